What follows belongs to an exercise in optimizing a design on an open flow for small area, a short achievable clock period and few clock cycles; a production flow would make more cautious choices. Function was checked by simulation only, so behaviour that the tests miss may differ from the original. The runs stand in the order in which they began. Some may have run side by side, so a run need not build on the results above it, and the first need not be the original design. Not every run is shown, and edits may drop behaviour that the tests do not exercise. Power figures rest on the tool's default switching activity, not on a simulated workload.

### flow/design.v
module ulz_comp (
    input  wire        clk,
    input  wire        rst,         
    input  wire        start,       
    input  wire [15:0] in_len,      
    input  wire [15:0] out_cap,     
    output wire        ready,
    output reg         done,        
    output reg         ok,          
    output reg  [15:0] result,      
    output reg         in_re,
    output reg  [15:0] in_addr,
    input  wire [7:0]  in_rdata,
    output reg         out_we,
    output reg  [15:0] out_waddr,
    output reg  [7:0]  out_wdata,
    output reg         out_re,
    output reg  [15:0] out_raddr,
    input  wire [7:0]  out_rdata
);
    localparam S_IDLE     = 5'd0;
    localparam S_LEB      = 5'd1;    
    localparam S_CUR      = 5'd2;    
    localparam S_SRCH_RD  = 5'd3;    
    localparam S_SRCH_INI = 5'd4;    
    localparam S_SCAN_RD  = 5'd5;    
    localparam S_SCAN_CMP = 5'd6;    
    localparam S_EXT_CHK  = 5'd7;    
    localparam S_EXT_RD2  = 5'd8;    
    localparam S_EXT_CMP  = 5'd9;    
    localparam S_CAND     = 5'd10;   
    localparam S_NEXTP    = 5'd11;   
    localparam S_SDONE    = 5'd12;   
    localparam S_ZPUT     = 5'd13;   
    localparam S_BITS     = 5'd14;   
    localparam S_STEP     = 5'd15;   
    localparam S_LB_RD    = 5'd16;   
    localparam S_LB_WR    = 5'd17;   
    localparam S_FINAL    = 5'd18;   
    localparam S_FIN      = 5'd19;   
    localparam S_MV_RD    = 5'd20;   
    localparam S_MV_WR    = 5'd21;   
    localparam S_FAIL     = 5'd22;
    localparam S_OK       = 5'd23;
    localparam E_LITCNT = 2'd0;
    localparam E_LEN    = 2'd1;
    localparam E_OFF    = 2'd2;
    reg [4:0]  state;
    reg [15:0] n;
    reg [15:0] cap;
    reg [15:0] head;
    reg [15:0] tail;
    reg [7:0]  acc;
    reg [3:0]  nacc;
    reg [15:0] leb_v;
    reg [15:0] cur;                 
    reg [15:0] ls;                  
    reg [15:0] p;                   
    reg [7:0]  cb;                  
    reg [7:0]  tmp;                 
    reg [15:0] k;                   
    reg signed [21:0] bg;           
    reg [15:0] bl;                  
    reg [15:0] bo;                  
    reg [2:0]  extra;               
    reg [15:0] zv;                  
    reg [18:0] zf;                  
    reg [4:0]  zw;                  
    reg [4:0]  zi;                  
    reg [1:0]  estep;
    reg        final_lit;           
    reg [15:0] src;
    reg [15:0] cnt;
    wire [15:0] avail = tail - head;
    function [4:0] zbits;
        input [15:0] v;
        begin
            if (v <= 16'd3)        zbits = 5'd3;
            else if (v <= 16'd19)  zbits = 5'd6;
            else if (v <= 16'd275) zbits = 5'd11;
            else                   zbits = 5'd19;
        end
    endfunction
    wire [15:0] cand_off = cur - p;
    wire signed [21:0] cand_gain = $signed({3'd0, k, 3'd0})
                                 - $signed({17'd0, zbits(k - 16'd2)})
                                 - $signed({17'd0, zbits(cand_off - 16'd1)})
                                 - $signed({19'd0, extra});
    reg [18:0] zf_next;
    reg [4:0]  zw_next;
    always @(*) begin
        if (zv <= 16'd3) begin
            zw_next = 5'd3;
            zf_next = {16'd0, zv[1:0], 1'b0};
        end else if (zv <= 16'd19) begin
            zw_next = 5'd6;
            zf_next = {13'd0, zv[3:0] - 4'd4, 2'b01};
        end else if (zv <= 16'd275) begin
            zw_next = 5'd11;
            zf_next = {8'd0, zv[7:0] - 8'd20, 3'b011};
        end else begin
            zw_next = 5'd19;
            zf_next = {zv - 16'd276, 3'b111};
        end
    end
    assign ready = (state == S_IDLE);
    always @(*) begin
        in_re     = 1'b0;
        in_addr   = p;
        out_we    = 1'b0;
        out_waddr = head;
        out_wdata = in_rdata;
        out_re    = 1'b0;
        out_raddr = tail + cnt;
        case (state)
        S_LEB: begin
            out_we    = (avail != 16'd0);
            out_wdata = {(leb_v[15:7] != 9'd0), leb_v[6:0]};
        end
        S_SRCH_RD: begin
            in_re   = 1'b1;
            in_addr = cur;
        end
        S_SCAN_RD:
            in_re = 1'b1;
        S_EXT_CHK: begin
            in_re   = ({1'b0, cur} + {1'b0, k} < {1'b0, n});
            in_addr = p + k;
        end
        S_EXT_RD2: begin
            in_re   = 1'b1;
            in_addr = cur + k;
        end
        S_BITS: begin
            out_we    = (nacc == 4'd8) && (avail != 16'd0);
            out_waddr = tail - 16'd1;
            out_wdata = acc;
        end
        S_LB_RD: begin
            in_re   = 1'b1;
            in_addr = src;
        end
        S_LB_WR:
            out_we = 1'b1;
        S_FIN: begin
            out_we    = (nacc != 4'd0) && (avail != 16'd0);
            out_waddr = tail - 16'd1;
            out_wdata = acc;
        end
        S_MV_RD:
            out_re = 1'b1;
        S_MV_WR: begin
            out_we    = 1'b1;
            out_waddr = head + cnt;
            out_wdata = out_rdata;
        end
        default: ;
        endcase
    end
    always @(posedge clk) begin
        if (rst) begin
            state  <= S_IDLE;
            done   <= 1'b0;
            ok     <= 1'b0;
            result <= 16'd0;
        end else begin
            done <= 1'b0;
            case (state)
            S_IDLE: begin
                if (start) begin
                    n      <= in_len;
                    cap    <= out_cap;
                    head   <= 16'd0;
                    tail   <= out_cap;
                    acc    <= 8'd0;
                    nacc   <= 4'd0;
                    leb_v  <= in_len;
                    cur    <= 16'd0;
                    ls     <= 16'd0;
                    state  <= S_LEB;
                end
            end
            S_LEB: begin
                if (avail == 16'd0) begin
                    state <= S_FAIL;
                end else begin
                    head  <= head + 16'd1;
                    leb_v <= leb_v >> 7;
                    if (leb_v[15:7] == 9'd0)
                        state <= S_CUR;
                end
            end
            S_CUR: begin
                if (cur < n)
                    state <= S_SRCH_RD;
                else
                    state <= S_FINAL;
            end
            S_SRCH_RD:
                state <= S_SRCH_INI;
            S_SRCH_INI: begin
                cb    <= in_rdata;
                bg    <= 22'sd0;
                bl    <= 16'd0;
                bo    <= 16'd0;
                extra <= (cur == ls) ? 3'd3 : 3'd0;
                p     <= cur - 16'd1;
                if (cur == 16'd0)
                    state <= S_SDONE;
                else
                    state <= S_SCAN_RD;
            end
            S_SCAN_RD:
                state <= S_SCAN_CMP;
            S_SCAN_CMP: begin
                if (in_rdata == cb) begin
                    k     <= 16'd1;
                    state <= S_EXT_CHK;
                end else begin
                    state <= S_NEXTP;
                end
            end
            S_EXT_CHK: begin
                if ({1'b0, cur} + {1'b0, k} < {1'b0, n})
                    state <= S_EXT_RD2;
                else
                    state <= S_CAND;
            end
            S_EXT_RD2: begin
                tmp   <= in_rdata;
                state <= S_EXT_CMP;
            end
            S_EXT_CMP: begin
                if (in_rdata == tmp) begin
                    k     <= k + 16'd1;
                    state <= S_EXT_CHK;
                end else begin
                    state <= S_CAND;
                end
            end
            S_CAND: begin
                if (k >= 16'd2 && cand_gain > bg) begin
                    bg <= cand_gain;
                    bl <= k;
                    bo <= cand_off;
                end
                state <= S_NEXTP;
            end
            S_NEXTP: begin
                if (p == 16'd0) begin
                    state <= S_SDONE;
                end else begin
                    p     <= p - 16'd1;
                    state <= S_SCAN_RD;
                end
            end
            S_SDONE: begin
                if (bl == 16'd0) begin
                    cur   <= cur + 16'd1;
                    state <= S_CUR;
                end else begin
                    final_lit <= 1'b0;
                    estep     <= E_LITCNT;
                    zv        <= cur - ls;
                    state     <= S_ZPUT;
                end
            end
            S_ZPUT: begin
                zf    <= zf_next;
                zw    <= zw_next;
                zi    <= 5'd0;
                state <= S_BITS;
            end
            S_BITS: begin
                if (nacc == 4'd8) begin
                    if (avail == 16'd0) begin
                        state <= S_FAIL;
                    end else begin
                        tail <= tail - 16'd1;
                        acc  <= 8'd0;
                        nacc <= 4'd0;
                    end
                end else if (zi == zw) begin
                    state <= S_STEP;
                end else begin
                    acc[nacc[2:0]] <= zf[zi];
                    nacc <= nacc + 4'd1;
                    zi   <= zi + 5'd1;
                end
            end
            S_STEP: begin
                case (estep)
                E_LITCNT: begin
                    src <= ls;
                    cnt <= final_lit ? (n - ls) : (cur - ls);
                    if ((final_lit ? (n - ls) : (cur - ls)) > avail)
                        state <= S_FAIL;
                    else if (!final_lit && cur == ls) begin
                        estep <= E_LEN;
                        zv    <= bl - 16'd2;
                        state <= S_ZPUT;
                    end else
                        state <= S_LB_RD;
                end
                E_LEN: begin
                    estep <= E_OFF;
                    zv    <= bo - 16'd1;
                    state <= S_ZPUT;
                end
                default: begin
                    cur   <= cur + bl;
                    ls    <= cur + bl;
                    state <= S_CUR;
                end
                endcase
            end
            S_LB_RD: begin
                src   <= src + 16'd1;
                state <= S_LB_WR;
            end
            S_LB_WR: begin
                head <= head + 16'd1;
                cnt  <= cnt - 16'd1;
                if (cnt != 16'd1)
                    state <= S_LB_RD;
                else if (final_lit)
                    state <= S_FIN;
                else begin
                    estep <= E_LEN;
                    zv    <= bl - 16'd2;
                    state <= S_ZPUT;
                end
            end
            S_FINAL: begin
                if (n != ls) begin
                    final_lit <= 1'b1;
                    estep     <= E_LITCNT;
                    zv        <= n - ls;
                    state     <= S_ZPUT;
                end else begin
                    state <= S_FIN;
                end
            end
            S_FIN: begin
                cnt <= 16'd0;
                if (nacc != 4'd0) begin
                    if (avail == 16'd0) begin
                        state <= S_FAIL;
                    end else begin
                        tail  <= tail - 16'd1;
                        nacc  <= 4'd0;
                        state <= S_MV_RD;
                    end
                end else begin
                    state <= S_MV_RD;
                end
            end
            S_MV_RD: begin
                if ({1'b0, tail} + {1'b0, cnt} == {1'b0, cap}) begin
                    result <= head + cnt;
                    state  <= S_OK;
                end else begin
                    state  <= S_MV_WR;
                end
            end
            S_MV_WR: begin
                cnt   <= cnt + 16'd1;
                state <= S_MV_RD;
            end
            S_FAIL: begin
                done   <= 1'b1;
                ok     <= 1'b0;
                result <= 16'd0;
                state  <= S_IDLE;
            end
            S_OK: begin
                done  <= 1'b1;
                ok    <= 1'b1;
                state <= S_IDLE;
            end
            default: state <= S_IDLE;
            endcase
        end
    end
endmodule
### flow/run.sh
#!/bin/bash
# synth_recipe.tcl (not shown) runs the flow's synth.tcl, then flattens the netlist and writes it again
# the make line also repeats each setting of config.mk as NAME=value (left out here)
make -C /OpenROAD-flow-scripts/flow DESIGN_CONFIG=/design/flow/config.mk WORK_HOME=/design/flow/orfs CLKGATE_MAP_FILE= SYNTH_SCRIPT=/design/flow/synth_recipe.tcl finish
### flow/config.mk
export PLATFORM = sky130hd
export DESIGN_NAME = ulz_comp
export DESIGN_NICKNAME = ulz_comp
export VERILOG_FILES = /design/flow/design.v
export SDC_FILE = /design/flow/constraint.sdc
export NUM_CORES = 4
export LEC_CHECK = 0
export CAP_MARGIN = 20
export CORE_MARGIN = 2
export CORE_UTILIZATION = 40
export SLEW_MARGIN = 20
### flow/constraint.sdc
create_clock -name core_clock -period 10.0 [get_ports {clk}]
set_input_delay 2.0000 -clock core_clock [delete_from_list [all_inputs] [get_ports {clk}]]
set_output_delay 2.0000 -clock core_clock [all_outputs]
set_load 0.01 [all_outputs]
==> out/results.ini, run 1 <==
[synth]
syn_area_per_cell_um2 = 8.89
netlist_area_um2 = 27900
synth_seq_cells = 329
synth_flop_cell = edfxtp_1
syn_inst = 3134
synth_warnings = 1
synth_edf_count = 306
ys_types = 100
yosysSeqAreaShare_pct = 34.6
async_flop_share_pct = 0
synth_nets = 3434

[global_routing]
grt_pass1_vias = 22900
grt_max_degree = 40
track_usage_pct = 25.5
overflow = 0
antenna_found_initial = 1
grt_pass1_wl_mm = 140

[critical_path]
r2r_start = cur[0]
crit_family = compound AO/OA/AOI/OAI gates
r2r-end = bo[13]
path_class = reg -> reg
critPathMaxFanout = 34
arrival_ns = 8.56
cpMostUsedCell = a21oi_1
rr_worst_depth = 33
crit_path_start_kind = flip-flop
max_stage_delay_ns = 0.76
r2r_slack_ns = 1.69
cp.required_ns = 10.25
critPathSlowestCell = nor4b_1
crit_buf_inv = 4
end_kind = flip-flop

[die]
initial_core_util_pct = 40.5
die_h_um = 268
die_area_um2 = 71800
die-width_um = 268
core_area_um2 = 68800
rows = 96
pin_count = 129

[timing]
clock_skew_ns = 0.0282
setup_violations = 0
hold_viol_final = 0
holdWs_ns = 0.491
drv_slew = 0
setup_ws_ns = 1.69
rsz0062_at_grt = no
period_needed_ns = 8.31
max_freq_mhz = 120
tightest_slew_ns = 1.02
post-route-period-util_pct = 83.1
slew_headroom_pct = 31.4
setup_tns_ns = 0

[routing]
ant_nets = 0
firstDrtPassIters = 9
wl_mm = 92.6
drc = 0
wire_per_inst_um = 22.1
drtIter0Drc = 2584
vias = 24500
viasPerCell = 5.84

[run_status]
outcome = finished clean

[hold_path]
holdPathStages = 2
hp-start = result[15]
hold_path.class = reg -> reg
hold_end = result[15]

[place]
placedCellCount = 4115
io_buffers = 128
dp_slack_ns = 1.75
place_congestion = 0.957
place_hpwl_mm = 71.3

[finish]
nets = 3528
largest_reg_flops = 22
finalNonFillerCells = 4190
top_register = bg
area_growth_pct = 13.7
diodes = 0
drive_above_1_share_pct = 6.20
biggestRegsByFlops = bg x22, zf x19

[pwr]
p_seq_share_pct = 30.6
p_sw_mw = 2.38
powerDensity_nw_per_um2 = 191
switching_share_pct = 39.3
combPwrFrac_pct = 43.8
clockPowerShare_pct = 25.6
intPower_mw = 3.69
irDropWorstVdd_mv = 0.127
power_leakage_nw = 12.3

[cts]
cts_tree = built
cts_setup_buffers = 0
path_clk_slew_ns = 0.07
cts_resized = 0
clk_path_buf_depth = 3
cts-root-buf = clkbuf_16
holdBufCountCts = 0
htreeDepth = 2
cts_sinks = 329
numCtsBuffers = 39
clock_latency_ns = 0.59

[run]
max_cap_violations = 0

-- per-stage QoR --
step / instance area [um2] / util [%] / power (mW)
after floorplan: 27900 / - / 3.59
after global placement: 30300 / 44.0 / 4.47
after detailed placement: 30300 / 44.0 / 4.47
after CTS: 31600 / 45.9 / 6.04
after global routing: 31700 / 46.0 / 6.41
final: 31700 / 46.0 / 6.07
-- worst reg2reg max path: cells and delay by family, from the launching register on --
family / cells / cell delay, ns
xor gates and xnor gates: 2 / 0.34
DFF: 1 / 0.55
and+or+nand+nor: 6 / 1.78
adders and majority gates: 5 / 1.51
AOI/OAI and AO/OA: 16 / 3.14
buffers and inverters: 4 / 0.66
-- per-layer routing --
layer | global-route usage [%] | up-vias | wire length, um
met3 | 4.58 | 165 | 7340
met1 | 35.4 | 11700 | 40800
li1 | - | 11700 | -
met4 | 9.13 | 2 | 3400
met5 | 0 | - | 12
met2 | 39.9 | 927 | 41000
-- cell usage after synthesis, types with 20 or more instances --
library cell	count	area, um2
mux2_2	22	248
dfxtp_1	23	460
xnor2_1	173	1520
nor2b_1	40	250
nor2_1	318	1190
xor2_1	118	1030
o21ai_0	168	841
or3_1	35	219
o31ai_1	21	158
o21a_1	23	173
a21oi_1	209	1050
nor4_1	35	219
and2_1	59	369
nor3_1	98	490
nand3_1	92	460
nand3b_1	20	150
nand4_1	44	275
edfxtp_1	306	9190
ha_1	237	2970
a21o_1	76	571
o21bai_1	20	150
a31oi_1	38	238
clkbuf_1	107	402
inv_1	178	668
nand2b_1	32	200
and3_1	31	194
nand2_1	239	897
-- power by group through the flow --
| stage | logic (mW) | registers, mW | clock network [mW] |
|---|---|---|---|
| after global placement | 2.59 | 1.88 | 0 |
| final | 2.66 | 1.86 | 1.56 |
| after global routing | 2.91 | 1.87 | 1.63 |
| after detailed placement | 2.59 | 1.88 | 0 |
| after CTS | 2.61 | 1.85 | 1.59 |
| after floorplan | 1.77 | 1.82 | 0 |
-- layout by cell type, fill, tap and decap left out, types with 52 or more instances in the layout --
master           count
xnor2_1            173
xor2_1             118
inv_1              178
nand3_1             92
nand2_1            239
ha_1               237
a21o_1              76
a21oi_1            209
edfxtp_1           306
nor2_1             314
buf_4               52
and2_1              59
nor3_1              93
o21ai_0            167
clkdlybuf4s50_1    127
-- worst max-delay path by stage --
stage                     endpoint  slack (ns)  cells past startpoint   start
after floorplan              bg[0]        0.86                     32  cur[0]
after global placement      bo[13]        1.84                     33  cur[0]
after detailed placement    bo[13]        1.75                     33  cur[0]
after CTS                   bo[13]        1.68                     33  cur[0]
after global routing        bo[13]        0.98                     33  cur[0]
final                       bo[13]        1.69                     33  cur[0]
-- layout make-up --
| class | instances | area [um2] |
|---|---|---|
| fillers | 6695 | 37100 |
| multi-input cells | 2496 | 17100 |
| flip-flops and latches | 329 | 9650 |
| repair buffers | 184 | 1740 |
| well taps | 931 | 1160 |
| clock buffers | 44 | 995 |
| inverters | 178 | 668 |
| clock inverters | 28 | 362 |
-- logic make-up (layout without fill, tap and decap cells) --
kind of cell / after synthesis / count (layout) / synth area share, %
compound gates: 775 / 775 / 18.2
xor+xnor: 292 / 292 / 9.20
fa+ha+maj: 249 / 249 / 11.5
buf+inv: 309 / 434 / 4.30
flops: 329 / 329 / 34.6
mux: 46 / 46 / 1.94
simple gates: 1134 / 1134 / 20.2
Testbench counts, summed over its fixed seeds: cycles 6,248,839.
==> run 2: changes to the inputs <==
==> flow/design.v (replaced) <==
module ulz_comp #(
    parameter W = 8
) (
    input  wire        clk,
    input  wire        rst,         
    input  wire        start,       
    input  wire [15:0] in_len,      
    input  wire [15:0] out_cap,     
    output wire        ready,
    output reg         done,        
    output reg         ok,          
    output reg  [15:0] result,      
    output reg         in_re,
    output reg  [15:0] in_addr,
    input  wire [7:0]  in_rdata,
    output reg         out_we,
    output reg  [15:0] out_waddr,
    output reg  [7:0]  out_wdata,
    output reg         out_re,
    output reg  [15:0] out_raddr,
    input  wire [7:0]  out_rdata
);
    localparam S_IDLE   = 5'd0;
    localparam S_HDR    = 5'd1;    
    localparam S_INIT   = 5'd2;    
    localparam S_STEP   = 5'd3;    
    localparam S_SKIP   = 5'd4;    
    localparam S_FB_RD  = 5'd5;    
    localparam S_FB_CMP = 5'd6;
    localparam S_FB_X1  = 5'd7;    
    localparam S_FB_X2  = 5'd8;    
    localparam S_FB_X3  = 5'd9;    
    localparam S_FB_CND = 5'd10;
    localparam S_END    = 5'd11;   
    localparam S_END2   = 5'd12;   
    localparam S_FLUSH  = 5'd13;   
    localparam S_MV     = 5'd14;   
    localparam S_OK     = 5'd15;
    localparam S_FAIL   = 5'd16;
    localparam S_FB_G   = 5'd17;   
    localparam S_FB_U   = 5'd18;   
    reg [4:0]  state;
    reg [15:0] n;
    reg [15:0] cap;
    reg [15:0] leb_v;
    reg [16:0] tau;                 
    reg [15:0] c;                   
    reg [15:0] ls;                  
    reg [2:0]  off;                 
    reg [16:0] rem;                 
    reg [16:0] rc;                  
    reg [16:0] tc;                  
    reg [15:0] kq;                  
    reg [7:0]  b0;                  
    reg [19:0] bg;                  
    reg [15:0] bl;                  
    reg [15:0] bo;                  
    reg [10:0] be;                  
    reg [2:0]  boff;
    reg        bsrc;                
    reg        bg_nz, bg_gt3;       
    reg        em_q;                
    reg        skip_q;              
    reg        ex3;                 
    reg [19:0] cgq;                 
    localparam NA = (W + 31) / 32;
    reg [NA-1:0] anyg;              
    reg [15:0] fba;                 
    reg [15:0] fdq;                 
    reg [4:0]  fz;
    reg [19:0] fcg;
    reg        fgt;                 
    reg [2:0]  tmb;                 
    reg [2:0]  tcm1;                
    reg        tk_op;               
    reg        w_we;                
    reg [15:0] w_waddr;
    reg [7:0]  w_wdata;
    reg        fb_need;             
    reg        fb_done;
    reg [16:0] fbp;                 
    reg [15:0] fbk;                 
    reg [7:0]  tmp;
    reg [8*W-1:0] H;                
    reg [W-1:0]   A;                
    reg [7:0]  R0, R1;
    reg [1:0]  q;                   
    reg        pend;                
    reg [16:0] ra;                  
    reg [15:0] head;                
    reg [15:0] tail;                
    reg [15:0] tm1;                 
    reg [16:0] space;               
    reg [7:0]  lb;                  
    reg        lb_v;
    reg        tk_v;                
    reg [1:0]  tk_ph;
    reg        tk_fin;              
    reg [15:0] tk_lc, tk_len2, tk_off1;
    reg [31:0] bb;                  
    reg [5:0]  cnt;                 
    reg [15:0] mr, mw;              
    reg        mp;                  
    function [4:0] zbits;
        input [15:0] v;
        begin
            if (v <= 16'd3)        zbits = 5'd3;
            else if (v <= 16'd19)  zbits = 5'd6;
            else if (v <= 16'd275) zbits = 5'd11;
            else                   zbits = 5'd19;
        end
    endfunction
    function [19:0] cgain;
        input [15:0] k;
        begin
            cgain = {1'b0, k, 3'd0} - {15'd0, zbits(k - 16'd2)};
        end
    endfunction
    wire in_search = (state == S_INIT) || (state == S_STEP);
    wire any = |anyg;
    wire minit;                     
    wire [2:0] off_nx3;
    wire init = ((state == S_INIT) && (q != 2'd0)) || minit;
    wire step = init || ((state == S_STEP) && any);
    wire [2:0] eoff = minit ? off_nx3 : off;
    wire live = (eoff == 3'd0);
    wire kill = !init && (rem == 17'd0);
    wire live_g  = step &&  live && !kill;
    wire catch_g = step && !live && !kill;
    wire skip_push = (state == S_SKIP) && (q != 2'd0) && (tau[15:0] != c);
    wire push = live_g || skip_push;
    function [7:0] bsel;
        input [2:0] o;
        input [55:0] h;
        input [7:0] r;
        begin
            case (o)
            3'd1: bsel = h[7:0];
            3'd2: bsel = h[15:8];
            3'd3: bsel = h[23:16];
            3'd4: bsel = h[31:24];
            3'd5: bsel = h[39:32];
            3'd6: bsel = h[47:40];
            3'd7: bsel = h[55:48];
            default: bsel = r;
            endcase
        end
    endfunction
    wire [7:0] b_off = bsel(off, H[55:0], R0);
    wire [7:0] b_m   = bsel(tmb, H[55:0], R0);
    wire [7:0] b_l   = bsel(tcm1, H[55:0], R0);
    wire [7:0] bcast = minit ? (match ? b_m : b_l) : b_off;
    wire [10:0] tau_s = (tau > 17'd2047) ? 11'd2047 : tau[10:0];
    localparam NG = (W >> 5) + 1;
    wire [NG-1:0] lt_g, eq_g;
    wire [31:0]   le_r;
    genvar gi;
    generate
        for (gi = 0; gi < NG; gi = gi + 1) begin : g_grp
            assign lt_g[gi] = (gi < tau_s[10:5]);
            assign eq_g[gi] = (gi == tau_s[10:5]);
        end
        for (gi = 0; gi < 32; gi = gi + 1) begin : g_r
            assign le_r[gi] = (gi <= tau_s[4:0]);
        end
    endgenerate
    wire [W:0] t;                   
    assign t[W] = 1'b0;
    wire [W-1:0] A_nx;
    generate
        for (gi = 1; gi <= W; gi = gi + 1) begin : g_cell
            wire eq = (H[8*(gi-1) +: 8] == bcast);
            wire valid = lt_g[gi >> 5] | (eq_g[gi >> 5] & le_r[gi & 31]);
            wire m;
            if (gi <= 7) begin : g_lo
                assign m = valid & (gi > eoff);
            end else begin : g_hi
                assign m = valid;
            end
            assign t[gi-1] = (A[gi-1] | (init & m)) & eq;
            assign A_nx[gi-1] = (live_g & t[gi-1]) | (catch_g & t[gi]);
        end
    endgenerate
    reg  [4:0]    lidx [0:NA-1];
    reg  [4:0]    lidx_q [0:NA-1];
    reg  [NA-1:0] anyg_q;
    reg           upd_q;
    reg  [2:0]    off_q;
    integer li, lj;
    always @(*) begin
        for (li = 0; li < NA; li = li + 1) begin
            lidx[li] = 5'd0;
            for (lj = 31; lj >= 0; lj = lj - 1)
                if (32 * li + lj < W && A[32 * li + lj])
                    lidx[li] = lj;
        end
    end
    reg [4:0] gsel;
    integer gk;
    always @(*) begin
        gsel = 5'd0;
        for (gk = NA - 1; gk >= 0; gk = gk - 1)
            if (anyg_q[gk])
                gsel = gk;
    end
    always @(posedge clk) begin
        for (li = 0; li < NA; li = li + 1)
            lidx_q[li] <= lidx[li];
        anyg_q <= anyg;
        off_q  <= off;
        upd_q  <= upd_cam;
        if (upd_q) begin
            be   <= {1'b0, gsel, lidx_q[gsel]};
            boff <= off_q;
        end
    end
    reg cl0, cl1, cl2;
    integer ii;
    always @(*) begin
        cl0 = 1'b0; cl1 = 1'b0; cl2 = 1'b0;
        for (ii = 1; ii <= 4 + 7; ii = ii + 1)
            if (ii <= 4 + off && ii <= W) cl0 = cl0 | A[ii-1];
        for (ii = 1; ii <= 20 + 7; ii = ii + 1)
            if (ii <= 20 + off && ii <= W) cl1 = cl1 | A[ii-1];
        for (ii = 1; ii <= 276 + 7; ii = ii + 1)
            if (ii <= 276 + off && ii <= W) cl2 = cl2 | A[ii-1];
    end
    wire [4:0] zc = cl0 ? 5'd3 : cl1 ? 5'd6 : cl2 ? 5'd11 : 5'd19;
    wire [20:0] g_cam = {1'b0, cgq} - {16'd0, zc};
    wire gt3  = ({1'b0, cgq} > {1'b0, bg} + 21'd3);
    wire gt6  = ({1'b0, cgq} > {1'b0, bg} + 21'd6);
    wire gt11 = ({1'b0, cgq} > {1'b0, bg} + 21'd11);
    wire gt19 = ({1'b0, cgq} > {1'b0, bg} + 21'd19);
    wire gtz  = cl0 ? gt3 : cl1 ? gt6 : cl2 ? gt11 : gt19;
    wire upd_cam = (state == S_STEP) && any && (kq >= 16'd2) && gtz;
    wire [15:0] fb_d = c - fbp[15:0];
    wire [20:0] g_fb = {1'b0, fcg} - {16'd0, fz};
    wire upd_fb = (state == S_FB_U) && (fbk >= 16'd2) && fgt;
    wire        match = ex3 ? bg_gt3 : bg_nz;
    wire [15:0] adv = match ? bl : 16'd1;
    wire [15:0] c_nx = c + adv;
    assign      off_nx3 = match ? tmb : tcm1;
    wire        end_nx = match ? em_q : (rc == 17'd1);
    wire        skip_nx = match && skip_q;
    wire [16:0] tc_nx = tc - (dec_go ? {1'b0, adv} : 17'd0) + {16'd0, push};
    wire        dec = (state == S_STEP) && !any && (!fb_need || fb_done);
    wire        dec_go = dec && (match ? !tk_v : !lb_v);
    assign      minit = dec_go && !end_nx && !skip_nx && (q != 2'd0);
    wire running = (state >= S_INIT) && (state <= S_FLUSH);
    wire lit_w  = running && lb_v;
    wire fl_thr = (state == S_FLUSH) ? (cnt != 6'd0) : (cnt >= 6'd8);
    wire fl_w   = running && !lb_v && fl_thr;
    wire hdr_w  = (state == S_HDR);
    wire nospace = (space == 17'd0);
    wire wfail  = (lit_w || fl_w || hdr_w) && nospace;
    reg [15:0] zv;
    always @(*) begin
        case (tk_ph)
        2'd0:    zv = tk_lc;
        2'd1:    zv = tk_len2;
        default: zv = tk_off1;
        endcase
    end
    reg [18:0] zf;
    reg [4:0]  zw;
    always @(*) begin
        if (zv <= 16'd3) begin
            zw = 5'd3;
            zf = {16'd0, zv[1:0], 1'b0};
        end else if (zv <= 16'd19) begin
            zw = 5'd6;
            zf = {13'd0, zv[3:0] - 4'd4, 2'b01};
        end else if (zv <= 16'd275) begin
            zw = 5'd11;
            zf = {8'd0, zv[7:0] - 8'd20, 3'b011};
        end else begin
            zw = 5'd19;
            zf = {zv - 16'd276, 3'b111};
        end
    end
    wire [5:0] cnt_f = fl_w ? ((cnt > 6'd8) ? cnt - 6'd8 : 6'd0) : cnt;
    wire       ins = running && tk_v && ({1'b0, cnt_f} + {2'b0, zw} <= 7'd32);
    wire [31:0] bb_sh = fl_w ? {8'd0, bb[31:8]} : bb;
    wire [31:0] bb_nx = bb_sh | (ins ? ({13'd0, zf} << cnt_f) : 32'd0);
    wire fb_mode = ((state >= S_FB_RD) && (state <= S_FB_CND)) ||
                   (state == S_FB_G) || (state == S_FB_U);
    wire [1:0] q1 = q - {1'b0, push} + {1'b0, pend};
    wire       pf_issue = !fb_mode && (q1 != 2'd2);
    assign ready = (state == S_IDLE);
    always @(*) begin
        in_re     = 1'b1;
        in_addr   = ra[15:0];
        w_we      = 1'b0;
        w_waddr   = head;
        w_wdata   = lb;
        out_re    = 1'b0;
        out_raddr = mr;
        if (fb_mode)
            in_addr = fba;
        if (hdr_w) begin
            w_we      = !nospace;
            w_wdata   = {(leb_v[15:7] != 9'd0), leb_v[6:0]};
        end else if (lit_w) begin
            w_we      = !nospace;
        end else if (fl_w) begin
            w_we      = !nospace;
            w_waddr   = tm1;
            w_wdata   = bb[7:0];
        end
        if (state == S_MV) begin
            out_re    = (mr != cap);
            w_we      = mp;
            w_waddr   = mw;
            w_wdata   = out_rdata;
        end
    end
    always @(posedge clk) begin
        if (push)
            H <= {H[8*(W-1)-1:0], R0};
        A <= A_nx;
    end
    wire [32*NA-1:0] A_nxp = {{(32*NA-W){1'b0}}, A_nx};
    generate
        for (gi = 0; gi < NA; gi = gi + 1) begin : g_any
            always @(posedge clk)
                anyg[gi] <= |A_nxp[32*gi +: 32];
        end
    endgenerate
    always @(posedge clk) begin
        out_we    <= !rst && w_we;
        out_waddr <= w_waddr;
        out_wdata <= w_wdata;
    end
    always @(posedge clk) begin
        if (rst) begin
            state  <= S_IDLE;
            done   <= 1'b0;
            ok     <= 1'b0;
            result <= 16'd0;
            q      <= 2'd0;
            pend   <= 1'b0;
            lb_v   <= 1'b0;
            tk_v   <= 1'b0;
            cnt    <= 6'd0;
            bb     <= 32'd0;
        end else begin
            done <= 1'b0;
            if (fb_mode) begin
                q    <= 2'd0;
                pend <= 1'b0;
                ra   <= tau;
            end else begin
                pend <= pf_issue;
                if (pf_issue)
                    ra <= ra + 17'd1;
                q <= q1;
                case ({push, pend})
                2'b01: begin
                    if (q == 2'd0) R0 <= in_rdata;
                    else           R1 <= in_rdata;
                end
                2'b10: R0 <= R1;
                2'b11: begin
                    if (q == 2'd1) R0 <= in_rdata;
                    else begin
                        R0 <= R1;
                        R1 <= in_rdata;
                    end
                end
                default: ;
                endcase
            end
            if (push)
                tau <= tau + 17'd1;
            if (running) begin
                if (lit_w && !nospace) begin
                    lb_v  <= 1'b0;
                    head  <= head + 16'd1;
                    space <= space - 17'd1;
                end
                if (fl_w && !nospace) begin
                    tail  <= tail - 16'd1;
                    tm1   <= tm1 - 16'd1;
                    space <= space - 17'd1;
                end
                if (fl_w || ins) begin
                    bb  <= bb_nx;
                    cnt <= cnt_f + (ins ? {1'b0, zw} : 6'd0);
                end
                if (ins) begin
                    if (tk_fin || tk_ph == 2'd2) begin
                        tk_v  <= 1'b0;
                        tk_ph <= 2'd0;
                    end else begin
                        tk_ph <= tk_ph + 2'd1;
                    end
                end
            end
            if (step) begin
                rem <= kill ? rem : rem - 17'd1;
                off <= live ? 3'd0 : eoff - 3'd1;
            end
            tc   <= tc_nx;
            tcm1 <= tc_nx[2:0] - 3'd1;
            if (upd_cam)
                tmb <= tc[2:0] - kq[2:0] + {2'd0, push};
            else if (upd_fb)
                tmb <= tc[2:0] - fbk[2:0];
            else
                tmb <= tmb + {2'd0, push};
            if (tk_op) begin
                tk_op   <= 1'b0;
                tk_off1 <= bsrc ? bo - 16'd1 : {5'd0, be} - {13'd0, boff};
            end
            if (upd_cam) begin
                bg     <= g_cam[19:0];
                bl     <= kq;
                bsrc   <= 1'b0;
                bg_nz  <= 1'b1;
                bg_gt3 <= (g_cam[19:0] > 20'd3);
                em_q   <= (rc == {1'b0, kq});
                skip_q <= 1'b0;
            end
            if (upd_fb) begin
                bg     <= g_fb[19:0];
                bl     <= fbk;
                bo     <= fdq;
                bsrc   <= 1'b1;
                bg_nz  <= 1'b1;
                bg_gt3 <= (g_fb[19:0] > 20'd3);
                em_q   <= (rc == {1'b0, fbk});
                skip_q <= ({1'b0, fbk} > tc);
            end
            case (state)
            S_IDLE: begin
                if (start) begin
                    n      <= in_len;
                    cap    <= out_cap;
                    leb_v  <= in_len;
                    head   <= 16'd0;
                    tail   <= out_cap;
                    tm1    <= out_cap - 16'd1;
                    space  <= {1'b0, out_cap};
                    tau    <= 17'd0;
                    c      <= 16'd0;
                    ls     <= 16'd0;
                    ex3    <= 1'b1;
                    off    <= 3'd0;
                    rem    <= {1'b0, in_len};
                    rc     <= {1'b0, in_len};
                    tc     <= 17'd0;
                    tcm1   <= 3'd7;
                    tk_op  <= 1'b0;
                    q      <= 2'd0;
                    pend   <= 1'b0;
                    ra     <= 17'd0;
                    lb_v   <= 1'b0;
                    tk_v   <= 1'b0;
                    tk_ph  <= 2'd0;
                    cnt    <= 6'd0;
                    bb     <= 32'd0;
                    state  <= S_HDR;
                end
            end
            S_HDR: begin
                if (nospace) begin
                    state <= S_FAIL;
                end else begin
                    head  <= head + 16'd1;
                    space <= space - 17'd1;
                    leb_v <= leb_v >> 7;
                    if (leb_v[15:7] == 9'd0)
                        state <= (n == 16'd0) ? S_END : S_INIT;
                end
            end
            S_INIT: begin
                if (init) begin
                    b0      <= bcast;
                    bg      <= 20'd0;
                    bl      <= 16'd0;
                    bo      <= 16'd0;
                    bg_nz   <= 1'b0;
                    bg_gt3  <= 1'b0;
                    kq      <= 16'd1;
                    fb_need <= (tau > W);
                    fbp     <= tau - W - 1;
                    fb_done <= 1'b0;
                    state   <= S_STEP;
                end
            end
            S_STEP: begin
                if (any) begin
                    kq  <= kq + 16'd1;
                    cgq <= cgain(kq + 16'd1);
                end else if (fb_need && !fb_done) begin
                    fba   <= fbp[15:0];
                    state <= S_FB_RD;
                end else if (dec_go) begin
                    c   <= c_nx;
                    ex3 <= match;
                    if (match) begin
                        ls      <= c_nx;
                        tk_v    <= 1'b1;
                        tk_ph   <= 2'd0;
                        tk_fin  <= 1'b0;
                        tk_lc   <= c - ls;
                        tk_len2 <= bl - 16'd2;
                        tk_op   <= 1'b1;
                    end else begin
                        lb   <= b0;
                        lb_v <= 1'b1;
                    end
                    rc  <= rc - {1'b0, adv};
                    rem <= rc - {1'b0, adv};
                    if (end_nx)
                        state <= S_END;
                    else if (skip_nx)
                        state <= S_SKIP;
                    else if (minit) begin
                        rem     <= rc - {1'b0, adv} - 17'd1;
                        b0      <= bcast;
                        bg      <= 20'd0;
                        bl      <= 16'd0;
                        bo      <= 16'd0;
                        bg_nz   <= 1'b0;
                        bg_gt3  <= 1'b0;
                        kq      <= 16'd1;
                        fb_need <= (tau > W);
                        fbp     <= tau - W - 1;
                        fb_done <= 1'b0;
                    end else begin
                        off   <= off_nx3;
                        state <= S_INIT;
                    end
                end
            end
            S_SKIP: begin
                if (tau[15:0] == c) begin
                    off   <= 3'd0;
                    state <= S_INIT;
                end
            end
            S_FB_RD: begin
                fba   <= fbp[15:0] - 16'd1;
                state <= S_FB_CMP;
            end
            S_FB_CMP: begin
                fbk <= 16'd1;
                if (in_rdata == b0) begin
                    fba   <= fbp[15:0] + 16'd1;
                    state <= S_FB_X1;
                end else if (fbp == 17'd0) begin
                    fb_done <= 1'b1;
                    state   <= S_STEP;
                end else begin
                    fbp   <= fbp - 17'd1;
                    fba   <= fba - 16'd1;
                end
            end
            S_FB_X1: begin
                fba <= c + fbk;
                if ({1'b0, c} + {1'b0, fbk} < {1'b0, n})
                    state <= S_FB_X2;
                else
                    state <= S_FB_CND;
            end
            S_FB_X2: begin
                tmp   <= in_rdata;
                state <= S_FB_X3;
            end
            S_FB_X3: begin
                if (in_rdata == tmp) begin
                    fbk   <= fbk + 16'd1;
                    fba   <= fbp[15:0] + fbk + 16'd1;
                    state <= S_FB_X1;
                end else begin
                    state <= S_FB_CND;
                end
            end
            S_FB_CND: begin
                fdq   <= fb_d;
                fz    <= zbits(fb_d - 16'd1);
                fcg   <= cgain(fbk);
                state <= S_FB_G;
            end
            S_FB_G: begin
                fgt   <= ({1'b0, fcg} > {1'b0, bg} + {16'd0, fz});
                state <= S_FB_U;
            end
            S_FB_U: begin
                if (fbp == 17'd0) begin
                    fb_done <= 1'b1;
                    state   <= S_STEP;
                end else begin
                    fbp   <= fbp - 17'd1;
                    fba   <= fbp[15:0] - 16'd1;
                    state <= S_FB_RD;
                end
            end
            S_END: begin
                if (!tk_v) begin
                    if (n != ls) begin
                        tk_v    <= 1'b1;
                        tk_ph   <= 2'd0;
                        tk_fin  <= 1'b1;
                        tk_lc   <= n - ls;
                    end
                    state <= S_END2;
                end
            end
            S_END2: begin
                if (!tk_v && !lb_v && cnt < 6'd8)
                    state <= S_FLUSH;
            end
            S_FLUSH: begin
                if (cnt == 6'd0) begin
                    mr     <= tail;
                    mw     <= head;
                    mp     <= 1'b0;
                    result <= head + (cap - tail);
                    state  <= (tail == head) ? S_OK : S_MV;
                end
            end
            S_MV: begin
                if (mr != cap)
                    mr <= mr + 16'd1;
                if (mp)
                    mw <= mw + 16'd1;
                mp <= (mr != cap);
                if (mr == cap && !mp)
                    state <= S_OK;
            end
            S_FAIL: begin
                done   <= 1'b1;
                ok     <= 1'b0;
                result <= 16'd0;
                state  <= S_IDLE;
            end
            S_OK: begin
                done  <= 1'b1;
                ok    <= 1'b1;
                state <= S_IDLE;
            end
            default: state <= S_IDLE;
            endcase
            if (wfail && state != S_HDR)
                state <= S_FAIL;
        end
    end
endmodule
--- a/flow/config.mk
+++ b/flow/config.mk
@@ -8,4 +8,5 @@
 export CAP_MARGIN = 20
 export CORE_MARGIN = 2
-export CORE_UTILIZATION = 40
+export CORE_UTILIZATION = 45
+export SETUP_SLACK_MARGIN = 2
 export SLEW_MARGIN = 20
==> run 2 against run 1 <==
  * Still clean
  * Sequential cell count increased by 397
  * Synthesized cell count up 87%
  * Sequential share of layout area rose by 4.4 points
  * Design area is 88% higher
  * Wire length rose by 100%
  * Die area rose by 70%
  * Clock skew is 0.0013 ns lower
  * Final cell count is 78% higher
  * Count of clock-buffer cells in the layout grew 74
  * Critical path depth is 7 lower
  * Sequential power is 140% higher
  * Largest cell class unchanged
  * Largest power group unchanged
==> out/results.ini, run 2 <==
[critical_path]
cp.required_ns = 10.38
path_class = reg -> reg
r2r_slack_ns = 2.63
r2r_start = state[4]
rr_worst_depth = 26
end_kind = flip-flop
crit_path_start_kind = flip-flop
r2r-end = tc[16]
critPathMaxFanout = 48
arrival_ns = 7.75

[hold_path]
hold_end = lidx_q[0][0]
hold_path.class = reg -> reg
holdPathStages = 1
hp-start = A[0]

[finish]
largest_reg_flops = 64
nets = 6290
mostFrequentLayoutCell = edfxtp_1
finalNonFillerCells = 7471
area_growth_pct = 10.5
final_cell_mix = edfxtp_1, nand2_1, nor2_1
top_register = H
drive_above_1_share_pct = 6.03
biggestRegsByFlops = H x64, bb x32

[timing]
drv_slew = 0
tightest_slew_ns = 1.22
clock_skew_ns = 0.0269
max_freq_mhz = 136
hold_viol_final = 0
setup_tns_ns = 0
rsz0062_at_grt = no
period_needed_ns = 7.37
setup_violations = 0
slew_headroom_pct = 18.6
post-route-period-util_pct = 73.7

[cts]
cts_tree = built
cts_setup_buffers = 0
holdBufCountCts = 0
clock_latency_ns = 0.68
cts_resized = 0
clk_path_buf_depth = 3
htreeDepth = 3
numCtsBuffers = 87
cts-root-buf = clkbuf_16
cts_sinks = 726
path_clk_slew_ns = 0.06

[routing]
viasPerCell = 6.16
firstDrtPassIters = 5
ant_nets = 0
wire_per_inst_um = 25.0
vias = 46100
wl_mm = 187
drtIter0Drc = 5422
drc = 0

[global_routing]
antenna_found_initial = 10
grt_max_degree = 141
track_usage_pct = 30.0
grt_pass1_vias = 42900
grt_pass1_wl_mm = 277
overflow = 0

[synth]
yosys.area.top_type = edfxtp_1
synth.most_common_cell = edfxtp_1
synth_nets = 6276
syn_area_per_cell_um2 = 9.20
netlist_area_um2 = 53800
synth_flop_cell = edfxtp_1
synth_edf_count = 619
ys_types = 102
yosysSeqAreaShare_pct = 38.5
async_flop_share_pct = 0
synth_warnings = 324
synth_common_cells = edfxtp_1, nand2_1, nor2_1
syn_inst = 5849
synth_top_area_share_pct = 34.6
synth_seq_cells = 726
ys_top_cells_by_area = edfxtp_1, ha_1, xnor2_1, xor2_1, nand2_1

[die]
core_area_um2 = 118000
die_h_um = 350
rows = 126
die-width_um = 350
die_area_um2 = 122000
initial_core_util_pct = 45.5
pin_count = 129

[pwr]
irDropWorstVdd_mv = 0.123
powerDensity_nw_per_um2 = 212
power_leakage_nw = 22.5

[run]
max_cap_violations = 0

[place]
place_hpwl_mm = 141
io_buffers = 127
place_congestion = 0.977
placedCellCount = 7309

[run_status]
outcome = finished clean

==> run 2: changes by cell type in the layout (fill, tap and decap cells not counted), moves of 56 or more <==
cell      delta
nand2_1    +355
edfxtp_1   +313
nor2_1     +219
xor2_1     +208
xnor2_1    +165
a21oi_1    +130
inv_1      +115
o21ai_0    +115
ha_1       +109
nor3_1      +86
dfxtp_1     +84
mux2i_1     +78
nand3_1     +56
==> run 2: area by class of cell <==
type	instances	area (um2)
inverter	299	1130
antenna	1	2.50
clock buffer	118	2390
fill	11100	58800
tap	1536	1920
sequential	726	20700
clock inverter	42	364
timing repair buffer	216	1950
multi-input combinational	4533	31000
==> run 2: kinds of logic after synthesis <==
logic type      share of synthesized area (%)
compound gates                           16.1
mux                                      3.10
fa+ha+maj                                9.16
other cells                           0.00697
flops                                    38.5
buf+inv                                  4.30
xor+xnor                                 10.8
simple gates                             18.0
==> run 2: through the flow <==
step	setup WS [ns]	util, %	power [mW]	hold slack [ns]	area [um2]
6_report	2.63	50.3	12.6	0.469	59400
3_5_place_dp	2.54	47.9	9.39	0.453	56700
5_1_grt	2.04	50.3	13.3	0.502	59400
2_1_floorplan	2.24	-	7.79	0.343	53800
4_1_cts	2.53	50.3	12.5	0.466	59400
3_3_place_gp	2.65	47.9	9.33	0.456	56700
==> run 2: critical path, cell delays in order, from the launching register on <==
cell and delay, ns:
dfxtp_1 0.52, nor3_2 0.68, nand3_2 0.31, or3_1 0.52
nor3_4 0.14, buf_4 0.51, nand3_1 0.13, o21ai_0 0.26
ha_1 0.45, nand2_1 0.23, nand2_4 0.11, inv_1 0.18
ha_1 0.34, inv_1 0.04, ha_1 0.20, fa_1 0.42
a21o_1 0.18, a21o_1 0.19, a21o_1 0.19, a21o_1 0.20
a21oi_1 0.26, o211ai_1 0.19, a41oi_1 0.36, o21bai_1 0.10
a21oi_1 0.18, xnor2_1 0.13, nor2_1 0.05
==> run 2: how the worst max path moves through the flow <==
stage          startpoint     end  slack (ns)  depth (start not counted)
2_1_floorplan         rst   ls[0]        2.24                          5
3_3_place_gp     tk_ph[0]  cnt[5]        2.65                         29
3_5_place_dp     tk_ph[0]  cnt[5]        2.54                         29
4_1_cts          tk_ph[0]  cnt[5]        2.53                         29
5_1_grt          tk_ph[0]  cnt[5]        2.04                         28
6_report         state[4]  tc[16]        2.63                         26
==> run 2: routing by layer <==
layer | share of wire [%] | track usage [%] | vias up
met2 | 44 | 46.0 | 2058
met4 | 3.4 | 10.4 | 4
met3 | 9.2 | 5.13 | 307
li1 | - | - | 21300
met5 | 0.013 | 0 | -
met1 | 44 | 42.7 | 22300
==> run 2: report_power, final <==
part	switching (mW)	total, mW	internal [mW]
clock network	1.34	3.14	1.80
registers	0.526	4.39	3.86
logic	3.12	5.08	1.96
Testbench counts for the RTL of run 2, summed over its fixed seeds: cycles 2,658,608.
==> run 3: changes to the inputs <==
--- a/flow/config.mk
+++ b/flow/config.mk
@@ -9,4 +9,4 @@
 export CORE_MARGIN = 2
 export CORE_UTILIZATION = 45
-export SETUP_SLACK_MARGIN = 2
+export SETUP_SLACK_MARGIN = 4
 export SLEW_MARGIN = 20
==> run 3 against run 2 <==
  * Global-route usage increased by 0.36 points
  * Critical path depth decreased by 22
  * Synthesized area unchanged
  * Hold slack got worse by 0.087 ns
  * Sequential share of layout area fell by 0.47 points
  * Via count increased by 0.39%
  * Still clean on timing, DRC and antenna
  * Setup slack better by 1.6 ns
  * Highest routed layer is now met4
  * Combinational power grew 3%
  * Register-to-register slack improved by 1.6 ns
  * Clock power up 8.3%
  * Power rose by 3.1%
  * Critical endpoint is now out_re
  * First-iteration DRC count shrank 6.4%
==> out/results.ini, run 3 <==
[run_status]
outcome = finished clean

[finish]
finalNonFillerCells = 7515
nets = 6329
fillCellCount = 11200
area_growth_pct = 12.1
top_register = H
register_area_um2 = 20700
fin_util_pct = 51.0
mostFrequentLayoutCell = edfxtp_1
biggestRegsByFlops = H x64, bb x32
largest_reg_flops = 64
drive_above_1_share_pct = 7.86
multi_input_area_um2 = 31200
final_cell_mix = edfxtp_1, nand2_1, nor2_1

[critical_path]
crit_family = simple AND/OR/NAND/NOR gates
crit_buf_inv = 1
arrival_ns = 3.81
crit_path_start_kind = flip-flop
critPathMaxFanout = 57
max_stage_delay_ns = 0.90
r2r_start = rem[3]
critPathSlowestCell = nor2_1
rr_worst_depth = 23
r2r-end = tc[16]
path_class = reg -> out
cp.required_ns = 8.00
crit_path_cell_trace = and3b_1 > nand2_2 > nor2_1 > clkdlybuf4s50_1
end_kind = output pin
r2r_slack_ns = 4.23

[die]
die-width_um = 350
pin_count = 129
die_area_um2 = 122000
core_area_um2 = 118000
rows = 126
die_h_um = 350
initial_core_util_pct = 45.5

[timing]
tightest_slew_ns = 1.14
slew_headroom_pct = 24.2
max_freq_mhz = 172
period_needed_ns = 5.81
hold_viol_final = 0
drv_slew = 0
rsz0062_at_grt = yes
setup_violations = 0
setup_tns_ns = 0
post-route-period-util_pct = 58.1
clock_skew_ns = 0.0342

[global_routing]
track_usage_pct = 30.4
grt_pass1_wl_mm = 280
grt_pass1_vias = 42900
antenna_found_initial = 6
grt_max_degree = 85
overflow = 0

[synth]
synth_flop_cell = edfxtp_1
synth_top_area_share_pct = 34.6
synth_warnings = 324
yosys.area.top_type = edfxtp_1
synth.most_common_cell = edfxtp_1
synth_seq_cells = 726
yosysSeqAreaShare_pct = 38.5
synth_edf_count = 619
ys_types = 102
async_flop_share_pct = 0
syn_inst = 5849
ys_top_cells_by_area = edfxtp_1, ha_1, xnor2_1, xor2_1, nand2_1
synth_nets = 6276
netlist_area_um2 = 53800
syn_area_per_cell_um2 = 9.20
synth_common_cells = edfxtp_1, nand2_1, nor2_1

[routing]
drc = 0
viasPerCell = 6.15
drtIter0Drc = 5075
firstDrtPassIters = 8
ant_nets = 0
wire_per_inst_um = 25.3
wl_mm = 190
vias = 46200

[cts]
clk_path_buf_depth = 3
path_clk_slew_ns = 0.07
cts_tree = built
cts_sinks = 726
cts-root-buf = clkbuf_16
clock_latency_ns = 0.68
holdBufCountCts = 0
htreeDepth = 3
numCtsBuffers = 86

[place]
place_congestion = 0.982
io_buffers = 127
place_hpwl_mm = 144
placedCellCount = 7314

[hold_path]
hp-start = off[2]
hold_end = off_q[2]
hold_path.class = reg -> reg
holdPathStages = 0

[pwr]
powerDensity_nw_per_um2 = 216
power_leakage_nw = 23.0
irDropWorstVdd_mv = 0.153

[run]
max_cap_violations = 0

## run 3: cell types whose count changed in the layout (fill, tap and decap cells not counted), sizes merged
cell      before  now
buf           90  127
diode          1    3
inv          300  297
nand2        598  600
clkbuf       118  103
clkinvlp       6   11
bufinv         5   12
mux2          29   30
clkinv        30   38
## run 3: stage by stage
step	cell area (um2)	hold WS, ns	power, mW	setup slack, ns
final	60300	0.382	13.0	4.19
after global routing	60300	0.396	13.7	3.86
after CTS	59900	0.385	12.9	4.01
after detailed placement	56700	0.380	9.43	2.76
after global placement	56700	0.378	9.39	2.88
after floorplan	53800	0.343	7.80	4.01
## run 3: how the worst max path moves through the flow
stage | from | to | slack (ns) | cells past startpoint
6_report | state[2] | out_re | 4.19 | 4
5_1_grt | tk_ph[0] | cnt[5] | 3.86 | 31
4_1_cts | ex3 | tc[16] | 4.01 | 26
3_5_place_dp | tk_ph[0] | cnt[5] | 2.76 | 30
3_3_place_gp | tk_ph[0] | cnt[5] | 2.88 | 30
2_1_floorplan | rc[3] | tc[16] | 4.01 | 30
## run 3: layout make-up
class / count / share of cell area [%]
multi-input combinational: 4536 / 51.8
sequential: 726 / 34.4
clock buffer: 103 / 3.92
timing repair buffer: 253 / 3.71
tap: 1536 / 3.19
inverter: 299 / 1.88
clock inverter: 59 / 1.10
antenna: 3 / 0.0124
## run 3: what timing repair did
item,4_1_cts,5_1_grt
endpoints found under the hold margin,0,0
pin swaps,3,13
gates resized for setup,30,29
setup endpoints to repair,45,10
cloned,2,1
setup buffers,7,25
## run 3: worst register-to-register path, stage by stage, from the launching register on
cell and delay [ns]:
edfxtp_1 0.44, or3_4 0.46, or4b_2 0.62, or4b_1 0.57, nor2_1 0.19, o21bai_2 0.17
nand2_4 0.14, nand2_8 0.07, inv_4 0.14, ha_1 0.15, inv_1 0.04, ha_1 0.20
fa_1 0.41, a21o_1 0.17, a21o_1 0.20, a21o_1 0.18, a21o_1 0.21, a21oi_2 0.21
o211ai_1 0.19, a41oi_2 0.26, o21bai_1 0.09, a21oi_1 0.17, xnor2_1 0.13, nor2_1 0.05
## run 3: kinds of logic after synthesis
group	count (synthesis)	synth area share, %
xor gates and xnor gates	664	10.8
and+or+nand+nor	2026	18.0
adders and majority gates	376	9.16
muxes	143	3.10
buffers and inverters	590	4.30
AOI/OAI and AO/OA	1323	16.1
other	1	0.00697
DFF	726	38.5
## run 3: routing by layer
metal,vias to the layer above,GRT usage (%),routed length [um]
met2,2057,46.0,82600
met1,22500,44.0,84100
li1,21400,-,-
met4,0,8.51,5420
met5,-,0,0
met3,268,5.88,18000
## run 3: report_power, final
| group | internal (mW) | leakage [nW] | switching (mW) | total (mW) |
|---|---|---|---|---|
| Combinational | 2.02 | 14.8 | 3.21 | 5.23 |
| Clock | 2.01 | 1.46 | 1.40 | 3.40 |
| Sequential | 3.86 | 6.69 | 0.509 | 4.37 |
==> run 4: changes to the inputs <==
--- a/flow/design.v
+++ b/flow/design.v
@@ -243,5 +243,10 @@
     wire        end_nx = match ? em_q : (rc == 17'd1);
     wire        skip_nx = match && skip_q;
-    wire [16:0] tc_nx = tc - (dec_go ? {1'b0, adv} : 17'd0) + {16'd0, push};
+    wire [16:0] tc_m  = tc - {1'b0, bl};
+    wire [16:0] tc_m1 = tc - {1'b0, bl} + 17'd1;
+    wire [16:0] tc_p1 = tc + 17'd1;
+    wire [16:0] tc_l  = tc - 17'd1;
+    wire [16:0] tc_nx = dec_go ? (match ? (push ? tc_m1 : tc_m) : (push ? tc : tc_l))
+                               : (push ? tc_p1 : tc);
     wire        dec = (state == S_STEP) && !any && (!fb_need || fb_done);
     wire        dec_go = dec && (match ? !tk_v : !lb_v);
==> run 4 against run 3 <==
  * First-iteration DRC count rose by 10%
  * Sequential power rose by 1%
  * Final cell count rose by 2.6%
  * Global-route usage rose by 0.64 points
  * Die area rose by 0.79%
  * Wire length rose by 2.5%
  * Utilization fell by 0.16 points
  * Synthesized area rose by 0.80%
  * Hold slack improved by 0.0085 ns
  * Setup slack got worse by 0.057 ns
  * Largest cell class unchanged
  * Largest power group unchanged
==> out/results.ini, run 4 <==
[timing]
clock_skew_ns = 0.0369
rsz0062_at_grt = yes
period_needed_ns = 5.87
holdWs_ns = 0.390
tightest_slew_ns = 1.26
drv_slew = 0
hold_viol_final = 0
setup_violations = 0
slew_headroom_pct = 15.3
post-route-period-util_pct = 58.7
setup_tns_ns = 0
max_freq_mhz = 170

[routing]
ant_nets = 0
drtIter0Drc = 5604
vias = 47200
viasPerCell = 6.12
firstDrtPassIters = 6
wire_per_inst_um = 25.3
wl_mm = 195
drc = 0

[finish]
area_growth_pct = 12.2
diodes = 0
final_cell_mix = nand2_1, edfxtp_1, nor2_1
nets = 6444
mostFrequentLayoutCell = nand2_1
biggestRegsByFlops = H x64, bb x32
largest_reg_flops = 64
top_register = H
drive_above_1_share_pct = 7.52

[synth]
netlist_area_um2 = 54200
ys_types = 99
ys_top_cells_by_area = edfxtp_1, ha_1, xnor2_1, nand2_1, xor2_1
synth_seq_cells = 726
syn_inst = 5979
synth.most_common_cell = nand2_1
synth_edf_count = 619
yosys.area.top_type = edfxtp_1
async_flop_share_pct = 0
yosysSeqAreaShare_pct = 38.2
synth_warnings = 324
synth_common_cells = nand2_1, edfxtp_1, nor2_1
syn_area_per_cell_um2 = 9.07
synth_top_area_share_pct = 34.3
synth_flop_cell = edfxtp_1
synth_nets = 6393

[global_routing]
grt_pass1_vias = 44300
track_usage_pct = 31.0
grt_use_met1_pct = 42.7
met3_usage_pct = 4.09
busiest_layer = met2
use_met2_pct = 49.1
antenna_found_initial = 6
grt_max_degree = 135
overflow = 0
grt_pass1_wl_mm = 289

[pwr]
clockPowerShare_pct = 25.7
irDropWorstVdd_mv = 0.195
powerDensity_nw_per_um2 = 212
combPwrFrac_pct = 39.9
switching_share_pct = 39.9
intPower_mw = 7.75
power_leakage_nw = 22.7
p_sw_mw = 5.14
p_total_mw = 12.9
p_seq_share_pct = 34.4

[critical_path]
cpMostUsedCell = a21oi_1
max_stage_delay_ns = 0.74
crit_path_cell_trace = nand2b_1 > a21oi_1 > a21oi_1 > o32a_4 > o21ai_0 > clkdlybuf4s50_1
arrival_ns = 3.87
end_kind = output pin
critPathLaunch = state[1]
path_class = reg -> out
crit_path_start_kind = flip-flop
r2r_start = state[4]
critPathMaxFanout = 43
critPathSlowestCell = o21ai_0
cp.required_ns = 8.00

[die]
die_h_um = 351
die-width_um = 351
pin_count = 129
initial_core_util_pct = 45.3
rows = 127
core_area_um2 = 120000
die_area_um2 = 123000

[place]
io_buffers = 127
place_congestion = 1.01
place_hpwl_mm = 147

[cts]
cts-root-buf = clkbuf_16
cts_tree = built
path_clk_slew_ns = 0.06
clock_latency_ns = 0.70
cts_sinks = 726
numCtsBuffers = 86
clk_path_buf_depth = 3
htreeDepth = 3

[hold_path]
hold_path.class = reg -> reg
hp-start = off_q[2]

[run]
max_cap_violations = 0

[run_status]
outcome = finished clean

[run 4: cell count changes after synthesis, sizes merged, moves of 16 or more]
cell | previous run | this run
xnor2 | 338 | 427
a31oi | 62 | 84
or3 | 42 | 59
buf | 76 | 48
clkbuf | 215 | 238
xor2 | 326 | 247
a21oi | 346 | 320
nand2 | 598 | 695
o311ai | 5 | 21
[run 4: worst max-delay path, delay by kind of cell, from the launching register on]
kind / cells / cell delay [ns]
and+or+nand+nor: 1 / 0.32
DFF: 1 / 0.55
buffers and inverters: 1 / 0.68
AOI/OAI and AO/OA: 4 / 1.58
[run 4: power by group through the flow]
| stage | clock, mW | sequential, mW | combinational, mW |
|---|---|---|---|
| 6_report | 3.32 | 4.43 | 5.14 |
| 3_3_place_gp | 0 | 4.47 | 4.92 |
| 5_1_grt | 3.45 | 4.47 | 5.59 |
| 4_1_cts | 3.34 | 4.41 | 5.01 |
| 3_5_place_dp | 0 | 4.47 | 4.95 |
| 2_1_floorplan | 0 | 4.18 | 3.52 |
[run 4: logic make-up (layout without fill, tap and decap cells)]
| group | count (synthesis) | count (layout) | synth area share [%] |
|---|---|---|---|
| compound gates | 1302 | 1302 | 15.7 |
| xor+xnor | 674 | 674 | 10.9 |
| fa+ha+maj | 363 | 363 | 8.79 |
| buf+inv | 598 | 721 | 4.20 |
| flops | 726 | 726 | 38.2 |
| mux | 143 | 143 | 3.28 |
| other cells | 1 | 1 | 0.00692 |
| simple gates | 2172 | 2172 | 18.9 |
[run 4: path summary, 6_finish.rpt]
| kind | end | slack [ns] | cells after the start |
|---|---|---|---|
| setup reg to reg | cnt[5] | 4.22 | 26 |
| setup / recovery | in_addr[1] | 4.13 | 6 |
| hold reg to reg | boff[2] | 0.39 | 0 |
| hold / removal | boff[2] | 0.39 | 0 |
[run 4: repair_timing]
action / in CTS / in global routing
hold buffers: 0 / 0
setup buffers: 5 / 17
resized for setup: 25 / 57
pin swaps: 3 / 11
setup endpoints to repair: 88 / 30
gates cloned: 0 / 3
[run 4: final cells by class]
| type | count | area (um2) |
|---|---|---|
| Tap cell | 1612 | 2020 |
| Multi-Input combinational cell | 4655 | 31700 |
| Timing Repair Buffer | 248 | 2260 |
| Clock inverter | 52 | 554 |
| Inverter | 312 | 1180 |
| Sequential cell | 726 | 20700 |
| Timing Repair inverter | 1 | 5.00 |
| Fill cell | 11100 | 58800 |
| Clock buffer | 108 | 2400 |
[run 4: metal layers]
layer  up-vias  part of all wire (%)
met2      2106                    45
met5         -                 0.022
met3       382                   7.7
met1     22900                    43
met4         6                   4.5
li1      21800                     -
[run 4: through the flow]
step	util, %	setup WS, ns	instance area, um2	std cells
3_5_place_dp	47.9	2.83	57300	7529
2_1_floorplan	-	3.96	54300	5979
3_3_place_gp	47.9	2.93	57300	7529
5_1_grt	50.8	3.89	60800	7714
6_report	50.8	4.13	60800	7714
4_1_cts	50.5	3.90	60400	7694
Testbench counts for the RTL of run 4, summed over its fixed seeds: cycles 2,658,608.
==> run 5: changes to the inputs <==
--- a/flow/design.v
+++ b/flow/design.v
@@ -587,5 +587,14 @@
                 fz    <= zbits(fb_d - 16'd1);
                 fcg   <= cgain(fbk);
-                state <= S_FB_G;
+                if (fbk >= 16'd2)
+                    state <= S_FB_G;
+                else if (fbp == 17'd0) begin
+                    fb_done <= 1'b1;
+                    state   <= S_STEP;
+                end else begin
+                    fbp   <= fbp - 17'd1;
+                    fba   <= fbp[15:0] - 16'd1;
+                    state <= S_FB_RD;
+                end
             end
             S_FB_G: begin
==> run 5 against run 4 <==
  * First-iteration DRC count is 1.8% lower
  * Sequential cell count stayed put
  * Sequential power is 3% higher
  * Global-route usage is 0.073 points higher
  * Combinational power is 8.8% higher
  * Setup slack worse by 0.017 ns
  * Synthesized area is 1.3% higher
  * Via count is 2.0% higher
  * Non-clock buffer count is 2 lower
  * Final cell count is 1.4% higher
  * Critical path type unchanged
==> out/results.ini, run 5 <==
[pwr]
irDropWorstVdd_mv = 0.153
power_leakage_nw = 22.8
p_sw_mw = 5.51
combPwrFrac_pct = 41.1
switching_share_pct = 40.5
clockPowerShare_pct = 25.2
powerDensity_nw_per_um2 = 221
p_seq_share_pct = 33.6
intPower_mw = 8.08

[cts]
cts_tree = built
cts-root-buf = clkbuf_16
numCtsBuffers = 87
path_clk_slew_ns = 0.06
clock_latency_ns = 0.70
cts_sinks = 726
htreeDepth = 3
holdBufCountCts = 0
clk_path_buf_depth = 3

[timing]
max_freq_mhz = 170
setup_tns_ns = 0
rsz0062_at_grt = yes
clock_skew_ns = 0.0448
period_needed_ns = 5.89
hold_viol_final = 0
setup_violations = 0
post-route-period-util_pct = 58.9
tightest_slew_ns = 1.18
holdWs_ns = 0.411
slew_headroom_pct = 21.1
drv_slew = 0

[place]
io_buffers = 127
place_congestion = 0.972
place_hpwl_mm = 153

[global_routing]
track_usage_pct = 31.1
grt_pass1_vias = 45300
grt_pass1_wl_mm = 295
antenna_found_initial = 11
grt_max_degree = 100
overflow = 0

[finish]
top_register = H
largest_reg_flops = 64
final_cell_mix = nand2_1, edfxtp_1, nor2_1
nets = 6533
drive_above_1_share_pct = 6.94
biggestRegsByFlops = H x64, bb x32
mostFrequentLayoutCell = nand2_1
area_growth_pct = 11.8

[synth]
async_flop_share_pct = 0
syn_inst = 6080
ys_top_cells_by_area = edfxtp_1, ha_1, xnor2_1, nand2_1, xor2_1
yosysSeqAreaShare_pct = 37.7
synth_flop_cell = edfxtp_1
netlist_area_um2 = 54900
synth_edf_count = 619
yosys.area.top_type = edfxtp_1
synth.most_common_cell = nand2_1
ys_types = 111
synth_seq_cells = 726
syn_area_per_cell_um2 = 9.03
synth_common_cells = nand2_1, edfxtp_1, nor2_1
synth_top_area_share_pct = 33.8
synth_nets = 6494
synth_warnings = 324

[die]
initial_core_util_pct = 45.2
pin_count = 129
core_area_um2 = 121000
die_h_um = 353
die-width_um = 353
rows = 128
die_area_um2 = 125000

[critical_path]
crit_path_start_kind = flip-flop
path_class = reg -> out
rr_worst_depth = 27
critPathMaxFanout = 51
r2r_start = tk_ph[1]
r2r_slack_ns = 4.13
critPathLaunch = state[0]
r2r-end = cnt[5]
arrival_ns = 3.89
cp.required_ns = 8.00
end_kind = output pin

[routing]
wire_per_inst_um = 25.7
vias = 48200
wl_mm = 201
firstDrtPassIters = 7
viasPerCell = 6.16
ant_nets = 0
drc = 0
drtIter0Drc = 5504

[hold_path]
holdPathStages = 0
hp-start = lidx_q[0][2]
hold_path.class = reg -> reg
hold_end = be[2]

[run_status]
outcome = finished clean

[run]
max_cap_violations = 0

## run 5: worst max-delay path, stage by stage (launching register included)
cell	delay, ns
dfxtp_2	0.58
nand2b_1	0.47
a21oi_1	0.16
a21oi_1	0.17
nor2_1	0.10
a21oi_4	0.12
buf_4	0.46
nand2_1	0.25
o21ai_0	0.21
clkdlybuf4s50_1	0.61
## run 5: what timing repair did
item                                    4_1_cts  5_1_grt
endpoints found under the setup margin       83       39
cloned                                        1        1
gates resized for setup                      19       29
setup buffers                                 3       19
pin swaps                                     2        7
endpoints found under the hold margin         0        0
## run 5: cell type report
| type | instances | area, um2 |
|---|---|---|
| Timing Repair inverter | 1 | 5.00 |
| Antenna cell | 1 | 2.50 |
| Multi-Input combinational cell | 4760 | 32300 |
| Tap cell | 1625 | 2030 |
| Clock buffer | 113 | 2390 |
| Fill cell | 11500 | 60000 |
| Inverter | 297 | 1120 |
| Clock inverter | 51 | 652 |
| Sequential cell | 726 | 20700 |
| Timing Repair Buffer | 246 | 2200 |
## run 5: power by group through the flow
stage	registers [mW]	logic, mW	clock network, mW
2_1_floorplan	4.27	3.87	0
3_3_place_gp	4.59	5.36	0
3_5_place_dp	4.60	5.41	0
4_1_cts	4.54	5.46	3.47
5_1_grt	4.61	6.06	3.57
6_report	4.57	5.59	3.43
## run 5: worst max path at each step
stage               cells past startpoint    endpoint  slack, ns
floorplan                               3       ls[0]       4.02
global placement                       27      cnt[5]       2.79
detailed placement                     27      cnt[5]       2.60
CTS                                    27      cnt[5]       3.90
global route                           26      cnt[5]       3.83
finish                                  9  in_addr[1]       4.11
## run 5: metrics by stage
stage | area (um2) | power (mW) | instances | setup slack [ns] | utilization [%]
2_1_floorplan | 54900 | 8.14 | 6080 | 4.02 | -
3_3_place_gp | 57900 | 9.95 | 7630 | 2.79 | 47.7
3_5_place_dp | 58000 | 10.0 | 7631 | 2.60 | 47.7
4_1_cts | 61100 | 13.5 | 7799 | 3.90 | 50.3
5_1_grt | 61400 | 14.2 | 7819 | 3.83 | 50.6
6_report | 61400 | 13.6 | 7820 | 4.11 | 50.6
## run 5: logic make-up after synthesis
group,count (synthesis),share of synthesized area [%]
compound gates,1315,16.0
fa+ha+maj,363,8.68
mux,146,2.94
simple gates,2260,19.8
other cells,1,0.00683
xor+xnor,674,10.7
buf+inv,595,4.16
flops,726,37.7
## run 5: metal layers
layer  routed length [um]  up-vias  track usage, %
met4                 9570        2            13.9
met5                   13        -               0
li1                     -    22300               -
met2                90300     2099            49.2
met3                15800      408            4.41
met1                85200    23400            42.2
Testbench counts for the RTL of run 5, summed over its fixed seeds: cycles 2,525,660.
==> run 6: changes to the inputs <==
--- a/flow/config.mk
+++ b/flow/config.mk
@@ -9,4 +9,4 @@
 export CORE_MARGIN = 2
 export CORE_UTILIZATION = 45
-export SETUP_SLACK_MARGIN = 4
+export SETUP_SLACK_MARGIN = 5
 export SLEW_MARGIN = 20
==> run 6 against run 5 <==
  * Register-to-register slack improved by 0.67 ns
  * Power increased by 0.17%
  * Highest routed layer unchanged
  * Setup slack improved by 0.69 ns
  * Largest cell class unchanged
  * Critical path type is now reg -> reg
  * Clock skew decreased by 0.013 ns
  * Count of clock-buffer cells in the layout increased by 1
  * Wire length decreased by 0.26%
==> out/results.ini, run 6 <==
[run_status]
outcome = finished clean

[routing]
m1WireLength_mm = 81.5
top_layer_used = met5
wl_met2_mm = 90.7
firstDrtPassIters = 6
drc = 0
wl_met3_mm = 15.0
drtIter0Drc = 4786
viasPerCell = 6.13
wire_per_inst_um = 25.4
wl_mm = 200
ant_nets = 0
vias = 48400

[global_routing]
track_usage_pct = 31.1
grt_max_degree = 104
antenna_found_initial = 16
grt_pass1_wl_mm = 296
grt_pass1_vias = 46000
overflow = 0

[synth]
ys_types = 111
synth.most_common_cell = nand2_1
synth_top_area_share_pct = 33.8
yosys.area.top_type = edfxtp_1
synth_seq_cells = 726
synth_warnings = 324
synth_nets = 6494
syn_inst = 6080
synth_flop_cell = edfxtp_1
netlist_area_um2 = 54900
syn_area_per_cell_um2 = 9.03
async_flop_share_pct = 0
yosysSeqAreaShare_pct = 37.7
ys_top_cells_by_area = edfxtp_1, ha_1, xnor2_1, nand2_1, xor2_1
synth_edf_count = 619
synth_common_cells = nand2_1, edfxtp_1, nor2_1

[timing]
holdWs_ns = 0.404
setup_violations = 0
clock_skew_ns = 0.0315
hold_viol_final = 0
drv_slew = 0
max_freq_mhz = 192
setup_tns_ns = 0
slew_headroom_pct = 26.8
tightest_slew_ns = 1.09
post-route-period-util_pct = 52.0
rsz0062_at_grt = yes
period_needed_ns = 5.20

[pwr]
irDropWorstVdd_mv = 0.183
power_leakage_nw = 23.2
powerDensity_nw_per_um2 = 218
p_total_mw = 13.6

[finish]
biggestRegsByFlops = H x64, bb x32
top_register = H
drive_above_1_share_pct = 9.31
area_growth_pct = 13.8
largest_reg_flops = 64
final_cell_mix = nand2_1, edfxtp_1, nor2_1
mostFrequentLayoutCell = nand2_1
fin_util_pct = 51.5
nets = 6605

[hold_path]
hold_end = be[2]
hold_path.class = reg -> reg
hp-start = lidx_q[0][2]
holdPathStages = 0

[cts]
clk_path_buf_depth = 3
cts-root-buf = clkbuf_16
cts_tree = built
numCtsBuffers = 87
htreeDepth = 3
clock_latency_ns = 0.71
cts_sinks = 726
path_clk_slew_ns = 0.06

[critical_path]
critPathMaxFanout = 6
r2r_start = tk_ph[0]
cp.required_ns = 10.56
max_stage_delay_ns = 0.46
r2r_slack_ns = 4.80
rr_worst_depth = 27
arrival_ns = 5.76
path_class = reg -> reg
end_kind = flip-flop
cpMostUsedCell = ha_4
critPathSlowestCell = edfxtp_1
r2r-end = cnt[5]
crit_path_start_kind = flip-flop

[die]
die_h_um = 353
die-width_um = 353
pin_count = 129
rows = 128
core_area_um2 = 121000
die_area_um2 = 125000
initial_core_util_pct = 45.2

[place]
place_congestion = 0.985
io_buffers = 127
place_hpwl_mm = 149

[run]
max_cap_violations = 0

==> run 6: changes by cell type in the layout (fill, tap and decap cells not counted), moves of 5 or more <==
cell       before  now
bufinv_16      13    8
nor4_2          5   11
a211oi_1       76   70
a21oi_1       295  289
ha_1          329  321
nor2_4          4   10
nor3_1        176  171
inv_1         287  279
buf_4         112  180
nor4_1         80   72
nor2_1        551  540
ha_4            3    9
a21oi_2         3    9
==> run 6: final cells by class <==
cell class | instances | area [um2]
clock inverters | 47 | 488
clock buffers | 114 | 2430
well taps | 1625 | 2030
diodes | 1 | 2.50
flip-flops and latches | 726 | 20700
repair inverters | 1 | 5.00
repair buffers | 315 | 2750
multi-input cells | 4763 | 32900
fillers | 11500 | 58900
inverters | 297 | 1130
==> run 6: critical path, delay by kind of cell (launching register included) <==
kind,cells,cell delay [ns]
adder cells (fa/ha/maj),5,0.96
XOR/XNOR,1,0.08
AND/OR/NAND/NOR,7,1.01
flip-flops,1,0.46
multiplexers,2,0.36
buffers and inverters,2,0.15
AO/OA/AOI/OAI,10,2.05
==> run 6: cells by family after synthesis <==
family                   after synthesis  share of synthesized area (%)
AND/OR/NAND/NOR                     2260                           19.8
flip-flops                           726                           37.7
XOR/XNOR                             674                           10.7
multiplexers                         146                           2.94
other                                  1                        0.00683
AO/OA/AOI/OAI                       1315                           16.0
buffers and inverters                595                           4.16
adder cells (fa/ha/maj)              363                           8.68
==> run 6: worst max path at each step <==
stage / cells past startpoint / start / endpoint / slack [ns]
finish: 27 / tk_ph[0] / cnt[5] / 4.80
global placement: 22 / state[3] / cnt[5] / 3.07
global route: 27 / tk_ph[0] / cnt[5] / 4.55
detailed placement: 22 / state[3] / cnt[5] / 3.04
CTS: 27 / tk_ph[0] / cnt[5] / 4.84
floorplan: 3 / rst / ls[0] / 4.15
==> run 6: stage by stage <==
step           cell area [um2]  worst slack, ns  std cells
6_report                 62500             4.80       7889
5_1_grt                  62500             4.55       7888
4_1_cts                  61900             4.84       7849
3_5_place_dp             58000             3.04       7627
3_3_place_gp             58000             3.07       7627
2_1_floorplan            55100             4.15       6080
==> run 6: report_power, final <==
| group | internal (mW) | switching, mW |
|---|---|---|
| registers | 3.93 | 0.636 |
| clock network | 1.93 | 1.39 |
| logic | 2.22 | 3.51 |
| total | 8.08 | 5.53 |
==> run 6: repair_timing <==
item                       in CTS  in global routing
setup buffers                  56                 38
pin swaps                      33                 14
setup endpoints to repair     117                 87
gates cloned                    5                  1
gates resized for setup       113                 55
hold buffers                    0                  0
==> run 6: metal layers <==
layer  vias to the layer above  track usage [%]
met5                         -                0
met4                         8             18.3
met3                       472             4.52
met2                      2045             49.4
met1                     23400             40.4
li1                      22400                -
==> run 7: changes to the inputs <==
--- a/flow/config.mk
+++ b/flow/config.mk
@@ -6,4 +6,5 @@
 export NUM_CORES = 4
 export LEC_CHECK = 0
+export ABC_CLOCK_PERIOD_IN_PS = 4000
 export CAP_MARGIN = 20
 export CORE_MARGIN = 2
==> run 7 against run 6 <==
  * Still clean on timing, DRC and antenna
  * Wire length unchanged
  * Sequential cell count unchanged
  * Clock power about the same
  * Final cell count unchanged
  * First-iteration DRC count unchanged
  * Critical path type unchanged
  * Critical endpoint unchanged
==> out/results.ini, run 7 <==
[finish]
drive_above_1_share_pct = 9.31
final_cell_mix = nand2_1, edfxtp_1, nor2_1
top_register = H
fillCellCount = 11500
finalNonFillerCells = 7889
nets = 6605
mostFrequentLayoutCell = nand2_1
largest_reg_flops = 64
biggestRegsByFlops = H x64, bb x32
area_growth_pct = 13.8
final_cell_area_um2 = 62500

[place]
dp_slack_ns = 3.04
place_congestion = 0.985
placedCellCount = 7627
place_hpwl_mm = 149
io_buffers = 127
dpl-instance-area_um2 = 58000

[die]
rows = 128
pin_count = 129
die_area_um2 = 125000
core_area_um2 = 121000
initial_core_util_pct = 45.2
die_h_um = 353
die-width_um = 353

[routing]
firstDrtPassIters = 6
ant_nets = 0
viasPerCell = 6.13
wire_per_inst_um = 25.4
drtIter0Drc = 4786
drc = 0
vias = 48400
wl_mm = 200

[synth]
syn_inst = 6080
ys_top_cells_by_area = edfxtp_1, ha_1, xnor2_1, nand2_1, xor2_1
synth_nets = 6494
synth_edf_count = 619
syn_area_per_cell_um2 = 9.03
netlist_area_um2 = 54900
synth_flop_cell = edfxtp_1
synth_warnings = 324
ys_types = 111
async_flop_share_pct = 0
synth.most_common_cell = nand2_1
synth_seq_cells = 726
synth_common_cells = nand2_1, edfxtp_1, nor2_1
yosysSeqAreaShare_pct = 37.7
synth_top_area_share_pct = 33.8
yosys.area.top_type = edfxtp_1

[global_routing]
antenna_found_initial = 16
grt_pass1_vias = 46000
grt_max_degree = 104
overflow = 0
track_usage_pct = 31.1
grt_pass1_wl_mm = 296

[critical_path]
r2r_slack_ns = 4.80
endpoint = cnt[5]
critPathSlowestCell = edfxtp_1
critPathMaxFanout = 6
r2r_start = tk_ph[0]
r2r-end = cnt[5]
end_kind = flip-flop
cp.required_ns = 10.56
max_stage_delay_ns = 0.46
critPathLaunch = tk_ph[0]
arrival_ns = 5.76
cpMostUsedCell = ha_4
rr_worst_depth = 27
path_class = reg -> reg
crit_path_start_kind = flip-flop

[pwr]
power_leakage_nw = 23.2
irDropWorstVdd_mv = 0.183
powerDensity_nw_per_um2 = 218

[cts]
cts-root-buf = clkbuf_16
numCtsBuffers = 87
cts_tree = built
path_clk_slew_ns = 0.06
cts_sinks = 726
htreeDepth = 3
clock_latency_ns = 0.71
clk_path_buf_depth = 3

[timing]
drv_slew = 0
setup_ws_ns = 4.80
slew_headroom_pct = 26.8
rsz0062_at_grt = yes
hold_viol_final = 0
post-route-period-util_pct = 52.0
holdWs_ns = 0.404
setup_violations = 0
period_needed_ns = 5.20
max_freq_mhz = 192
clock_skew_ns = 0.0315
tightest_slew_ns = 1.09
setup_tns_ns = 0

[hold_path]
hold_path.class = reg -> reg
holdPathStages = 0

[run]
max_cap_violations = 0

[run_status]
outcome = finished clean

## run 7: cell counts in the layout (fill, tap and decap cells not counted)
Identical to the previous run, type by type.
## run 7: layout make-up
class / count / area, um2 / area share (%)
diodes: 1 / 2.50 / 0.00400
clock buffers: 114 / 2430 / 3.89
clock inverters: 47 / 488 / 0.781
inverters: 297 / 1130 / 1.81
multi-input cells: 4763 / 32900 / 52.6
flip-flops and latches: 726 / 20700 / 33.2
well taps: 1625 / 2030 / 3.25
repair buffers: 315 / 2750 / 4.40
repair inverters: 1 / 5.00 / 0.00801
## run 7: repair_timing
item                                    4_1_cts  5_1_grt
setup buffers                                56       38
endpoints found under the setup margin      117       87
cloned                                        5        1
gates resized for setup                     113       55
hold buffers                                  0        0
pin swaps                                    33       14
## run 7: where the power goes
part	switching [mW]	internal [mW]
logic	3.51	2.22
registers	0.636	3.93
clock network	1.39	1.93
total	5.53	8.08
## run 7: logic make-up (layout without fill, tap and decap cells)
logic type | Yosys count | after routing | synth area share [%]
simple gates | 2260 | 2261 | 19.8
other cells | 1 | 2 | 0.00683
fa+ha+maj | 363 | 363 | 8.68
mux | 146 | 148 | 2.94
xor+xnor | 674 | 674 | 10.7
compound gates | 1315 | 1316 | 16.0
buf+inv | 595 | 774 | 4.16
flops | 726 | 726 | 37.7
## run 7: worst min-delay path by stage
stage / from / to
after floorplan: off[2] / off_q[2]
after global placement: lidx_q[0][0] / be[0]
after detailed placement: lidx_q[0][2] / be[2]
after CTS: lidx_q[0][2] / be[2]
after global routing: lidx_q[0][0] / be[0]
final: lidx_q[0][2] / be[2]
## run 7: metrics by stage
step	utilization, %	power (mW)
global route	51.5	14.3
global placement	47.8	9.96
finish	51.5	13.6
CTS	51.0	13.5
floorplan	-	8.16
detailed placement	47.8	10.0
## run 7: critical path: cells and delay by family (launching register included)
family	cells	cell delay, ns
AO/OA/AOI/OAI	10	2.05
adder cells (fa/ha/maj)	5	0.96
AND/OR/NAND/NOR	7	1.01
XOR/XNOR	1	0.08
multiplexers	2	0.36
buffers and inverters	2	0.15
flip-flops	1	0.46
## run 7: routing by layer
layer / global-route usage, % / vias to the layer above / share of wire, %
li1: - / 22400 / -
met1: 40.4 / 23400 / 41
met2: 49.4 / 2045 / 45
met3: 4.52 / 472 / 7.5
met4: 18.3 / 8 / 6.6
met5: 0 / - / 0.027

==> re-timing with driven ports <==
The flow's constraints put no driver on any port. The routed layouts listed below were extracted and timed again, unchanged, in two steps.
Step 1: set_driving_cell puts a clkbuf_16 on clk and a buf_2 on each other input, an assumption about the parent block.
Step 2 moves the port delays by t, midway between the first and last clock arrival at a register: inputs arrive t later, outputs are due t later. That takes back most of the time a late clock gives input paths.
Three values: ideal ports, drivers, drivers and shift; two values: the first two.
run | t (ns) | setup WS [ns] | worst hold slack (ns) | worst setup path at the end | slew at the worst register clock pin (ns)
run 1 | 0.635 | 1.693 / 1.693 / 1.693 | 0.491 / 0.491 / 0.491 | register to register | 0.07 / 0.07
run 2 | 0.740 | 2.633 / 2.633 / 2.633 | 0.469 / 0.469 / 0.469 | register to register | 0.07 / 0.07
run 3 | 0.747 | 4.187 / 4.105 / 4.105 | 0.382 / 0.382 / 0.382 | input to register | 0.07 / 0.07
run 4 | 0.761 | 4.130 / 4.056 / 4.215 | 0.390 / 0.390 / 0.390 | register to register | 0.07 / 0.07
run 5 | 0.752 | 4.112 / 4.037 / 3.922 | 0.411 / 0.411 / 0.411 | input to register | 0.07 / 0.07
run 6 | 0.770 | 4.800 / 4.800 / 4.487 | 0.404 / 0.404 / 0.404 | input to register | 0.07 / 0.07
run 7 | 0.770 | 4.800 / 4.800 / 4.487 | 0.404 / 0.404 / 0.404 | input to register | 0.07 / 0.07
After both steps every run listed still meets setup and hold.
